This is an optimization exercise on Yosys and OpenROAD, whose aim is small area and a short achievable clock period, not a production implementation. At most, simulation tests tie the RTL to the original design; equivalence was not proved. Runs are listed by start time; runs that overlapped did not see each other's results, and the first one shown may already differ from the original design. Some runs may be left out. An edit can pass the tests and still lose a function that they never use. Only the layout flow was run in runs 1, 3, 10 and 11; the RTL was not checked for function there. No activity file was given, so power comes from the tool's default toggle rates.

$ cat design/flow/config.mk
export PLATFORM = sky130hd
export DESIGN_NAME = dccap_fa
export DESIGN_NICKNAME = dccap_fa
export VERILOG_FILES = /design/flow/design.v
export SDC_FILE = /design/flow/constraint.sdc
export NUM_CORES = 4
export LEC_CHECK = 0
export CAP_MARGIN = 20
export CORE_MARGIN = 2
export CORE_UTILIZATION = 40
export SLEW_MARGIN = 20
$ cat design/flow/constraint.sdc
create_clock -name core_clock -period 125.0 [get_ports {clk}]
set_input_delay 25.0000 -clock core_clock [delete_from_list [all_inputs] [get_ports {clk}]]
set_output_delay 25.0000 -clock core_clock [all_outputs]
set_load 0.01 [all_outputs]
$ cat design/flow/design.v
module dccap_framer (
    input  wire        clk,
    input  wire        rst,
    input  wire        tick,
    input  wire        cmd_ill,      
    input  wire        cmd_fr,       
    input  wire [3:0]  cmd_op,
    input  wire [7:0]  cmd_a,
    input  wire [15:0] cmd_d,
    output wire        bus_req,
    output wire        bus_rd,
    output wire [1:0]  bus_len,
    output wire [23:0] bus_wdata,
    input  wire        bus_ack,
    input  wire        bus_ok,
    input  wire [15:0] bus_rdata,
    output wire [31:0] fr_status,
    output wire [31:0] result
);
    localparam [15:0] EXPECTED_ID = 16'h3055;
    localparam [2:0] OP_WRREG  = 3'd1;
    localparam [2:0] OP_RDREG  = 3'd2;
    localparam [2:0] OP_RDRES  = 3'd3;
    localparam [2:0] OP_RDID   = 3'd4;
    localparam [2:0] OP_DEVRST = 3'd5;
    localparam [2:0] OP_INIT   = 3'd6;
    reg         busy;
    reg [1:0]   err;         
    reg         ovr, ill, idmm;
    reg [27:0]  res;
    reg [4:0]   pc;
    reg [1:0]   att;         
    reg         wt;          
    reg [13:0]  wcnt;
    reg [2:0]   opc;
    reg [23:0]  wb;
    reg [3:0]   xb;
    assign fr_status = {21'd0, idmm, ill, ovr, 2'd0, err, 3'd0, busy};
    assign result    = {4'd0, res};
    reg u_tx1, u_tx3, u_rx, u_idchk, u_settle, u_fin;
    always @(*) begin
        u_tx1 = 1'b0; u_tx3 = 1'b0; u_rx = 1'b0;
        u_idchk = 1'b0; u_settle = 1'b0; u_fin = 1'b0;
        case (opc)
            OP_WRREG, OP_DEVRST: begin
                if (pc == 5'd0) u_tx3 = 1'b1;
                else            u_fin = 1'b1;
            end
            OP_RDREG, OP_RDID: begin
                case (pc)
                    5'd0:    u_tx1 = 1'b1;
                    5'd1:    u_rx  = 1'b1;
                    default: u_fin = 1'b1;
                endcase
            end
            OP_RDRES: begin
                case (pc)
                    5'd0, 5'd2: u_tx1 = 1'b1;
                    5'd1, 5'd3: u_rx  = 1'b1;
                    default:    u_fin = 1'b1;
                endcase
            end
            OP_INIT: begin
                if (pc == 5'd0)       u_tx1 = 1'b1;
                else if (pc == 5'd1)  u_rx = 1'b1;
                else if (pc == 5'd2)  u_idchk = 1'b1;
                else if (pc <= 5'd20) u_tx3 = 1'b1;
                else if (pc == 5'd21) u_settle = 1'b1;
                else                  u_fin = 1'b1;
            end
            default: u_fin = 1'b1;
        endcase
    end
    reg [23:0] tx_bytes;
    assign bus_wdata = u_rx ? 24'd0 : tx_bytes;
    always @(*) begin
        case (opc)
            OP_RDRES:  tx_bytes = {5'd0, wb[1:0], pc[1], 16'd0};
            OP_RDID:   tx_bytes = {8'h7F, 16'd0};
            OP_DEVRST: tx_bytes = {8'h1A, 16'h8000};
            OP_INIT: begin
                case (pc)
                    5'd3:  tx_bytes = {8'h14, 16'h1001};
                    5'd4:  tx_bytes = {8'h15, 16'h1001};
                    5'd5:  tx_bytes = {8'h16, 16'h1001};
                    5'd6:  tx_bytes = {8'h17, 16'h1001};
                    5'd7:  tx_bytes = {8'h1E, 16'h8800};
                    5'd8:  tx_bytes = {8'h1F, 16'h8800};
                    5'd9:  tx_bytes = {8'h20, 16'h8800};
                    5'd10: tx_bytes = {8'h21, 16'h8800};
                    5'd11: tx_bytes = {8'h10, 16'h000A};
                    5'd12: tx_bytes = {8'h11, 16'h000A};
                    5'd13: tx_bytes = {8'h12, 16'h000A};
                    5'd14: tx_bytes = {8'h13, 16'h000A};
                    5'd15: tx_bytes = {8'h08, 16'hFFFF};
                    5'd16: tx_bytes = {8'h09, 16'hFFFF};
                    5'd17: tx_bytes = {8'h0A, 16'hFFFF};
                    5'd18: tx_bytes = {8'h0B, 16'hFFFF};
                    5'd19: tx_bytes = {8'h1B, 16'hC20D};
                    5'd20: tx_bytes = {8'h1A, 16'h1E01};
                    default: tx_bytes = {8'h7F, 16'd0};
                endcase
            end
            default:   tx_bytes = wb;      
        endcase
    end
    wire running = busy && !wt;
    assign bus_req = running && (u_tx1 || u_tx3 || u_rx);
    assign bus_rd  = u_rx;
    assign bus_len = u_tx3 ? 2'd3 : u_tx1 ? 2'd1 : 2'd2;
    wire settle   = u_settle;            
    wire wait_end = settle ? (wcnt == 14'd10000) : (wcnt == 14'd5000);
    wire rx_hi    = (opc == OP_RDRES) && !pc[1];    
    always @(posedge clk) begin
        if (rst) begin
            busy <= 1'b0;
            err  <= 2'd0;
            ovr  <= 1'b0;
            ill  <= 1'b0;
            idmm <= 1'b0;
            res  <= 28'd0;
            pc   <= 5'd0;
            att  <= 2'd0;
            wt   <= 1'b0;
            wcnt <= 14'd0;
            opc  <= 3'd0;
        end else begin
            if (busy) begin
                if (wt) begin
                    if (wait_end) begin
                        if (settle) pc  <= pc + 5'd1;
                        else        att <= att + 2'd1;
                        wt   <= 1'b0;
                        wcnt <= 14'd0;
                    end else if (tick) begin
                        wcnt <= wcnt + 14'd1;
                    end
                end else if (u_tx1 || u_tx3 || u_rx) begin
                    if (bus_ack) begin
                        if (bus_ok) begin
                            pc  <= pc + 5'd1;
                            att <= 2'd0;
                        end else if (att != 2'd2) begin
                            wt <= 1'b1;
                        end else begin
                            err  <= 2'd1;
                            busy <= 1'b0;
                            att  <= 2'd0;
                        end
                    end
                end else if (u_idchk) begin
                    res  <= {12'd0, wb[15:0]};
                    idmm <= (wb[15:0] != EXPECTED_ID);
                    pc   <= pc + 5'd1;
                end else if (u_settle) begin
                    wt <= 1'b1;
                end else begin  
                    if (opc == OP_RDRES)
                        res <= {wb[23:16], xb, wb[15:0]};
                    else if (opc == OP_RDREG || opc == OP_RDID)
                        res <= {12'd0, wb[15:0]};
                    err  <= 2'd0;
                    busy <= 1'b0;
                end
            end
            if (cmd_ill) ill <= 1'b1;
            if (cmd_fr) begin
                if (busy) begin
                    ovr <= 1'b1;
                end else if (cmd_op[2:0] == OP_RDRES && cmd_a[7:2] != 6'd0) begin
                    err <= 2'd2;
                end else begin
                    opc  <= cmd_op[2:0];
                    pc   <= 5'd0;
                    err  <= 2'd0;
                    if (cmd_op[2:0] == OP_INIT) idmm <= 1'b0;
                    busy <= 1'b1;
                end
            end
        end
    end
    always @(posedge clk) begin
        if (!busy && cmd_fr) begin
            wb[23:2] <= {cmd_a, cmd_d[15:2]};
            wb[1:0]  <= (cmd_op[2:0] == OP_RDRES) ? cmd_a[1:0] : cmd_d[1:0];
        end else if (running && u_rx && bus_ack && bus_ok) begin
            if (rx_hi) {wb[23:16], xb} <= bus_rdata[11:0];
            else       wb[15:0] <= bus_rdata;
        end
    end
endmodule
module dccap_act #(
    parameter integer SPLIT = 8           
) (
    input  wire        clk,
    input  wire        rst,
    input  wire        tick,
    input  wire        set_duty,     
    input  wire [15:0] duty_arg,
    input  wire        set_hz,       
    input  wire [23:0] hz_arg,
    output reg         out_a,
    output reg         out_b,
    output wire        out_pwm,
    output wire [31:0] act_status,
    output wire [31:0] toggle_hz,
    output wire [31:0] toggle_reload,
    output wire [31:0] pwm_ccr,
    output wire [31:0] pwm_ccr_next
);
    localparam [18:0] NUM = 19'd500000;   
    localparam integer K  = SPLIT;
    localparam [1:0] HB_IDLE     = 2'd0;
    localparam [1:0] HB_CLAIM    = 2'd1;
    localparam [1:0] HB_DEADTIME = 2'd2;
    wire [6:0] duty_clamped = duty_arg[15]               ? 7'd0 :
                              (duty_arg[14:0] > 15'd100) ? 7'd100 : duty_arg[6:0];
    function [9:0] ccr_of;
        input [6:0] d;
        reg [9:0] t;
        begin
            t = {d, 3'b000} + {2'b00, d, 1'b0};
            ccr_of = (d[6] & d[5] & d[2]) ? 10'd999 : t;
        end
    endfunction
    wire [18:0] d1 = hz_arg[18:0];
    wire [18:0] d2;
    wire [18:0] r1 [16:K];       
    wire [15:K] q1;
    assign r1[16] = NUM;
    function [19:0] dstage;      
        input [18:0] r;
        input [18:0] d;
        input integer k;
        integer i;
        reg b, ov;
        reg [18:0] t;
        begin
            b = 1'b0; ov = 1'b0; t = r;
            for (i = 0; i < 19; i = i + 1) begin
                if (i + k < 19) begin
                    t[i+k] = r[i+k] ^ d[i] ^ b;
                    b = (~r[i+k] & d[i]) | (~(r[i+k] ^ d[i]) & b);
                end else begin
                    ov = ov | d[i];
                end
            end
            dstage = (ov | b) ? {1'b0, r} : {1'b1, t};
        end
    endfunction
    genvar k;
    generate
        for (k = 15; k >= K; k = k - 1) begin : g_s1
            assign {q1[k], r1[k]} = dstage(r1[k+1], d1, k);
        end
    endgenerate
    reg  [18:K] dv_r;            
    reg  [15:K] dv_q;            
    wire [18:0] r2 [K:0];
    wire [15:0] q2;
    assign r2[K] = {dv_r, NUM[K-1:0]};
    assign q2[15:K] = dv_q;
    generate
        for (k = K - 1; k >= 0; k = k - 1) begin : g_s2
            assign {q2[k], r2[k]} = dstage(r2[k+1], d2, k);
        end
    endgenerate
    reg [6:0]  duty;
    reg [6:0]  duty_act;     
    reg        ccr_upd;
    reg [3:0]  pwm_lo;       
    reg [6:0]  pwm_hi;
    reg [23:0] tog_hz;
    reg [15:0] tog_cnt;
    reg        pending;
    reg [1:0]  hb_phase;
    reg        hb_target;    
    reg [10:0] hb_dt;
    assign d2 = tog_hz[18:0];
    wire hz_lt8  = ~|tog_hz[23:3];
    wire hz_zero = hz_lt8 & ~|tog_hz[2:0];
    wire tog_run = ~hz_zero;
    wire hz_big  = (tog_hz > 24'd500000);
    wire [15:0] reload = hz_lt8 ? {16{~hz_zero}} :
                         hz_big ? 16'd1 : q2;
    wire pwm_wrap = (pwm_hi == 7'd99) && (pwm_lo == 4'd9);
    assign out_pwm = (pwm_hi < duty_act) &&
                     !(duty_act[6] && duty_act[5] && duty_act[2] && pwm_wrap);
    wire [15:0] tog_inc   = tog_cnt + 16'd1;
    wire        tog_event = tog_run && (tog_inc == reload);
    wire        hz_load   = set_hz && (hz_arg != 24'd0);
    always @(posedge clk) begin
        if (hz_load) begin
            dv_r <= r1[K][18:K];
            dv_q <= q1;
        end
    end
    always @(posedge clk) begin
        if (rst) begin
            duty      <= 7'd0;
            duty_act  <= 7'd0;
            ccr_upd   <= 1'b0;
            pwm_lo    <= 4'd0;
            pwm_hi    <= 7'd0;
            tog_hz    <= 24'd0;
            tog_cnt   <= 16'd0;
            pending   <= 1'b0;
            out_a     <= 1'b0;
            out_b     <= 1'b0;
            hb_phase  <= HB_IDLE;
            hb_target <= 1'b0;
            hb_dt     <= 11'd0;
        end else begin
            if (tick) begin
                if (tog_event) begin
                    tog_cnt <= 16'd0;
                    pending <= 1'b1;
                end else if (tog_run) begin
                    tog_cnt <= tog_inc;
                end
                if (pwm_wrap) begin
                    pwm_lo <= 4'd0;
                    pwm_hi <= 7'd0;
                    if (ccr_upd) begin
                        duty_act <= duty;
                        ccr_upd  <= 1'b0;
                    end
                end else if (pwm_lo == 4'd9) begin
                    pwm_lo <= 4'd0;
                    pwm_hi <= pwm_hi + 7'd1;
                end else begin
                    pwm_lo <= pwm_lo + 4'd1;
                end
                if (hb_phase == HB_DEADTIME && hb_dt != 11'd2000)
                    hb_dt <= hb_dt + 11'd1;
            end
            case (hb_phase)
                HB_IDLE: begin
                    if (pending) hb_phase <= HB_CLAIM;
                end
                HB_CLAIM: begin
                    pending   <= 1'b0;
                    hb_target <= out_a;
                    out_a     <= 1'b0;
                    out_b     <= 1'b0;
                    hb_dt     <= 11'd0;
                    hb_phase  <= HB_DEADTIME;
                end
                default: begin
                    if (hb_dt == 11'd2000) begin
                        out_a    <= !hb_target;
                        out_b    <= hb_target;
                        hb_phase <= HB_IDLE;
                    end
                end
            endcase
            if (set_duty) begin
                duty    <= duty_clamped;
                ccr_upd <= 1'b1;
            end
            if (hz_load) begin
                tog_cnt <= 16'd0;
                tog_hz  <= hz_arg;
            end
        end
    end
    wire [1:0] dir  = {out_b, out_a};
    wire [1:0] view = pending ? 2'd1 : (hb_phase != HB_IDLE) ? 2'd2 : 2'd0;
    assign act_status    = {6'd0, view, 1'b0, duty, 7'd0, out_pwm, dir, hb_phase, tog_run, pending, out_b, out_a};
    assign toggle_hz     = {8'd0, tog_hz};
    assign toggle_reload = {16'd0, reload};
    assign pwm_ccr       = {22'd0, ccr_of(duty_act)};
    assign pwm_ccr_next  = {ccr_upd, 21'd0, ccr_of(duty)};
endmodule
module dccap_fa (
    input  wire        clk,
    input  wire        rst,          
    input  wire        tick,         
    input  wire        cmd_we,
    input  wire [31:0] cmd_wdata,
    input  wire [2:0]  rd_addr,
    output reg  [31:0] rd_data,
    output wire        busy,         
    output wire        bus_req,
    output wire        bus_rd,
    output wire [1:0]  bus_len,
    output wire [23:0] bus_wdata,
    input  wire        bus_ack,
    input  wire        bus_ok,
    input  wire [15:0] bus_rdata,
    output wire        out_a,
    output wire        out_b,
    output wire        out_pwm
);
    wire [3:0]  op = cmd_wdata[31:28];
    wire [3:0]  z  = cmd_wdata[27:24];
    wire [7:0]  a  = cmd_wdata[23:16];
    wire [15:0] d  = cmd_wdata[15:0];
    reg legal_fr, legal_act;
    always @(*) begin
        legal_fr  = 1'b0;
        legal_act = 1'b0;
        if (z == 4'd0) begin
            case (op)
                4'h1:             legal_fr  = 1'b1;
                4'h2, 4'h3:       legal_fr  = (d == 16'd0);
                4'h4, 4'h5, 4'h6: legal_fr  = (a == 8'd0) && (d == 16'd0);
                4'h8:             legal_act = (a == 8'd0);
                4'h9:             legal_act = 1'b1;
                default: ;
            endcase
        end
    end
    wire cmd_ill  = cmd_we && !legal_fr && !legal_act;
    wire cmd_fr   = cmd_we && legal_fr;
    wire set_duty = cmd_we && legal_act && (op == 4'h8);
    wire set_hz   = cmd_we && legal_act && (op == 4'h9);
    wire [31:0] fr_status, result;
    wire [31:0] act_status, toggle_hz, toggle_reload, pwm_ccr, pwm_ccr_next;
    dccap_framer u_framer (
        .clk       (clk),
        .rst       (rst),
        .tick      (tick),
        .cmd_ill   (cmd_ill),
        .cmd_fr    (cmd_fr),
        .cmd_op    (op),
        .cmd_a     (a),
        .cmd_d     (d),
        .bus_req   (bus_req),
        .bus_rd    (bus_rd),
        .bus_len   (bus_len),
        .bus_wdata (bus_wdata),
        .bus_ack   (bus_ack),
        .bus_ok    (bus_ok),
        .bus_rdata (bus_rdata),
        .fr_status (fr_status),
        .result    (result)
    );
    dccap_act #(.SPLIT(6)) u_act (
        .clk           (clk),
        .rst           (rst),
        .tick          (tick),
        .set_duty      (set_duty),
        .duty_arg      (d),
        .set_hz        (set_hz),
        .hz_arg        (cmd_wdata[23:0]),
        .out_a         (out_a),
        .out_b         (out_b),
        .out_pwm       (out_pwm),
        .act_status    (act_status),
        .toggle_hz     (toggle_hz),
        .toggle_reload (toggle_reload),
        .pwm_ccr       (pwm_ccr),
        .pwm_ccr_next  (pwm_ccr_next)
    );
    assign busy = fr_status[0];
    always @(*) begin
        case (rd_addr)
            3'd0:    rd_data = 32'd0;           
            3'd1:    rd_data = fr_status;
            3'd2:    rd_data = result;
            3'd3:    rd_data = act_status;
            3'd4:    rd_data = toggle_hz;
            3'd5:    rd_data = toggle_reload;
            3'd6:    rd_data = pwm_ccr;
            default: rd_data = pwm_ccr_next;
        endcase
    end
endmodule
$ cat design/flow/run.sh
#!/bin/bash
# synth_recipe.tcl (not shown) runs the flow's synth.tcl, then flattens the netlist and writes it again
# the make line also repeats each setting of config.mk as NAME=value (left out here)
make -C /OpenROAD-flow-scripts/flow DESIGN_CONFIG=/design/flow/config.mk WORK_HOME=/design/flow/orfs CLKGATE_MAP_FILE= SYNTH_SCRIPT=/design/flow/synth_recipe.tcl finish
==> summary.txt, run 1 <==
Std-Cell Rows=slightly below 80; DR WL/cell=20.7 um; sequential fraction of the synthesis area=0.263; CP dominant cell by count=fa_1; GRT overflow=0; post-DP HPWL=about 44000 um; setup bufs post-CTS=0; Pwr Density=7.65 nW/um2; Setup Slack @ Placement=63.68 ns; Synth cell types=just over 100; crit path max fanout=18; vias=between 15000 and 20000; final worst slack=between 60 and 70 ns; register area=4710 um2; CTS Buffer Depth=3; Syn Inst Count=around 2100; largest net degree at the start of global routing=84; DR pass1 iterations=5; Syn-to-layout area delta=13.5%; CP max stage cell=nor3b_4; clk slew on worst S/H paths=~0.050 ns; total of max-cap violations=0; drt initial violations=roughly 1400; Fin Setup TNS=0 ns; Inst Count DP=~2700; f_max=around 16 MHz; DRC viols=0; Final setup viols=0; post-CTS sizing=0; Max Clock Skew=between 0.015 and 0.02 ns; Final min period=between 60 and 70 ns; Crit Path Category=register to output port; peak supply drop=just over 0.008 mV; total CTS buffers=25; Root Driver=clkbuf_16; die width=between 200 and 250 um; Critical Path RT=roughly 100 ns; initial antenna violation count=1; largest stage delay on the critical path=roughly 0.66 ns; gr usage total=0.245; fill count=about 4300; Min-Delay Path Class=register to register; fin cells=roughly 2800; CTS Sinks=210; vias in the first global route=between 15000 and 20000; Initial Util=0.406; first-pass GRT wire length=~90000 um; Post-synth EDFFs=around 50; Max-slew headroom=0.306; final clock period utilization by the worst path=0.495; Via density=around 5.8; outcome=complete, no violations; Nets=roughly 2400; multi-input combinational cell area=12300 um2; Async SR Flop Fraction=0; IO buf count=117; CTS tree=done; final hold violation count=0; Worst-Margin Slew=between 1 and 1.5 ns; I/O pin count=121; Top FF cell, synth=dfxtp_1; Final Core Density=0.461; Pins Over Slew Limit=0; #FFs+latches synth=210; worst skew pair latency=between 0.5 and 0.6 ns; overall routed net length=~57000 um; CP Capture Type=output port; Placer Congestion=roughly 0.91; antenna viol nets, final=0; Leak Pwr=a little under 8 nW; die area=approximately 47000 um2; layout cell share with drive strength beyond 1=0.0818; H-tree depth=1; Synth Warn #=3; die height=216 um; core area=between 40000 and 50000 um2; RSZ-0062 raised after global routing=no; syn avg cell area=about 8.5 um2; Startpoint Class=register; synthesized area=between 15000 and 20000 um2; CTS Hold Bufs=0; crit path DAT=between 30 and 40 ns
[state kept, by name (all words and copies together) (netlist names), 2 cells and up, named ones only]
name	count
u_framer.opc	3
u_act.pwm_hi	7
u_framer.wb	24
u_act.tog_hz	24
u_act.hb_dt	11
u_framer.pc	5
u_act.hb_phase	2
u_act.pwm_lo	4
u_act.duty_act	7
u_act.duty	7
u_framer.xb	4
u_act.tog_cnt	16
u_framer.res	28
u_framer.err	2
u_act.dv_r	13
u_framer.att	2
u_act.dv_q	10
u_framer.wcnt	14
[area by class of cell]
| cell class | instances | area share |
|---|---|---|
| Sequential cell | 210 | 0.231 |
| Clock buffer | 34 | 0.0354 |
| Antenna cell | 1 | 0.000123 |
| Multi-Input combinational cell | 1664 | 0.605 |
| Inverter | 115 | 0.0212 |
| Tap cell | 592 | 0.0364 |
| Clock inverter | 8 | 0.00381 |
| Timing Repair Buffer | 144 | 0.0671 |
[where the power goes]
group	internal [mW]	switching (mW)
logic	0.00549	0.00874
registers	0.0695	0.000158
clock network	0.0423	0.0297
[Yosys cell counts, types with 18 or more instances]
cell type  instances  area (um2)
o22ai_1           23         144
xor2_1            25         219
a31oi_1           26         163
edfxtp_1          51        1530
fa_1             146        2920
clkbuf_1          82         308
xnor2_1           27         236
nand3_1           65         325
mux2i_1           70         701
ha_1              55         688
a21oi_1          133         666
a22oi_1           32         240
inv_1            111         417
o22a_1            18         158
o21ai_0           64         320
nand2_1          302        1130
dfxtp_1          159        3180
nor4_1            19         119
nand4_1           20         125
mux2_2            65         732
nor2_1           254         953
nand2b_1          20         125
nor3_1            38         190
[through the flow]
| step | instance area (um2) | power (mW) | hold WS [ns] |
|---|---|---|---|
| detailed placement | 19600 | 0.0852 | 0.445 |
| floorplan | 18000 | 0.0786 | 0.427 |
| global placement | 19600 | 0.0849 | 0.442 |
| finish | 20400 | 0.156 | 0.453 |
| global route | 20400 | 0.161 | 0.475 |
| CTS | 20400 | 0.157 | 0.453 |
[cells by family after synthesis]
kind of cell,Yosys count,synth area share
adder cells (fa/ha/maj),201,0.201
XOR/XNOR,52,0.0254
buffers and inverters,232,0.0525
other,1,0.000209
AND/OR/NAND/NOR,835,0.218
flip-flops,210,0.263
multiplexers,135,0.0798
AO/OA/AOI/OAI,438,0.160
[placed cells by master, fill, tap and decap left out, types with 8 or more instances in the layout]
cell	Yosys	final
xnor2_1	27	27
nor4_1	19	19
mux2_2	65	65
or3_1	13	13
a211oi_1	12	12
mux2i_1	70	70
ha_1	55	55
a21oi_1	133	133
o21ai_0	64	63
fa_1	146	146
and3_1	14	14
nand4_1	20	20
o21ai_1	15	16
or2_2	9	9
a22oi_1	32	32
clkbuf_16	0	26
a31oi_1	26	26
nand2b_1	20	20
o22a_1	18	18
nor2_1	254	254
buf_4	6	28
o21a_1	8	8
nand3_1	65	65
o22ai_1	23	23
o31ai_1	11	11
inv_1	111	111
a21o_1	15	15
and2_1	10	10
dfxtp_1	159	159
xor2_1	25	25
edfxtp_1	51	51
clkdlybuf4s50_1	0	115
nor2b_1	12	12
nor3_1	38	37
nand2_1	302	302
[final timing paths]
path	from	depth (start not counted)	to	slack [ns]
worst max-delay path	u_act.tog_hz[1]	102	rd_data[0]	63.15
worst min-delay path	u_framer.res[7]	2	u_framer.res[7]	0.45
worst max register to register	u_act.tog_hz[1]	103	u_act.tog_cnt[6]	88.62
worst min register to register	u_framer.res[7]	2	u_framer.res[7]	0.45
[routing by layer]
metal	global-route usage	vias to the layer above	share of wire
li1	-	7476	-
met1	0.327	7705	0.43
met2	0.401	629	0.46
met3	0.0302	141	0.064
met4	0.106	2	0.045
met5	0	-	0.00019
[critical path: cells and delay by family (launching register included)]
kind	cells	cell delay, ns
buffers and inverters	7	1.00
DFF	1	0.64
AOI/OAI and AO/OA	8	2.09
and+or+nand+nor	12	3.58
adders and majority gates	75	29.01
==> run 2: changes to the inputs <==
--- a/design/flow/design.v
+++ b/design/flow/design.v
@@ -38,78 +38,38 @@
     assign fr_status = {21'd0, idmm, ill, ovr, 2'd0, err, 3'd0, busy};
     assign result    = {4'd0, res};
-    reg u_tx1, u_tx3, u_rx, u_idchk, u_settle, u_fin;
-    always @(*) begin
-        u_tx1 = 1'b0; u_tx3 = 1'b0; u_rx = 1'b0;
-        u_idchk = 1'b0; u_settle = 1'b0; u_fin = 1'b0;
-        case (opc)
-            OP_WRREG, OP_DEVRST: begin
-                if (pc == 5'd0) u_tx3 = 1'b1;
-                else            u_fin = 1'b1;
-            end
-            OP_RDREG, OP_RDID: begin
-                case (pc)
-                    5'd0:    u_tx1 = 1'b1;
-                    5'd1:    u_rx  = 1'b1;
-                    default: u_fin = 1'b1;
-                endcase
-            end
-            OP_RDRES: begin
-                case (pc)
-                    5'd0, 5'd2: u_tx1 = 1'b1;
-                    5'd1, 5'd3: u_rx  = 1'b1;
-                    default:    u_fin = 1'b1;
-                endcase
-            end
-            OP_INIT: begin
-                if (pc == 5'd0)       u_tx1 = 1'b1;
-                else if (pc == 5'd1)  u_rx = 1'b1;
-                else if (pc == 5'd2)  u_idchk = 1'b1;
-                else if (pc <= 5'd20) u_tx3 = 1'b1;
-                else if (pc == 5'd21) u_settle = 1'b1;
-                else                  u_fin = 1'b1;
-            end
-            default: u_fin = 1'b1;
-        endcase
-    end
-    reg [23:0] tx_bytes;
-    assign bus_wdata = u_rx ? 24'd0 : tx_bytes;
-    always @(*) begin
-        case (opc)
-            OP_RDRES:  tx_bytes = {5'd0, wb[1:0], pc[1], 16'd0};
-            OP_RDID:   tx_bytes = {8'h7F, 16'd0};
-            OP_DEVRST: tx_bytes = {8'h1A, 16'h8000};
-            OP_INIT: begin
-                case (pc)
-                    5'd3:  tx_bytes = {8'h14, 16'h1001};
-                    5'd4:  tx_bytes = {8'h15, 16'h1001};
-                    5'd5:  tx_bytes = {8'h16, 16'h1001};
-                    5'd6:  tx_bytes = {8'h17, 16'h1001};
-                    5'd7:  tx_bytes = {8'h1E, 16'h8800};
-                    5'd8:  tx_bytes = {8'h1F, 16'h8800};
-                    5'd9:  tx_bytes = {8'h20, 16'h8800};
-                    5'd10: tx_bytes = {8'h21, 16'h8800};
-                    5'd11: tx_bytes = {8'h10, 16'h000A};
-                    5'd12: tx_bytes = {8'h11, 16'h000A};
-                    5'd13: tx_bytes = {8'h12, 16'h000A};
-                    5'd14: tx_bytes = {8'h13, 16'h000A};
-                    5'd15: tx_bytes = {8'h08, 16'hFFFF};
-                    5'd16: tx_bytes = {8'h09, 16'hFFFF};
-                    5'd17: tx_bytes = {8'h0A, 16'hFFFF};
-                    5'd18: tx_bytes = {8'h0B, 16'hFFFF};
-                    5'd19: tx_bytes = {8'h1B, 16'hC20D};
-                    5'd20: tx_bytes = {8'h1A, 16'h1E01};
-                    default: tx_bytes = {8'h7F, 16'd0};
-                endcase
-            end
-            default:   tx_bytes = wb;      
-        endcase
-    end
+    wire op_wr1  = (opc == OP_WRREG) || (opc == OP_DEVRST);
+    wire op_rd   = (opc == OP_RDREG) || (opc == OP_RDID);
+    wire op_res  = (opc == OP_RDRES);
+    wire op_init = (opc == OP_INIT);
+    wire pc0     = (pc == 5'd0);
+    wire init_wr = op_init && (pc[4:2] != 3'd0) && (pc < 5'd22);
+    wire u_tx3    = (op_wr1 && pc0) || init_wr;
+    wire u_tx1    = ((op_rd || op_init) && pc0) || (op_res && !pc[0] && !pc[2]);
+    wire u_rx     = ((op_rd || op_init) && pc == 5'd1) || (op_res && pc[0]);
+    wire u_idchk  = op_init && (pc == 5'd2);
+    wire u_settle = op_init && (pc == 5'd22);
+    wire u_bus    = u_tx1 || u_tx3 || u_rx;
+    wire [7:0] tab_a =
+        (pc[4:2] == 3'd1) ? {6'b000101, pc[1:0]} :                         
+        (pc[4:2] == 3'd2) ? (pc[1] ? {7'b0010000, pc[0]} : {7'b0001111, pc[0]}) :  
+        (pc[4:2] == 3'd3) ? {6'b000100, pc[1:0]} :                         
+        (pc[4:2] == 3'd4) ? {6'b000010, pc[1:0]} :                         
+                            {7'b0001101, ~pc[0]};                          
+    wire [15:0] tab_d =
+        (pc[4:2] == 3'd1) ? 16'h1001 :
+        (pc[4:2] == 3'd2) ? 16'h8800 :
+        (pc[4:2] == 3'd3) ? 16'h000A :
+        (pc[4:2] == 3'd4) ? 16'hFFFF :
+        (pc[0] ? 16'h1E01 : 16'hC20D);
+    assign bus_wdata[23:16] = u_rx ? 8'd0 : init_wr ? tab_a : wb[23:16];
+    assign bus_wdata[15:0]  = !u_tx3 ? 16'd0 : init_wr ? tab_d : wb[15:0];
     wire running = busy && !wt;
-    assign bus_req = running && (u_tx1 || u_tx3 || u_rx);
+    assign bus_req = running && u_bus;
     assign bus_rd  = u_rx;
     assign bus_len = u_tx3 ? 2'd3 : u_tx1 ? 2'd1 : 2'd2;
     wire settle   = u_settle;            
     wire wait_end = settle ? (wcnt == 14'd10000) : (wcnt == 14'd5000);
-    wire rx_hi    = (opc == OP_RDRES) && !pc[1];    
+    wire rx_v0res = op_res && !pc[1];    
+    wire [15:0] rdv = {wb[23:16], wb[15:12], xb};
     always @(posedge clk) begin
         if (rst) begin
@@ -120,15 +80,12 @@
             idmm <= 1'b0;
             res  <= 28'd0;
-            pc   <= 5'd0;
             att  <= 2'd0;
             wt   <= 1'b0;
             wcnt <= 14'd0;
-            opc  <= 3'd0;
         end else begin
             if (busy) begin
                 if (wt) begin
                     if (wait_end) begin
-                        if (settle) pc  <= pc + 5'd1;
-                        else        att <= att + 2'd1;
+                        if (!settle) att <= att + 2'd1;
                         wt   <= 1'b0;
                         wcnt <= 14'd0;
@@ -136,8 +93,7 @@
                         wcnt <= wcnt + 14'd1;
                     end
-                end else if (u_tx1 || u_tx3 || u_rx) begin
+                end else if (u_bus) begin
                     if (bus_ack) begin
                         if (bus_ok) begin
-                            pc  <= pc + 5'd1;
                             att <= 2'd0;
                         end else if (att != 2'd2) begin
@@ -150,14 +106,13 @@
                     end
                 end else if (u_idchk) begin
-                    res  <= {12'd0, wb[15:0]};
-                    idmm <= (wb[15:0] != EXPECTED_ID);
-                    pc   <= pc + 5'd1;
+                    res  <= {12'd0, rdv};
+                    idmm <= (rdv != EXPECTED_ID);
                 end else if (u_settle) begin
                     wt <= 1'b1;
                 end else begin  
-                    if (opc == OP_RDRES)
-                        res <= {wb[23:16], xb, wb[15:0]};
-                    else if (opc == OP_RDREG || opc == OP_RDID)
-                        res <= {12'd0, wb[15:0]};
+                    if (op_res)
+                        res <= {wb[11:0], rdv};
+                    else if (op_rd)
+                        res <= {12'd0, rdv};
                     err  <= 2'd0;
                     busy <= 1'b0;
@@ -171,6 +126,4 @@
                     err <= 2'd2;
                 end else begin
-                    opc  <= cmd_op[2:0];
-                    pc   <= 5'd0;
                     err  <= 2'd0;
                     if (cmd_op[2:0] == OP_INIT) idmm <= 1'b0;
@@ -180,16 +133,38 @@
         end
     end
+    wire accept  = cmd_fr && !busy && !(cmd_op[2:0] == OP_RDRES && cmd_a[7:2] != 6'd0);
+    wire step1   = busy && (wt ? (wait_end && settle) : (u_bus && bus_ack && bus_ok));
+    wire step2   = running && u_idchk;
+    always @(posedge clk) begin
+        if (accept) begin
+            opc <= cmd_op[2:0];
+            pc  <= 5'd0;
+        end else if (step1) begin
+            pc  <= pc + 5'd1;
+        end else if (step2) begin
+            pc  <= pc + 5'd2;
+        end
+    end
+    wire [2:0] cop = cmd_op[2:0];
+    wire [7:0] first_a = ((cop == OP_RDRES) ? {cmd_a[6:0], 1'b0} : cmd_a) |
+                         ((cop == OP_RDID || cop == OP_INIT) ? 8'h7F : 8'h00) |
+                         ((cop == OP_DEVRST) ? 8'h1A : 8'h00);
+    wire [15:0] first_d = cmd_d | ((cop == OP_DEVRST) ? 16'h8000 : 16'h0000);
     always @(posedge clk) begin
         if (!busy && cmd_fr) begin
-            wb[23:2] <= {cmd_a, cmd_d[15:2]};
-            wb[1:0]  <= (cmd_op[2:0] == OP_RDRES) ? cmd_a[1:0] : cmd_d[1:0];
+            wb <= {first_a, first_d};
         end else if (running && u_rx && bus_ack && bus_ok) begin
-            if (rx_hi) {wb[23:16], xb} <= bus_rdata[11:0];
-            else       wb[15:0] <= bus_rdata;
+            if (rx_v0res) begin
+                wb[11:0] <= bus_rdata[11:0];
+                wb[16]   <= 1'b1;
+            end else begin
+                {wb[23:16], wb[15:12], xb} <= bus_rdata;
+            end
         end
     end
 endmodule
 module dccap_act #(
-    parameter integer SPLIT = 8           
+    parameter integer SPLIT = 8,          
+    parameter integer LA    = 16'h00FF    
 ) (
     input  wire        clk,
@@ -233,15 +208,24 @@
         input [18:0] d;
         input integer k;
+        input integer la;
         integer i;
-        reg b, ov;
+        reg b, b1, ov, g0, p0, g1, p1;
         reg [18:0] t;
         begin
             b = 1'b0; ov = 1'b0; t = r;
-            for (i = 0; i < 19; i = i + 1) begin
-                if (i + k < 19) begin
-                    t[i+k] = r[i+k] ^ d[i] ^ b;
-                    b = (~r[i+k] & d[i]) | (~(r[i+k] ^ d[i]) & b);
+            for (i = 19 - k; i < 19; i = i + 1)
+                ov = ov | d[i];
+            for (i = 0; i + k < 19; i = i + 1 + la) begin
+                g0 = ~r[i+k] & d[i];
+                p0 = ~(r[i+k] ^ d[i]);
+                t[i+k] = ~p0 ^ b;
+                b1 = g0 | (p0 & b);
+                if (la != 0 && i + k + 1 < 19) begin
+                    g1 = ~r[i+k+1] & d[i+1];
+                    p1 = ~(r[i+k+1] ^ d[i+1]);
+                    t[i+k+1] = ~p1 ^ b1;
+                    b = (g1 | (p1 & g0)) | (p1 & p0 & b);
                 end else begin
-                    ov = ov | d[i];
+                    b = b1;
                 end
             end
@@ -252,5 +236,5 @@
     generate
         for (k = 15; k >= K; k = k - 1) begin : g_s1
-            assign {q1[k], r1[k]} = dstage(r1[k+1], d1, k);
+            assign {q1[k], r1[k]} = dstage(r1[k+1], d1, k, (LA >> k) & 1);
         end
     endgenerate
@@ -263,5 +247,5 @@
     generate
         for (k = K - 1; k >= 0; k = k - 1) begin : g_s2
-            assign {q2[k], r2[k]} = dstage(r2[k+1], d2, k);
+            assign {q2[k], r2[k]} = dstage(r2[k+1], d2, k, (LA >> k) & 1);
         end
     endgenerate
@@ -304,19 +288,12 @@
             pwm_hi    <= 7'd0;
             tog_hz    <= 24'd0;
-            tog_cnt   <= 16'd0;
             pending   <= 1'b0;
             out_a     <= 1'b0;
             out_b     <= 1'b0;
             hb_phase  <= HB_IDLE;
-            hb_target <= 1'b0;
-            hb_dt     <= 11'd0;
         end else begin
             if (tick) begin
-                if (tog_event) begin
-                    tog_cnt <= 16'd0;
+                if (tog_event)
                     pending <= 1'b1;
-                end else if (tog_run) begin
-                    tog_cnt <= tog_inc;
-                end
                 if (pwm_wrap) begin
                     pwm_lo <= 4'd0;
@@ -332,6 +309,4 @@
                     pwm_lo <= pwm_lo + 4'd1;
                 end
-                if (hb_phase == HB_DEADTIME && hb_dt != 11'd2000)
-                    hb_dt <= hb_dt + 11'd1;
             end
             case (hb_phase)
@@ -341,8 +316,6 @@
                 HB_CLAIM: begin
                     pending   <= 1'b0;
-                    hb_target <= out_a;
                     out_a     <= 1'b0;
                     out_b     <= 1'b0;
-                    hb_dt     <= 11'd0;
                     hb_phase  <= HB_DEADTIME;
                 end
@@ -359,8 +332,18 @@
                 ccr_upd <= 1'b1;
             end
-            if (hz_load) begin
-                tog_cnt <= 16'd0;
+            if (hz_load)
                 tog_hz  <= hz_arg;
-            end
+        end
+    end
+    always @(posedge clk) begin
+        if (hz_load)
+            tog_cnt <= 16'd0;
+        else if (tick && tog_run)
+            tog_cnt <= tog_event ? 16'd0 : tog_inc;
+        if (hb_phase == HB_CLAIM) begin
+            hb_dt     <= 11'd0;
+            hb_target <= out_a;
+        end else if (tick && hb_phase == HB_DEADTIME && hb_dt != 11'd2000) begin
+            hb_dt <= hb_dt + 11'd1;
         end
     end
@@ -437,5 +420,5 @@
         .result    (result)
     );
-    dccap_act #(.SPLIT(6)) u_act (
+    dccap_act #(.SPLIT(8), .LA(16'h001F)) u_act (
         .clk           (clk),
         .rst           (rst),
--- a/design/flow/config.mk
+++ b/design/flow/config.mk
@@ -6,6 +6,8 @@
 export NUM_CORES = 4
 export LEC_CHECK = 0
+export ABC_AREA = 1
 export CAP_MARGIN = 20
 export CORE_MARGIN = 2
 export CORE_UTILIZATION = 40
+export CTS_BUF_LIST = sky130_fd_sc_hd__clkbuf_8
 export SLEW_MARGIN = 20
==> summary.txt, run 2 <==
max reg flops=28 (unchanged); ANT cells=0 (was 1); total CTS buffers=17 (was 25); initial antenna violation count=0 (was 1); setup bufs post-CTS=0 (unchanged); Critical Path RT=100.00 ns (about the same); largest stage delay on the critical path=1.02 ns (was 0.66 ns); Buf/Inv on CP=13 (was 7); Syn-to-layout area delta=12.3% (was 13.5%); Pwr Density=6.63 nW/um2 (was 7.65 nW/um2); fill count=4243 (was 4256); DRC viols=0 (unchanged); largest net degree at the start of global routing=56 (was 84); post-CTS sizing=0 (unchanged); Root Driver=clkbuf_8 (was clkbuf_16); Crit Path Category=register to output port (unchanged); worst skew pair latency=0.51 ns (was 0.54 ns); CP dominant cell by count=nand2_1 (was fa_1); Final setup viols=0 (unchanged); Initial Util=0.404 (was 0.406); Top FF cell, synth=dfxtp_1 (unchanged); sequential fraction of the synthesis area=0.254 (was 0.263); dominant cell by count in the synthesized netlist=nand2_1 (unchanged); Max Clock Skew=0.0184 ns (was 0.0170 ns); Max-slew headroom=0.271 (was 0.306); commonest non-fill, non-tap cell in the layout=nand2_1 (unchanged); vias=15700 (was 16000); Synth Warn #=3 (unchanged); #FFs+latches synth=189 (was 210); area leader, netlist=dfxtp_1 (unchanged); CTS Sinks=189 (was 210); syn avg cell area=7.47 um2 (was 8.53 um2); antenna viol nets, final=0 (unchanged); total of max-cap violations=0 (unchanged); Syn Inst Count=2265 (was 2104); synthesized area=16900 um2 (was 18000 um2); Pins Over Slew Limit=0 (unchanged); Area after DPL=18600 um2 (was 19600 um2); GRT overflow=0 (unchanged); Hold WS=0.454 ns (was 0.453 ns); post-synth top area share=0.163 (was 0.177); Tot Pwr=0.126 mW (was 0.156 mW); Nets=2635 (was 2418); Largest regs=u_framer.res (28), u_act.tog_hz (24), u_framer.wb (24) (unchanged); Fin Setup TNS=0 ns (unchanged); vias in the first global route=15100 (was 15800); Async SR Flop Fraction=0 (unchanged); gr usage total=0.248 (was 0.245); crit path max fanout=27 (was 18); drt initial violations=1193 (was 1354); CP Capture Type=output port (unchanged); I/O pin count=121 (unchanged); CTS Hold Bufs=0 (unchanged); overall routed net length=53800 um (was 57400 um); die width=210 um (was 216 um); die height=210 um (was 216 um); post-DP HPWL=43800 um (was 43900 um); H-tree depth=4 (was 1); outcome=complete, no violations (unchanged); DR WL/cell=18.5 um (was 20.7 um); CTS tree=done (unchanged); Post-synth EDFFs=51 (unchanged); fin area=19000 um2 (was 20400 um2); RSZ-0062 raised after global routing=no (unchanged); layout cell share with drive strength beyond 1=0.0580 (was 0.0818); CTS Buffer Depth=2 (was 3); final clock period utilization by the worst path=0.437 (was 0.495); clk slew on worst S/H paths=0.09 ns (was 0.05 ns); Leak Pwr=8.20 nW (was 7.82 nW); Worst-Margin Slew=1.08 ns (was 1.04 ns); commonest cells in the netlist=535 x nand2_1, 284 x inv_1, 173 x a21oi_1 (was 302 x nand2_1, 254 x nor2_1, 159 x dfxtp_1); peak supply drop=0.00518 mV (was 0.00821 mV); CP max stage cell=dfxtp_1 (was nor3b_4); Placer Congestion=0.947 (was 0.915); commonest non-fill, non-tap cells in the layout=535 x nand2_1, 285 x inv_1, 173 x a21oi_1, 154 x nor2_1, 152 x o21ai_0 (was 302 x nand2_1, 254 x nor2_1, 159 x dfxtp_1, 146 x fa_1, 133 x a21oi_1); Top reg by flops=u_framer.res (unchanged); Final Core Density=0.454 (was 0.461); crit path DAT=29.67 ns (was 36.85 ns); Startpoint Class=register (unchanged); f_max=18.3 MHz (was 16.2 MHz); Min-Delay Path Class=register to register (unchanged); core area=41900 um2 (was 44200 um2); Worst path top cell family by delay=adder cells (unchanged); die area=44000 um2 (was 46600 um2); Via density=5.41 (was 5.76); final hold violation count=0 (unchanged); Synth cell types=68 (was 103); DR pass1 iterations=5 (unchanged); Final min period=54.67 ns (was 61.85 ns); IO buf count=117 (unchanged); first-pass GRT wire length=84900 um (was 90100 um); top cells by area, synth=dfxtp_1 16%, fa_1 14%, nand2_1 12% (was dfxtp_1 18%, fa_1 16%, edfxtp_1 8.5%); Std-Cell Rows=75 (was 77)
[run 2: changes by cell type in the layout (fill, tap and decap cells not counted), moves of 40 or more]
cell / previous run / this run
nand2_1: 302 / 535
inv_1: 111 / 285
nor2_1: 254 / 154
o21ai_0: 63 / 152
mux2_2: 65 / 7
ha_1: 55 / 110
mux2i_1: 70 / 17
a21oi_1: 133 / 173
[run 2: kinds of logic (layout without fill, tap and decap cells)]
group	after synthesis	count (layout)	share of synthesized area
mux	25	25	0.0160
xor+xnor	47	47	0.0243
simple gates	910	910	0.231
other cells	1	3	0.000222
flops	189	189	0.254
compound gates	495	495	0.169
buf+inv	371	468	0.0860
fa+ha+maj	227	227	0.220
[run 2: cell type report]
type	instances	area, um2	share of cell area
Multi-Input combinational cell	1707	11200	0.589
Sequential cell	189	4290	0.226
Tap cell	539	674	0.0355
Timing Repair Buffer	132	1280	0.0676
Inverter	304	1140	0.0600
Clock inverter	15	185	0.00974
Clock buffer	17	234	0.0123
[run 2: final timing paths]
| path | startpoint | end | slack [ns] | cells past startpoint |
|---|---|---|---|---|
| hold reg to reg | u_act.hb_dt[10] | u_act.hb_dt[10] | 0.45 | 1 |
| setup reg to reg | u_act.tog_hz[0] | u_act.tog_cnt[14] | 95.91 | 152 |
| setup / recovery | u_act.tog_hz[0] | rd_data[0] | 70.33 | 147 |
| hold / removal | u_act.hb_dt[10] | u_act.hb_dt[10] | 0.45 | 1 |
[run 2: layer usage]
layer | up-vias | wire length, um | track usage
li1 | 7692 | - | -
met1 | 7473 | 23300 | 0.325
met2 | 453 | 26000 | 0.422
met3 | 95 | 2410 | 0.0272
met4 | 0 | 2010 | 0.0949
met5 | - | 0 | 0
[run 2: worst reg2reg max path, delay by kind of cell, from the launching register on]
| family | cells | cell delay (ns) |
|---|---|---|
| fa+ha+maj | 42 | 15.37 |
| mux | 1 | 0.39 |
| flops | 1 | 1.02 |
| simple gates | 91 | 9.01 |
| buf+inv | 13 | 2.70 |
| compound gates | 5 | 0.50 |
[run 2: metrics by stage]
stage / instances / setup WS, ns
after floorplan: 2267 / 73.48
after global placement: 2871 / 71.62
after detailed placement: 2871 / 70.90
after CTS: 2903 / 70.31
after global routing: 2903 / 67.92
final: 2903 / 70.33
[run 2: power by group]
part,leakage (nW),total [mW],switching (mW),internal (mW)
combinational,6.43,0.0173,0.0104,0.00682
clock,0.210,0.0439,0.0238,0.0201
sequential,1.56,0.0648,0.00123,0.0636
==> run 3: changes to the inputs <==
--- a/design/flow/design.v
+++ b/design/flow/design.v
@@ -420,5 +420,5 @@
         .result    (result)
     );
-    dccap_act #(.SPLIT(8), .LA(16'h001F)) u_act (
+    dccap_act #(.SPLIT(7), .LA(16'h009F)) u_act (
         .clk           (clk),
         .rst           (rst),
==> design/flow/flow/run.sh (new file) <==
#!/bin/bash
# The standard layout (standard.sh: ORFS synthesis to final
# layout), with every port buffered by a plain buffer cell instead of
# the default choice, a delay buffer.
set -euo pipefail
export BUFFER_PORTS_ARGS="-buffer_cell sky130_fd_sc_hd__buf_2"
bash standard.sh finish > standard_flow.log 2>&1
==> design/flow/standard.sh (new file) <==
#!/bin/bash
# synth_recipe.tcl (not shown) runs the flow's synth.tcl, then flattens the netlist and writes it again
# the make line also repeats each setting of config.mk as NAME=value (left out here)
make -C /OpenROAD-flow-scripts/flow DESIGN_CONFIG=/design/flow/config.mk WORK_HOME=/design/flow/orfs CLKGATE_MAP_FILE= SYNTH_SCRIPT=/design/flow/synth_recipe.tcl "${@:-finish}"
--- a/design/flow/config.mk
+++ b/design/flow/config.mk
@@ -9,5 +9,6 @@
 export CAP_MARGIN = 20
 export CORE_MARGIN = 2
-export CORE_UTILIZATION = 40
+export CORE_UTILIZATION = 60
 export CTS_BUF_LIST = sky130_fd_sc_hd__clkbuf_8
+export CTS_CLUSTER_SIZE = 10
 export SLEW_MARGIN = 20
removed: design/flow/run.sh
==> summary.txt, run 3 <==
outcome=complete, no violations (unchanged); multi-input combinational cell area=11400 um2 (was 11200 um2); Inst Count DP=2778 (was 2871); final clock period utilization by the worst path=0.417 (was 0.437); Synth cell types=69 (was 68); CTS tree=done (unchanged); core area=28000 um2 (was 41900 um2); Post-synth EDFFs=53 (was 51); Fin Setup TNS=0 ns (unchanged); CP dominant cell by count=buf_2 (was nand2_1); setup bufs post-CTS=0 (unchanged); syn avg cell area=7.40 um2 (was 7.47 um2); CP Capture Type=output port (unchanged); Leak Pwr=8.42 nW (was 8.20 nW); #FFs+latches synth=191 (was 189); Initial Util=0.614 (was 0.404); Root Driver=clkbuf_8 (unchanged); CTS Hold Bufs=0 (unchanged); peak supply drop=0.00621 mV (was 0.00518 mV); total CTS buffers=17 (unchanged); Syn-to-layout area delta=7.79% (was 12.3%); layout cell share with drive strength beyond 1=0.0929 (was 0.0580); GRT overflow=0 (unchanged); antenna viol nets, final=0 (unchanged); worst reg2reg setup slack=100.36 ns (was 95.91 ns); post-synth top area share=0.161 (was 0.163); Top reg by flops=u_framer.res (unchanged); Min-Delay Path Class=register to register (unchanged); area leader, netlist=dfxtp_1 (unchanged); Final min period=52.16 ns (was 54.67 ns); register area=4350 um2 (was 4290 um2); FF-to-FF path depth=133 (was 152); Largest regs=u_framer.res (28), u_act.tog_hz (24), u_framer.wb (24) (unchanged); die height=173 um (was 210 um); commonest non-fill, non-tap cell in the layout=nand2_1 (unchanged); gr usage total=0.344 (was 0.248); max reg flops=28 (unchanged); I/O pin count=121 (unchanged); Pwr Density=6.84 nW/um2 (was 6.63 nW/um2); worst hold path depth=1 (unchanged); Synth Warn #=3 (unchanged); initial antenna violation count=0 (unchanged); Via density=5.87 (was 5.41); Async SR Flop Fraction=0 (unchanged); top cells by area, synth=dfxtp_1 16%, fa_1 13%, nand2_1 12% (was dfxtp_1 16%, fa_1 14%, nand2_1 12%); RSZ-0062 raised after global routing=no (unchanged); final hold violation count=0 (unchanged); Nets=2708 (was 2635); CTS Sinks=191 (was 189); largest stage delay on the critical path=0.65 ns (was 1.02 ns); synthesized area=17200 um2 (was 16900 um2); f_max=19.2 MHz (was 18.3 MHz); commonest cells in the netlist=537 x nand2_1, 308 x inv_1, 186 x nor2_1 (was 535 x nand2_1, 284 x inv_1, 173 x a21oi_1); Max-slew headroom=0.284 (was 0.271); die width=173 um (was 210 um); fin cells=2810 (was 2903); dominant cell by count in the synthesized netlist=nand2_1 (unchanged); commonest non-fill, non-tap cells in the layout=537 x nand2_1, 307 x inv_1, 186 x nor2_1, 185 x a21oi_1, 181 x o21ai_0 (was 535 x nand2_1, 285 x inv_1, 173 x a21oi_1, 154 x nor2_1, 152 x o21ai_0); post-DP HPWL=41300 um (was 43800 um); IO buf count=117 (unchanged); total of max-cap violations=0 (unchanged); drt initial violations=1535 (was 1193); overall routed net length=51400 um (was 53800 um); CP max stage cell=clkinv_1 (was dfxtp_1); H-tree depth=4 (unchanged); crit path DAT=27.16 ns (was 29.67 ns); worst skew pair latency=0.51 ns (about the same); crit path max fanout=19 (was 27); worst hold endpoint=u_act.hb_dt[10] (unchanged); DRC viols=0 (unchanged); Std-Cell Rows=61 (was 75); vias in the first global route=15700 (was 15100); Final Core Density=0.662 (was 0.454); DR WL/cell=18.3 um (was 18.5 um); Syn Inst Count=2326 (was 2265); largest net degree at the start of global routing=64 (was 56); Final setup viols=0 (unchanged); Critical R2R Launch=u_act.tog_hz[2] (was u_act.tog_hz[0]); post-CTS sizing=0 (unchanged); Worst-Margin Slew=1.07 ns (was 1.08 ns); first-pass GRT wire length=82500 um (was 84900 um); Top FF cell, synth=dfxtp_1 (unchanged); die area=30100 um2 (was 44000 um2); Placer Congestion=0.982 (was 0.947); clk slew on worst S/H paths=0.11 ns (was 0.09 ns); fill count=2571 (was 4243); vias=16500 (was 15700); Startpoint Class=primary input (was register); CTS Buffer Depth=2 (unchanged); Pins Over Slew Limit=0 (unchanged); Reg-to-Reg End=u_act.tog_cnt[9] (was u_act.tog_cnt[14]); Critical Path RT=100.00 ns (about the same); CP Cell Sequence=buf_2 > nor3_1 > buf_4 > clkinv_1 > o22ai_1 > a211oi_1 > a32oi_1 > buf_2; ANT cells=0 (unchanged); Max Clock Skew=0.0167 ns (was 0.0184 ns); worst hold start=u_act.hb_dt[10] (unchanged); Crit Path Category=primary input to output port (was register to output port); DR pass1 iterations=6 (was 5); sequential fraction of the synthesis area=0.253 (was 0.254)
run 3: layout make-up:
type,count,share of cell area
multi-input cells,1750,0.612
well taps,378,0.0255
clock inverters,15,0.0107
repair buffers,132,0.0376
inverters,327,0.0664
clock buffers,17,0.0126
flip-flops and latches,191,0.235
run 3: cell families (layout without fill, tap and decap cells):
kind of cell | Yosys count | after routing | synth area share
compound gates | 508 | 508 | 0.167
xor+xnor | 55 | 55 | 0.0280
fa+ha+maj | 232 | 232 | 0.218
buf+inv | 387 | 491 | 0.0873
flops | 191 | 191 | 0.253
mux | 19 | 19 | 0.0116
other cells | 1 | 3 | 0.000218
simple gates | 933 | 933 | 0.235
run 3: power by group:
| group | internal, mW | switching (mW) |
|---|---|---|
| clock | 0.0159 | 0.0280 |
| sequential | 0.0644 | 0.00121 |
| combinational | 0.00592 | 0.0113 |
| total | 0.0863 | 0.0406 |
run 3: critical path, delay by kind of cell:
family,cells,cell delay (ns)
AOI/OAI and AO/OA,3,0.79
buffers and inverters,4,1.19
and+or+nand+nor,1,0.18
run 3: worst max-delay path by stage:
stage / cells after the start / end / start
final: 8 / rd_data[6] / rd_addr[0]
after global routing: 107 / u_act.dv_r[18] / cmd_wdata[6]
after CTS: 8 / rd_data[6] / rd_addr[0]
after detailed placement: 8 / rd_data[6] / rd_addr[0]
after global placement: 8 / rd_data[5] / rd_addr[0]
after floorplan: 4 / rd_data[24] / rd_addr[0]
run 3: metal layers:
metal / track usage / up-vias / wire [um]
li1: - / 7911 / -
met1: 0.470 / 7746 / 21700
met2: 0.557 / 735 / 23500
met3: 0.0474 / 103 / 4480
met4: 0.132 / 0 / 1820
met5: 0 / - / 0
run 3: stage by stage:
stage	hold WS (ns)	area, um2	power (mW)	worst slack [ns]
after global routing	0.492	18500	0.131	72.63
after global placement	0.442	18100	0.0833	72.92
after CTS	0.466	18500	0.127	72.94
final	0.465	18500	0.127	72.84
after detailed placement	0.448	18100	0.0838	72.94
after floorplan	0.422	17200	0.0781	73.45
==> run 4: changes to the inputs <==
--- a/design/flow/design.v
+++ b/design/flow/design.v
@@ -420,5 +420,5 @@
         .result    (result)
     );
-    dccap_act #(.SPLIT(7), .LA(16'h009F)) u_act (
+    dccap_act #(.SPLIT(7), .LA(16'h001F)) u_act (
         .clk           (clk),
         .rst           (rst),
--- a/design/flow/config.mk
+++ b/design/flow/config.mk
@@ -9,5 +9,5 @@
 export CAP_MARGIN = 20
 export CORE_MARGIN = 2
-export CORE_UTILIZATION = 60
+export CORE_UTILIZATION = 40
 export CTS_BUF_LIST = sky130_fd_sc_hd__clkbuf_8
 export CTS_CLUSTER_SIZE = 10
==> summary.txt, run 4 <==
Final setup viols=0 (unchanged); Pins Over Slew Limit=0 (unchanged); CTS Hold Bufs=0 (unchanged); vias in the first global route=15500 (was 15700); area leader, netlist=dfxtp_1 (unchanged); post-synth top area share=0.160 (was 0.161); sequential fraction of the synthesis area=0.253 (about the same); Max-slew headroom=0.332 (was 0.284); DR WL/cell=18.3 um (about the same); Root Driver=clkbuf_8 (unchanged); die height=212 um (was 173 um); Placer Congestion=0.911 (was 0.982); CTS Buffer Depth=2 (unchanged); drt initial violations=1333 (was 1535); setup bufs post-CTS=0 (unchanged); Max Clock Skew=0.0270 ns (was 0.0167 ns); Syn-to-layout area delta=8.46% (was 7.79%); CP Capture Type=output port (unchanged); die width=212 um (was 173 um); Final Core Density=0.437 (was 0.662); FF-to-FF path depth=132 (was 133); Async SR Flop Fraction=0 (unchanged); vias=16100 (was 16500); worst skew pair latency=0.52 ns (was 0.51 ns); post-DP HPWL=43500 um (was 41300 um); Synth cell types=72 (was 69); CTS Sinks=191 (unchanged); total CTS buffers=17 (unchanged); commonest non-fill, non-tap cell in the layout=nand2_1 (unchanged); Final min period=52.12 ns (was 52.16 ns); max reg flops=28 (unchanged); worst hold start=u_framer.wcnt[9] (was u_act.hb_dt[10]); RSZ-0062 raised after global routing=no (unchanged); total of max-cap violations=0 (unchanged); Leak Pwr=8.48 nW (was 8.42 nW); Startpoint Class=primary input (unchanged); Buf/Inv on CP=6 (was 4); Setup Slack @ Placement=72.80 ns (was 72.94 ns); dominant cell by count in the synthesized netlist=nand2_1 (unchanged); final hold violation count=0 (unchanged); Critical Path RT=100.00 ns (about the same); final worst slack=72.88 ns (was 72.84 ns); CP Cell Sequence=buf_2 > inv_1 > nor3_1 > buf_4 > clkinv_1 > o22ai_1 > a21oi_1 > nand2_1 > a211oi_1 > a32o_1 > inv_1 > buf_2 (was buf_2 > nor3_1 > buf_4 > clkinv_1 > o22ai_1 > a211oi_1 > a32oi_1 > buf_2); die area=44800 um2 (was 30100 um2); crit path max fanout=18 (was 19); Pwr Density=6.73 nW/um2 (was 6.84 nW/um2); crit path DAT=27.12 ns (was 27.16 ns); DR pass1 iterations=5 (was 6); synthesized area=17200 um2 (about the same); peak supply drop=0.00645 mV (was 0.00621 mV); Worst-Margin Slew=0.998 ns (was 1.07 ns); Crit Path Category=primary input to output port (unchanged); Std-Cell Rows=76 (was 61); worst reg2reg setup slack=99.81 ns (was 100.36 ns); Nets=2695 (was 2708); worst hold path depth=2 (was 1); commonest non-fill, non-tap cells in the layout=569 x nand2_1, 287 x inv_1, 178 x nor2_1, 175 x a21oi_1, 165 x o21ai_0 (was 537 x nand2_1, 307 x inv_1, 186 x nor2_1, 185 x a21oi_1, 181 x o21ai_0); gr usage total=0.246 (was 0.344); layout cell share with drive strength beyond 1=0.110 (was 0.0929); Largest regs=u_framer.res (28), u_act.tog_hz (24), u_framer.wb (24) (unchanged); Min-Delay Path Class=register to register (unchanged); DRC viols=0 (unchanged); CTS tree=done (unchanged); #FFs+latches synth=191 (unchanged); largest stage delay on the critical path=0.54 ns (was 0.65 ns); Initial Util=0.403 (was 0.614); antenna viol nets, final=0 (unchanged); top cells by area, synth=dfxtp_1 16%, fa_1 14%, nand2_1 12% (was dfxtp_1 16%, fa_1 13%, nand2_1 12%); critical path launch point=rd_addr[1] (was rd_addr[0]); H-tree depth=4 (unchanged); IO buf count=117 (unchanged); first-pass GRT wire length=85500 um (was 82500 um); Top reg by flops=u_framer.res (unchanged); Inst Count DP=2938 (was 2778); overall routed net length=54200 um (was 51400 um); I/O pin count=121 (unchanged); post-CTS sizing=0 (unchanged); Worst path top cell family by delay=buffers and inverters (unchanged); clk slew on worst S/H paths=0.10 ns (was 0.11 ns); outcome=complete, no violations (unchanged); Critical R2R Launch=u_act.tog_hz[0] (was u_act.tog_hz[2]); commonest cells in the netlist=569 x nand2_1, 286 x inv_1, 178 x nor2_1 (was 537 x nand2_1, 308 x inv_1, 186 x nor2_1); largest net degree at the start of global routing=61 (was 64); Syn Inst Count=2328 (was 2326); Hold WS=0.459 ns (was 0.465 ns); final clock period utilization by the worst path=0.417 (about the same); initial antenna violation count=1 (was 0); GRT overflow=0 (unchanged); core area=42800 um2 (was 28000 um2); Top FF cell, synth=dfxtp_1 (unchanged); CP max stage cell=clkinv_1 (unchanged); worst hold endpoint=u_framer.wcnt[9] (was u_act.hb_dt[10]); f_max=19.2 MHz (about the same); Synth Warn #=3 (unchanged); Fin Setup TNS=0 ns (unchanged); Post-synth EDFFs=53 (unchanged); fin cells=2971 (was 2810); syn avg cell area=7.40 um2 (about the same); Via density=5.42 (was 5.87); Reg-to-Reg End=u_act.tog_cnt[2] (was u_act.tog_cnt[9])
==> run 4: cell count changes in the layout (fill, tap and decap cells not counted), moves of 6 or more <==
| cell | previous run | this run |
|---|---|---|
| a21oi_2 | 1 | 11 |
| nand3_1 | 88 | 81 |
| nand2_1 | 537 | 569 |
| o21ai_0 | 181 | 165 |
| nand3_2 | 6 | 13 |
| inv_1 | 307 | 287 |
| nand2_2 | 7 | 19 |
| o21ai_1 | 17 | 29 |
| nor3_2 | 2 | 8 |
| nor2_1 | 186 | 178 |
| ha_1 | 119 | 109 |
| o211ai_1 | 10 | 4 |
| nor2_2 | 4 | 11 |
| a21oi_1 | 185 | 175 |
==> run 4: through the flow <==
stage	power, mW	area, um2
2_1_floorplan	0.0776	17200
3_3_place_gp	0.0835	18300
3_5_place_dp	0.0838	18300
4_1_cts	0.126	18700
5_1_grt	0.131	18700
6_report	0.126	18700
==> run 4: layout make-up <==
cell class                      count  area, um2
Inverter                          309       1170
Antenna cell                        1       2.50
Fill cell                        4433      24100
Multi-Input combinational cell   1761      11400
Clock inverter                     13        125
Tap cell                          546        683
Sequential cell                   191       4350
Timing Repair Buffer              131        691
Clock buffer                       19        262
==> run 4: worst max path at each step <==
stage	endpoint	slack, ns	depth (start not counted)
after global placement	rd_data[8]	73.02	12
after CTS	rd_data[8]	72.92	12
after detailed placement	u_act.dv_r[8]	72.80	108
after global routing	u_act.dv_r[8]	71.59	108
after floorplan	rd_data[7]	73.68	8
final	rd_data[8]	72.88	12
==> run 4: logic make-up after synthesis <==
| group | share of synthesized area |
|---|---|
| AO/OA/AOI/OAI | 0.158 |
| XOR/XNOR | 0.0239 |
| adder cells (fa/ha/maj) | 0.216 |
| buffers and inverters | 0.0865 |
| flip-flops | 0.253 |
| multiplexers | 0.0121 |
| other | 0.000218 |
| AND/OR/NAND/NOR | 0.251 |
==> run 4: worst register-to-register path, delay by kind of cell, from the launching register on <==
kind | cells | cell delay, ns
fa+ha+maj | 31 | 11.78
buf+inv | 9 | 2.21
simple gates | 86 | 9.30
mux | 1 | 0.38
compound gates | 5 | 0.63
flops | 1 | 0.81
==> run 4: power breakdown <==
part	leakage, nW	internal (mW)	switching (mW)	total, mW
sequential	1.58	0.0644	0.00106	0.0655
clock	0.202	0.0173	0.0257	0.0430
combinational	6.70	0.00580	0.0115	0.0173
==> run 4: routing by layer <==
layer | GRT usage | wire [um] | vias to the layer above
met5 | 0 | 0 | -
met4 | 0.0794 | 1460 | 0
met3 | 0.0322 | 3350 | 77
met2 | 0.386 | 24100 | 585
met1 | 0.351 | 25400 | 7577
li1 | - | - | 7854
==> run 5: changes to the inputs <==
--- a/design/flow/design.v
+++ b/design/flow/design.v
@@ -25,4 +25,16 @@
     localparam [2:0] OP_DEVRST = 3'd5;
     localparam [2:0] OP_INIT   = 3'd6;
+    function [15:0] inc16;           
+        input [15:0] x;
+        integer i;
+        reg c;
+        begin
+            c = 1'b1;
+            for (i = 0; i < 16; i = i + 1) begin
+                inc16[i] = x[i] ^ c;
+                c = c & x[i];
+            end
+        end
+    endfunction
     reg         busy;
     reg [1:0]   err;         
@@ -43,5 +55,5 @@
     wire op_init = (opc == OP_INIT);
     wire pc0     = (pc == 5'd0);
-    wire init_wr = op_init && (pc[4:2] != 3'd0) && (pc < 5'd22);
+    wire init_wr = op_init && (pc[4:2] != 3'd0) && !(pc[4] && pc[2] && pc[1]);   
     wire u_tx3    = (op_wr1 && pc0) || init_wr;
     wire u_tx1    = ((op_rd || op_init) && pc0) || (op_res && !pc[0] && !pc[2]);
@@ -87,9 +99,9 @@
                 if (wt) begin
                     if (wait_end) begin
-                        if (!settle) att <= att + 2'd1;
+                        if (!settle) att <= {att[0], ~att[0]};    
                         wt   <= 1'b0;
                         wcnt <= 14'd0;
                     end else if (tick) begin
-                        wcnt <= wcnt + 14'd1;
+                        wcnt <= inc16({2'd0, wcnt});
                     end
                 end else if (u_bus) begin
@@ -141,7 +153,7 @@
             pc  <= 5'd0;
         end else if (step1) begin
-            pc  <= pc + 5'd1;
+            pc  <= inc16({11'd0, pc});
         end else if (step2) begin
-            pc  <= pc + 5'd2;
+            pc  <= {inc16({12'd0, pc[4:1]}), pc[0]};
         end
     end
@@ -189,11 +201,50 @@
     localparam [1:0] HB_CLAIM    = 2'd1;
     localparam [1:0] HB_DEADTIME = 2'd2;
+    function [15:0] inc16;           
+        input [15:0] x;
+        integer i;
+        reg c;
+        begin
+            c = 1'b1;
+            for (i = 0; i < 16; i = i + 1) begin
+                inc16[i] = x[i] ^ c;
+                c = c & x[i];
+            end
+        end
+    endfunction
+    function lt24;                   
+        input [23:0] a;
+        input [23:0] b;
+        integer i;
+        reg l;
+        begin
+            l = 1'b0;
+            for (i = 0; i < 24; i = i + 1)
+                l = (~a[i] & b[i]) | (~(a[i] ^ b[i]) & l);
+            lt24 = l;
+        end
+    endfunction
     wire [6:0] duty_clamped = duty_arg[15]               ? 7'd0 :
-                              (duty_arg[14:0] > 15'd100) ? 7'd100 : duty_arg[6:0];
+                              lt24(24'd100, {9'd0, duty_arg[14:0]}) ? 7'd100 : duty_arg[6:0];
+    function [8:0] add7x5;           
+        input [6:0] d;
+        integer i;
+        reg c, a, b;
+        begin
+            add7x5[1:0] = d[1:0];
+            c = 1'b0;
+            for (i = 2; i < 9; i = i + 1) begin
+                a = (i - 2 < 7) ? d[i-2] : 1'b0;
+                b = (i < 7) ? d[i] : 1'b0;
+                add7x5[i] = a ^ b ^ c;
+                c = (a & b) | (a & c) | (b & c);
+            end
+        end
+    endfunction
     function [9:0] ccr_of;
         input [6:0] d;
         reg [9:0] t;
         begin
-            t = {d, 3'b000} + {2'b00, d, 1'b0};
+            t = {add7x5(d), 1'b0};
             ccr_of = (d[6] & d[5] & d[2]) ? 10'd999 : t;
         end
@@ -265,11 +316,11 @@
     wire hz_zero = hz_lt8 & ~|tog_hz[2:0];
     wire tog_run = ~hz_zero;
-    wire hz_big  = (tog_hz > 24'd500000);
+    wire hz_big  = lt24(24'd500000, tog_hz);
     wire [15:0] reload = hz_lt8 ? {16{~hz_zero}} :
                          hz_big ? 16'd1 : q2;
     wire pwm_wrap = (pwm_hi == 7'd99) && (pwm_lo == 4'd9);
-    assign out_pwm = (pwm_hi < duty_act) &&
+    assign out_pwm = lt24({17'd0, pwm_hi}, {17'd0, duty_act}) &&
                      !(duty_act[6] && duty_act[5] && duty_act[2] && pwm_wrap);
-    wire [15:0] tog_inc   = tog_cnt + 16'd1;
+    wire [15:0] tog_inc   = inc16(tog_cnt);
     wire        tog_event = tog_run && (tog_inc == reload);
     wire        hz_load   = set_hz && (hz_arg != 24'd0);
@@ -305,7 +356,7 @@
                 end else if (pwm_lo == 4'd9) begin
                     pwm_lo <= 4'd0;
-                    pwm_hi <= pwm_hi + 7'd1;
+                    pwm_hi <= inc16({9'd0, pwm_hi});
                 end else begin
-                    pwm_lo <= pwm_lo + 4'd1;
+                    pwm_lo <= inc16({12'd0, pwm_lo});
                 end
             end
@@ -345,5 +396,5 @@
             hb_target <= out_a;
         end else if (tick && hb_phase == HB_DEADTIME && hb_dt != 11'd2000) begin
-            hb_dt <= hb_dt + 11'd1;
+            hb_dt <= inc16({5'd0, hb_dt});
         end
     end
@@ -420,5 +471,5 @@
         .result    (result)
     );
-    dccap_act #(.SPLIT(7), .LA(16'h001F)) u_act (
+    dccap_act #(.SPLIT(7), .LA(16'h008F)) u_act (
         .clk           (clk),
         .rst           (rst),
@@ -438,15 +489,10 @@
     );
     assign busy = fr_status[0];
+    wire [7:0] rsel = 8'd1 << rd_addr;
     always @(*) begin
-        case (rd_addr)
-            3'd0:    rd_data = 32'd0;           
-            3'd1:    rd_data = fr_status;
-            3'd2:    rd_data = result;
-            3'd3:    rd_data = act_status;
-            3'd4:    rd_data = toggle_hz;
-            3'd5:    rd_data = toggle_reload;
-            3'd6:    rd_data = pwm_ccr;
-            default: rd_data = pwm_ccr_next;
-        endcase
+        rd_data = ({32{rsel[1]}} & fr_status) | ({32{rsel[2]}} & result) |
+                  ({32{rsel[3]}} & act_status) | ({32{rsel[4]}} & toggle_hz) |
+                  ({32{rsel[5]}} & toggle_reload) | ({32{rsel[6]}} & pwm_ccr) |
+                  ({32{rsel[7]}} & pwm_ccr_next);
     end
 endmodule
--- a/design/flow/config.mk
+++ b/design/flow/config.mk
@@ -11,4 +11,4 @@
 export CORE_UTILIZATION = 40
 export CTS_BUF_LIST = sky130_fd_sc_hd__clkbuf_8
-export CTS_CLUSTER_SIZE = 10
+export CTS_CLUSTER_DIAMETER = 40
 export SLEW_MARGIN = 20
==> summary.txt, run 5 <==
outcome=complete, no violations (unchanged); post-DP HPWL=42100 um (was 43500 um); Synth cell types=72 (unchanged); die area=43500 um2 (was 44800 um2); post-CTS sizing=0 (unchanged); CTS tree=done (unchanged); Synth Warn #=3 (unchanged); drt initial violations=1302 (was 1333); top cells by area, synth=dfxtp_1 17%, fa_1 15%, nand2_1 12% (was dfxtp_1 16%, fa_1 14%, nand2_1 12%); Pwr Density=6.72 nW/um2 (was 6.73 nW/um2); crit path max fanout=19 (was 18); CTS Buffer Depth=2 (unchanged); CP max stage cell=o21ai_0 (was clkinv_1); worst skew pair latency=0.48 ns (was 0.52 ns); Placer Congestion=0.950 (was 0.911); vias in the first global route=14800 (was 15500); die width=209 um (was 212 um); post-synth top area share=0.165 (was 0.160); Pins Over Slew Limit=0 (unchanged); RSZ-0062 raised after global routing=no (unchanged); H-tree depth=4 (unchanged); total CTS buffers=17 (unchanged); initial antenna violation count=1 (unchanged); first-pass GRT wire length=82600 um (was 85500 um); largest net degree at the start of global routing=56 (was 61); Critical Path RT=100.00 ns (about the same); Std-Cell Rows=74 (was 76); Largest regs=u_framer.res (28), u_act.tog_hz (24), u_framer.wb (24) (unchanged); Max-slew headroom=0.280 (was 0.332); GRT overflow=0 (unchanged); peak supply drop=0.00750 mV (was 0.00645 mV); Syn Inst Count=2171 (was 2328); Top FF cell, synth=dfxtp_1 (unchanged); Final setup viols=0 (unchanged); crit path DAT=27.69 ns (was 27.12 ns); Via density=5.49 (was 5.42); dominant cell by count in the synthesized netlist=nand2_1 (unchanged); Syn-to-layout area delta=8.83% (was 8.46%); CP Cell Sequence=buf_2 > inv_1 > nor3_1 > clkinv_1 > o21ai_0 > buf_2 (was buf_2 > inv_1 > nor3_1 > buf_4 > clkinv_1 > o22ai_1 > a21oi_1 > nand2_1 > a211oi_1 > a32o_1 > inv_1 > buf_2); syn avg cell area=7.71 um2 (was 7.40 um2); synthesized area=16700 um2 (was 17200 um2); final clock period utilization by the worst path=0.421 (was 0.417); IO buf count=117 (unchanged); overall routed net length=52100 um (was 54200 um); CTS Hold Bufs=0 (unchanged); Initial Util=0.407 (was 0.403); Hold WS=0.467 ns (was 0.459 ns); Async SR Flop Fraction=0 (unchanged); f_max=19.0 MHz (was 19.2 MHz); Fin Setup TNS=0 ns (unchanged); Top reg by flops=u_framer.res (unchanged); ANT cells=0 (was 1); Leak Pwr=8.55 nW (was 8.48 nW); Final min period=52.69 ns (was 52.12 ns); largest stage delay on the critical path=0.82 ns (was 0.54 ns); Root Driver=clkbuf_8 (unchanged); sequential fraction of the synthesis area=0.260 (was 0.253); DR WL/cell=18.6 um (was 18.3 um); I/O pin count=121 (unchanged); DR pass1 iterations=6 (was 5); antenna viol nets, final=0 (unchanged); CP Capture Type=output port (unchanged); clk slew on worst S/H paths=0.11 ns (was 0.10 ns); Crit Path Category=primary input to output port (unchanged); Startpoint Class=primary input (unchanged); final hold violation count=0 (unchanged); Min-Delay Path Class=register to register (unchanged); gr usage total=0.241 (was 0.246); core area=41100 um2 (was 42800 um2); layout cell share with drive strength beyond 1=0.103 (was 0.110); Worst-Margin Slew=1.07 ns (was 0.998 ns); commonest non-fill, non-tap cells in the layout=531 x nand2_1, 250 x inv_1, 155 x a21oi_1, 154 x o21ai_0, 141 x nor2_1 (was 569 x nand2_1, 287 x inv_1, 178 x nor2_1, 175 x a21oi_1, 165 x o21ai_0); commonest cells in the netlist=531 x nand2_1, 250 x inv_1, 155 x a21oi_1 (was 569 x nand2_1, 286 x inv_1, 178 x nor2_1); total of max-cap violations=0 (unchanged); max reg flops=28 (unchanged); DRC viols=0 (unchanged); CTS Sinks=191 (unchanged); Nets=2572 (was 2695); vias=15400 (was 16100); #FFs+latches synth=191 (unchanged); Max Clock Skew=0.0132 ns (was 0.0270 ns); setup bufs post-CTS=0 (unchanged); commonest non-fill, non-tap cell in the layout=nand2_1 (unchanged); die height=209 um (was 212 um); CP dominant cell by count=buf_2; Post-synth EDFFs=53 (unchanged); area leader, netlist=dfxtp_1 (unchanged)
==> run 5: cell types whose count changed in the layout (fill, tap and decap cells not counted), moves of 8 or more <==
cell and delta:
a21oi_1 -20, nand3_2 -8, xor2_1 -10, nand2_2 -15, a21oi_2 -10, nand2_1 -38, o21ai_0 -11, nand3_1 +8
inv_2 +8, ha_1 +29, nor3_1 -20, nor2_1 -37, inv_1 -37
==> run 5: cell families after synthesis <==
| logic type | after synthesis | share of synthesized area |
|---|---|---|
| compound gates | 457 | 0.156 |
| xor+xnor | 32 | 0.0167 |
| fa+ha+maj | 263 | 0.253 |
| buf+inv | 346 | 0.0813 |
| flops | 191 | 0.260 |
| mux | 19 | 0.0119 |
| other cells | 1 | 0.000224 |
| simple gates | 862 | 0.221 |
==> run 5: final cells by class <==
type | count | area [um2]
fill | 4184 | 22900
multi-input combinational | 1636 | 11000
sequential | 191 | 4350
inverter | 278 | 1050
timing repair buffer | 128 | 672
tap | 532 | 666
clock buffer | 17 | 234
clock inverter | 14 | 196
==> run 5: critical path: cells and delay by family <==
| family | cells | cell delay [ns] |
|---|---|---|
| AND/OR/NAND/NOR | 1 | 0.62 |
| buffers and inverters | 4 | 1.23 |
| AO/OA/AOI/OAI | 1 | 0.82 |
==> run 5: layer usage <==
layer / vias to the layer above / global-route usage / share of wire
met3: 70 / 0.0275 / 0.067
met4: 2 / 0.0621 / 0.023
met2: 563 / 0.387 / 0.45
met5: - / 0 / 0.00025
li1: 7395 / - / -
met1: 7323 / 0.346 / 0.46
==> run 5: path summary, 6_finish.rpt <==
path | slack, ns | endpoint | cells past startpoint | from
worst max-delay path | 72.31 | rd_data[18] | 6 | rd_addr[2]
worst min-delay path | 0.47 | u_framer.ovr | 2 | u_framer.ovr
worst max register to register | 97.72 | u_act.tog_cnt[10] | 132 | u_act.tog_hz[0]
worst min register to register | 0.47 | u_framer.ovr | 2 | u_framer.ovr
==> run 5: metrics by stage <==
| stage | cells | power, mW | util | worst slack, ns | instance area, um2 |
|---|---|---|---|---|---|
| final | 2796 | 0.122 | 0.443 | 72.31 | 18200 |
| after global routing | 2796 | 0.127 | 0.443 | 70.44 | 18200 |
| after CTS | 2795 | 0.124 | 0.443 | 71.98 | 18200 |
| after detailed placement | 2764 | 0.0784 | 0.432 | 72.41 | 17800 |
| after global placement | 2764 | 0.0780 | 0.432 | 72.42 | 17800 |
| after floorplan | 2173 | 0.0735 | - | 73.72 | 16700 |
==> run 5: power by group <==
group / total [mW] / leakage, nW / internal, mW / switching [mW]
clock: 0.0453 / 0.218 / 0.0205 / 0.0248
combinational: 0.0124 / 6.76 / 0.00401 / 0.00842
sequential: 0.0647 / 1.58 / 0.0641 / 0.000585
total: 0.122 / 8.55 / 0.0886 / 0.0338
==> run 6: changes to the inputs <==
--- a/design/flow/config.mk
+++ b/design/flow/config.mk
@@ -11,4 +11,4 @@
 export CORE_UTILIZATION = 40
 export CTS_BUF_LIST = sky130_fd_sc_hd__clkbuf_8
-export CTS_CLUSTER_DIAMETER = 40
+export CTS_CLUSTER_SIZE = 10
 export SLEW_MARGIN = 20
==> summary.txt, run 6 <==
Critical Path RT=100.00 ns (about the same); DR pass1 iterations=6 (unchanged); Syn Inst Count=2171 (unchanged); drt initial violations=1302 (unchanged); commonest cells in the netlist=531 x nand2_1, 250 x inv_1, 155 x a21oi_1 (unchanged); total of max-cap violations=0 (unchanged); Pins Over Slew Limit=0 (unchanged); layout cell share with drive strength beyond 1=0.103 (unchanged); post-CTS sizing=0 (unchanged); switching share of total power=0.276 (unchanged); peak supply drop=0.00750 mV (unchanged); top cells by area, synth=dfxtp_1 17%, fa_1 15%, nand2_1 12% (unchanged); Placer Congestion=0.950 (unchanged); H-tree depth=4 (unchanged); Reg-to-Reg End=u_act.tog_cnt[10] (unchanged); #FFs+latches synth=191 (unchanged); Max Clock Skew=0.0132 ns (unchanged); commonest non-fill, non-tap cell in the layout=nand2_1 (unchanged); CTS tree=done (unchanged); overall routed net length=52100 um (unchanged); worst reg2reg setup slack=97.72 ns (about the same); die area=43500 um2 (unchanged); Startpoint Class=primary input (unchanged); post-DP HPWL=42100 um (unchanged); critical path launch point=rd_addr[2] (unchanged); vias in the first global route=14800 (unchanged); worst hold endpoint=u_framer.ovr (unchanged); ANT cells=0 (unchanged); vias=15400 (unchanged); FF-to-FF path depth=132 (unchanged); core area=41100 um2 (unchanged); initial antenna violation count=1 (unchanged); RSZ-0062 raised after global routing=no (unchanged); worst hold path depth=2 (unchanged); crit path DAT=27.69 ns (about the same); Nets=2572 (unchanged); first-pass GRT wire length=82600 um (unchanged); Fin Setup TNS=0 ns (unchanged); final hold violation count=0 (unchanged); Psw=0.0338 mW (unchanged); total CTS buffers=17 (unchanged); register area=4350 um2 (unchanged); Leak Pwr=8.55 nW (unchanged); CTS Sinks=191 (unchanged); Async SR Flop Fraction=0 (unchanged); die width=209 um (unchanged); I/O pin count=121 (unchanged); Tot Pwr=0.122 mW (unchanged); Min-Delay Path Class=register to register (unchanged); setup bufs post-CTS=0 (unchanged); post-synth top area share=0.165 (unchanged); Largest regs=u_framer.res (28), u_act.tog_hz (24), u_framer.wb (24) (unchanged); Initial Util=0.407 (unchanged); Crit Path Category=primary input to output port (unchanged); Synth cell types=72 (unchanged); Syn-to-layout area delta=8.83% (unchanged); clk slew on worst S/H paths=0.11 ns (about the same); worst hold start=u_framer.ovr (unchanged); final clock period utilization by the worst path=0.421 (unchanged); Via density=5.49 (unchanged); Worst-Margin Slew=1.07 ns (unchanged); IO buf count=117 (unchanged); part of the power in registers=0.528 (about the same); CTS Hold Bufs=0 (unchanged); Final min period=52.69 ns (unchanged); antenna viol nets, final=0 (unchanged); gr usage total=0.241 (unchanged); Max-slew headroom=0.280 (unchanged); Final setup viols=0 (unchanged); dominant cell by count in the synthesized netlist=nand2_1 (unchanged); Root Driver=clkbuf_8 (unchanged); Std-Cell Rows=74 (unchanged); outcome=complete, no violations (unchanged); DRC viols=0 (unchanged); die height=209 um (unchanged); fin cells=2796 (unchanged); clock power share=0.370 (about the same); CP Capture Type=output port (unchanged); multi-input combinational cell area=11000 um2 (unchanged); largest net degree at the start of global routing=56 (unchanged); Critical R2R Launch=u_act.tog_hz[0] (unchanged); area leader, netlist=dfxtp_1 (unchanged); syn avg cell area=7.71 um2 (unchanged); Top FF cell, synth=dfxtp_1 (unchanged); GRT overflow=0 (unchanged); Pint=0.0886 mW (unchanged); Synth Warn #=3 (unchanged); commonest non-fill, non-tap cells in the layout=531 x nand2_1, 250 x inv_1, 155 x a21oi_1, 154 x o21ai_0, 141 x nor2_1 (unchanged); f_max=19.0 MHz (unchanged); DR WL/cell=18.6 um (unchanged); worst skew pair latency=0.48 ns (about the same); synthesized area=16700 um2 (unchanged); Top reg by flops=u_framer.res (unchanged); CTS Buffer Depth=2 (unchanged); Comb pwr share=0.102 (about the same); sequential fraction of the synthesis area=0.260 (unchanged); Inst Count DP=2764 (unchanged); max reg flops=28 (unchanged); Pwr Density=6.72 nW/um2 (unchanged); Post-synth EDFFs=53 (unchanged); crit path max fanout=19 (unchanged); fill count=4184 (unchanged)
-- run 6: cell families (layout without fill, tap and decap cells) --
kind of cell	Yosys count	after routing	share of synthesized area
AND/OR/NAND/NOR	862	862	0.221
AO/OA/AOI/OAI	457	457	0.156
buffers and inverters	346	437	0.0813
adder cells (fa/ha/maj)	263	263	0.253
flip-flops	191	191	0.260
XOR/XNOR	32	32	0.0167
multiplexers	19	19	0.0119
other	1	3	0.000224
-- run 6: worst max-delay path by stage --
stage | end | cells after the start
2_1_floorplan | rd_data[16] | 5
3_3_place_gp | rd_data[18] | 6
3_5_place_dp | rd_data[18] | 6
4_1_cts | rd_data[0] | 128
5_1_grt | rd_data[0] | 129
6_report | rd_data[18] | 6
-- run 6: area by class of cell --
type	instances	share of cell area
clock buffers	17	0.0128
clock inverters	14	0.0108
inverters	278	0.0575
multi-input cells	1636	0.606
flip-flops and latches	191	0.239
well taps	532	0.0365
repair buffers	128	0.0369
-- run 6: stage by stage --
| stage | setup slack (ns) | cell area, um2 | hold WS [ns] | util |
|---|---|---|---|---|
| after detailed placement | 72.41 | 17800 | 0.447 | 0.432 |
| after floorplan | 73.72 | 16700 | 0.425 | - |
| after global placement | 72.42 | 17800 | 0.444 | 0.432 |
| final | 72.31 | 18200 | 0.467 | 0.443 |
| after global routing | 70.44 | 18200 | 0.493 | 0.443 |
| after CTS | 71.98 | 18200 | 0.469 | 0.443 |
-- run 6: critical path, cell delays in order --
cell,delay (ns)
buf_2,0.12
inv_1,0.08
nor3_1,0.62
clkinv_1,0.78
o21ai_0,0.82
buf_2,0.25
-- run 6: power groups by stage --
| stage | clock [mW] | combinational (mW) | sequential, mW |
|---|---|---|---|
| after floorplan | 0 | 0.00754 | 0.0659 |
| after global placement | 0 | 0.0120 | 0.0661 |
| after detailed placement | 0 | 0.0123 | 0.0661 |
| after CTS | 0.0465 | 0.0124 | 0.0647 |
| after global routing | 0.0486 | 0.0140 | 0.0648 |
| final | 0.0453 | 0.0124 | 0.0647 |
-- run 6: per-layer routing --
metal,vias to the layer above,global-route usage,wire length (um)
li1,7395,-,-
met4,2,0.0621,1180
met5,-,0,13
met1,7323,0.346,23800
met3,70,0.0275,3510
met2,563,0.387,23700
==> run 7: changes to the inputs <==
==> design/flow/flow/run.sh (replaced) <==
#!/bin/bash
# The standard layout (standard.sh: ORFS synthesis to final
# layout) with two changes: every port is buffered by a plain buffer
# cell instead of the default choice (a delay buffer), and the clock tree
# is built without dummy balancing loads.
set -euo pipefail
export BUFFER_PORTS_ARGS="-buffer_cell sky130_fd_sc_hd__buf_1"
export CTS_ARGS="-sink_clustering_enable -repair_clock_nets -buf_list sky130_fd_sc_hd__clkbuf_8 -dont_use_dummy_load"
bash standard.sh finish > standard_flow.log 2>&1
==> summary.txt, run 7 <==
Hold WS=0.462 ns (was 0.467 ns); H-tree depth=4 (unchanged); Nets=2581 (was 2572); clk slew on worst S/H paths=0.11 ns (about the same); drt initial violations=1194 (was 1302); synthesized area=16700 um2 (unchanged); DR pass1 iterations=5 (was 6); overall routed net length=50800 um (was 52100 um); CTS Hold Bufs=0 (unchanged); ANT cells=0 (unchanged); Via density=5.47 (was 5.49); #FFs+latches synth=191 (unchanged); largest net degree at the start of global routing=56 (unchanged); core area=41100 um2 (unchanged); Pint=0.0800 mW (was 0.0886 mW); Std-Cell Rows=74 (unchanged); post-CTS sizing=0 (unchanged); Psw=0.0292 mW (was 0.0338 mW); Syn-to-layout area delta=7.14% (was 8.83%); Leak Pwr=8.10 nW (was 8.55 nW); Top reg by flops=u_framer.res (unchanged); Initial Util=0.407 (unchanged); final clock period utilization by the worst path=0.421 (about the same); CP Capture Type=output port (unchanged); total CTS buffers=17 (unchanged); peak supply drop=0.00662 mV (was 0.00750 mV); Synth Warn #=3 (unchanged); clock power share=0.297 (was 0.370); die width=209 um (unchanged); Max-slew headroom=0.218 (was 0.280); die area=43500 um2 (unchanged); max reg flops=28 (unchanged); IO buf count=117 (unchanged); commonest non-fill, non-tap cell in the layout=nand2_1 (unchanged); Post-synth EDFFs=53 (unchanged); Largest regs=u_framer.res (28), u_act.tog_hz (24), u_framer.wb (24) (unchanged); DR WL/cell=18.2 um (was 18.6 um); GRT overflow=0 (unchanged); switching share of total power=0.268 (was 0.276); outcome=complete, no violations (unchanged); Async SR Flop Fraction=0 (unchanged); Root Driver=clkbuf_8 (unchanged); sequential fraction of the synthesis area=0.260 (unchanged); antenna viol nets, final=0 (unchanged); dominant cell by count in the synthesized netlist=nand2_1 (unchanged); vias in the first global route=14500 (was 14800); Critical Path RT=100.00 ns (about the same); Final setup viols=0 (unchanged); Crit Path Category=primary input to output port (unchanged); first-pass GRT wire length=80400 um (was 82600 um); Final min period=52.62 ns (was 52.69 ns); CTS tree=done (unchanged); Max Clock Skew=0.0415 ns (was 0.0132 ns); CTS Buffer Depth=2 (unchanged); initial antenna violation count=0 (was 1); I/O pin count=121 (unchanged); top cells by area, synth=dfxtp_1 17%, fa_1 15%, nand2_1 12% (unchanged); vias=15300 (was 15400); Startpoint Class=primary input (unchanged); crit path DAT=27.62 ns (was 27.69 ns); setup bufs post-CTS=0 (unchanged); Synth cell types=72 (unchanged); Syn Inst Count=2171 (unchanged); f_max=19.0 MHz (about the same); commonest non-fill, non-tap cells in the layout=531 x nand2_1, 250 x inv_1, 155 x a21oi_1, 154 x o21ai_0, 141 x nor2_1 (unchanged); Top FF cell, synth=dfxtp_1 (unchanged); Comb pwr share=0.111 (was 0.102); Pwr Density=6.09 nW/um2 (was 6.72 nW/um2); crit path max fanout=19 (unchanged); commonest cells in the netlist=531 x nand2_1, 250 x inv_1, 155 x a21oi_1 (unchanged); worst skew pair latency=0.49 ns (was 0.48 ns); Placer Congestion=0.945 (was 0.950); Min-Delay Path Class=register to register (unchanged); gr usage total=0.234 (was 0.241); area leader, netlist=dfxtp_1 (unchanged); DRC viols=0 (unchanged); CTS Sinks=191 (unchanged); final hold violation count=0 (unchanged); Fin Setup TNS=0 ns (unchanged); part of the power in registers=0.592 (was 0.528); die height=209 um (unchanged); syn avg cell area=7.71 um2 (unchanged); layout cell share with drive strength beyond 1=0.0496 (was 0.103); total of max-cap violations=0 (unchanged); Pins Over Slew Limit=0 (unchanged); post-synth top area share=0.165 (unchanged); Worst-Margin Slew=1.17 ns (was 1.07 ns); post-DP HPWL=40800 um (was 42100 um); RSZ-0062 raised after global routing=no (unchanged)
==> run 7: cell counts after synthesis <==
Identical to the previous run, type by type.
==> run 7: cell type report <==
| type | instances | area, um2 |
|---|---|---|
| Clock buffer | 17 | 234 |
| Fill cell | 4240 | 23200 |
| Inverter | 278 | 1050 |
| Multi-Input combinational cell | 1636 | 11000 |
| Sequential cell | 191 | 4350 |
| Tap cell | 532 | 666 |
| Timing Repair Buffer | 137 | 591 |
==> run 7: power by group through the flow <==
| stage | registers [mW] | logic (mW) | clock network [mW] |
|---|---|---|---|
| 2_1_floorplan | 0.0659 | 0.00754 | 0 |
| 3_3_place_gp | 0.0661 | 0.0117 | 0 |
| 3_5_place_dp | 0.0661 | 0.0121 | 0 |
| 4_1_cts | 0.0647 | 0.0121 | 0.0327 |
| 5_1_grt | 0.0648 | 0.0136 | 0.0350 |
| 6_report | 0.0647 | 0.0121 | 0.0324 |
==> run 7: kinds of logic (layout without fill, tap and decap cells) <==
logic type	Yosys count	after routing	share of synthesized area
and+or+nand+nor	862	862	0.221
muxes	19	19	0.0119
xor gates and xnor gates	32	32	0.0167
AOI/OAI and AO/OA	457	457	0.156
other	1	3	0.000224
adders and majority gates	263	263	0.253
DFF	191	191	0.260
buffers and inverters	346	432	0.0813
==> run 7: worst max-delay path, cell delays in order <==
cell      delay (ns)
buf_1           0.16
inv_1           0.11
nor3_1          0.67
clkinv_1        0.79
o221ai_1        0.67
buf_1           0.20
==> run 7: metrics by stage <==
| step | power, mW | setup WS, ns | std cells | util | instance area (um2) |
|---|---|---|---|---|---|
| 3_5_place_dp | 0.0781 | 72.48 | 2774 | 0.431 | 17700 |
| 6_report | 0.109 | 72.38 | 2791 | 0.436 | 17900 |
| 3_3_place_gp | 0.0778 | 72.60 | 2774 | 0.431 | 17700 |
| 2_1_floorplan | 0.0735 | 73.72 | 2173 | - | 16700 |
| 4_1_cts | 0.109 | 72.23 | 2791 | 0.436 | 17900 |
| 5_1_grt | 0.113 | 70.33 | 2791 | 0.436 | 17900 |
==> run 7: final timing paths <==
| check | cells past startpoint | endpoint | startpoint | slack [ns] |
|---|---|---|---|---|
| worst min-delay path | 0 | u_act.hb_target | u_act.out_a | 0.46 |
| worst max-delay path | 6 | rd_data[12] | rd_addr[2] | 72.38 |
| worst min register to register | 0 | u_act.hb_target | u_act.out_a | 0.46 |
| worst max register to register | 134 | u_act.tog_cnt[8] | u_act.tog_hz[0] | 97.66 |
==> run 7: metal layers <==
| layer | wire length, um | global-route usage |
|---|---|---|
| met4 | 1250 | 0.0687 |
| met5 | 0 | 0 |
| met1 | 23700 | 0.336 |
| met3 | 3070 | 0.0291 |
| met2 | 22800 | 0.371 |
==> run 8: changes to the inputs <==
--- a/design/flow/flow/run.sh
+++ b/design/flow/flow/run.sh
@@ -7,3 +7,4 @@
 export BUFFER_PORTS_ARGS="-buffer_cell sky130_fd_sc_hd__buf_1"
 export CTS_ARGS="-sink_clustering_enable -repair_clock_nets -buf_list sky130_fd_sc_hd__clkbuf_8 -dont_use_dummy_load"
+export RECOVER_POWER=40
 bash standard.sh finish > standard_flow.log 2>&1
==> summary.txt, run 8 <==
outcome=finished with violations (was complete, no violations); SO Viols=max-capacitance violations, max-slew violations; Synth Warn #=3 (unchanged); synthesized area=16700 um2 (unchanged); total of max-cap violations=3 (was 0); antenna viol nets, final=0 (unchanged); Root Driver=clkbuf_8 (unchanged); f_max=19.0 MHz (about the same); area leader, netlist=dfxtp_1 (unchanged); mux cell area share after synthesis=0.0119 (unchanged); RSZ-0062 raised after global routing=no (unchanged); dominant cell by count in the synthesized netlist=nand2_1 (unchanged); Pwr Density=6.09 nW/um2 (about the same); largest family of logic cells by synthesized area=adder cells (unchanged); final hold violation count=0 (unchanged); crit path max fanout=19 (unchanged); commonest non-fill, non-tap cell in the layout=nand2_1 (unchanged); crit path DAT=27.59 ns (was 27.62 ns); layout cell share with drive strength beyond 1=0.0474 (was 0.0496); Final setup viols=0 (unchanged); commonest cells in the netlist=531 x nand2_1, 250 x inv_1, 155 x a21oi_1 (unchanged); top cells by area, synth=dfxtp_1 17%, fa_1 15%, nand2_1 12% (unchanged); syn avg cell area=7.71 um2 (unchanged); CP Capture Type=output port (unchanged); Top reg by flops=u_framer.res (unchanged); post-synth top area share=0.165 (unchanged); Startpoint Class=primary input (unchanged); Worst-Margin Slew=2.26 ns (was 1.17 ns); core area=41100 um2 (unchanged); Critical Path RT=100.00 ns (about the same); Top FF cell, synth=dfxtp_1 (unchanged); Syn-to-layout area delta=7.04% (was 7.14%); peak supply drop=0.00668 mV (was 0.00662 mV); largest stage delay on the critical path=0.78 ns (was 0.79 ns); Initial Util=0.407 (unchanged); xor/xnor share of the synthesized area=0.0167 (unchanged); worst hold path depth=0 (unchanged); largest net degree at the start of global routing=56 (unchanged); Final min period=52.59 ns (was 52.62 ns); H-tree depth=4 (unchanged); CTS Buffer Depth=2 (unchanged); final worst slack=72.41 ns (was 72.38 ns); Max-slew headroom=-0.504 (was 0.218); Nets=2581 (unchanged); Hold WS=0.463 ns (was 0.462 ns); Largest regs=u_framer.res (28), u_act.tog_hz (24), u_framer.wb (24) (unchanged); die area=43500 um2 (unchanged); max reg flops=28 (unchanged); GRT overflow=0 (unchanged); Setup Slack @ Placement=72.48 ns (unchanged); Pins Over Slew Limit=138 (was 0); CTS tree=done (unchanged); setup bufs post-CTS=0 (unchanged); fill count=4246 (was 4240); DR WL/cell=18.2 um (about the same); Leak Pwr=8.09 nW (was 8.10 nW); DR pass1 iterations=7 (was 5); total CTS buffers=17 (unchanged); vias in the first global route=14500 (unchanged); CP dominant cell by count=buf_1 (unchanged); CP Cell Sequence=buf_1 > inv_1 > nor3_1 > clkinv_1 > o2111ai_1 > buf_1 (was buf_1 > inv_1 > nor3_1 > clkinv_1 > o221ai_1 > buf_1); IO buf count=117 (unchanged); sequential fraction of the synthesis area=0.260 (unchanged); Crit Path Category=primary input to output port (unchanged); Via density=5.46 (was 5.47); Max Clock Skew=0.0435 ns (was 0.0415 ns); Async SR Flop Fraction=0 (unchanged); die height=209 um (unchanged); #FFs+latches synth=191 (unchanged); drt initial violations=1229 (was 1194); Fin Setup TNS=0 ns (unchanged); die width=209 um (unchanged); initial antenna violation count=0 (unchanged); post-synthesis compound-gate area fraction=0.156 (unchanged); commonest non-fill, non-tap cells in the layout=531 x nand2_1, 250 x inv_1, 155 x a21oi_1, 154 x o21ai_0, 142 x nor2_1 (was 531 x nand2_1, 250 x inv_1, 155 x a21oi_1, 154 x o21ai_0, 141 x nor2_1); post-synthesis adder-cell area fraction=0.253 (unchanged); Synth cell types=72 (unchanged); overall routed net length=50700 um (was 50800 um); simple-gate share of the synthesized area=0.221 (unchanged); worst skew pair latency=0.49 ns (about the same); DRC viols=0 (unchanged); multi-input combinational cell area=11000 um2 (about the same); CP max stage cell=clkinv_1 (unchanged); Std-Cell Rows=74 (unchanged); post-DP HPWL=40800 um (unchanged); I/O pin count=121 (unchanged); Placer Congestion=0.945 (unchanged); FF-to-FF path depth=134 (unchanged); clk slew on worst S/H paths=0.11 ns (about the same); Syn Inst Count=2171 (unchanged); CTS Hold Bufs=0 (unchanged); register area=4350 um2 (unchanged); CTS Sinks=191 (unchanged); vias=15200 (was 15300); first-pass GRT wire length=80400 um (unchanged); Min-Delay Path Class=register to register (unchanged); gr usage total=0.234 (unchanged); Post-synth EDFFs=53 (unchanged); final clock period utilization by the worst path=0.421 (about the same); ANT cells=0 (unchanged); post-CTS sizing=0 (unchanged)
## run 8: final timing paths
path                                    endpoint  slack, ns             from
worst max-delay path                 rd_data[10]      72.41       rd_addr[2]
worst min-delay path             u_act.hb_target       0.46      u_act.out_a
worst max register to register  u_act.tog_cnt[8]      97.68  u_act.tog_hz[0]
worst min register to register   u_act.hb_target       0.46      u_act.out_a
## run 8: critical path: cells and delay by family
| family | cells | cell delay (ns) |
|---|---|---|
| compound gates | 1 | 0.68 |
| buf+inv | 4 | 1.25 |
| simple gates | 1 | 0.64 |
## run 8: cells by family (layout without fill, tap and decap cells)
family                   after synthesis  after routing
AO/OA/AOI/OAI                        457            457
other                                  1              3
adder cells (fa/ha/maj)              263            263
buffers and inverters                346            432
AND/OR/NAND/NOR                      862            862
XOR/XNOR                              32             32
multiplexers                          19             19
flip-flops                           191            191
## run 8: cell type report
type	instances	area share
clock buffers	17	0.0131
well taps	532	0.0372
multi-input cells	1636	0.616
flip-flops and latches	191	0.243
repair buffers	137	0.0325
inverters	278	0.0584
## run 8: power by group
group	internal, mW	switching, mW	total (mW)
Sequential	0.0641	0.000591	0.0647
Clock	0.0121	0.0203	0.0323
Combinational	0.00380	0.00827	0.0121
Total	0.0800	0.0291	0.109
## run 8: through the flow
step,std cells,util,area (um2),total power [mW]
floorplan,2173,-,16700,0.0735
global placement,2774,0.431,17700,0.0778
detailed placement,2774,0.431,17700,0.0781
CTS,2791,0.436,17900,0.109
global route,2791,0.436,17900,0.113
finish,2791,0.436,17900,0.109
## run 8: per-layer routing
metal	track usage	vias to the layer above	part of all wire	routed length, um
met5	0	-	0	0
met4	0.0687	0	0.024	1190
met3	0.0291	76	0.060	3040
met2	0.371	514	0.45	22800
met1	0.336	7266	0.47	23600
li1	-	7392	-	-
==> run 9: changes to the inputs <==
--- a/design/flow/flow/run.sh
+++ b/design/flow/flow/run.sh
@@ -7,4 +7,4 @@
 export BUFFER_PORTS_ARGS="-buffer_cell sky130_fd_sc_hd__buf_1"
 export CTS_ARGS="-sink_clustering_enable -repair_clock_nets -buf_list sky130_fd_sc_hd__clkbuf_8 -dont_use_dummy_load"
-export RECOVER_POWER=40
+export RECOVER_POWER=100
 bash standard.sh finish > standard_flow.log 2>&1
==> summary.txt, run 9 <==
vias=15300 (was 15200); Std-Cell Rows=74 (unchanged); crit path DAT=30.20 ns (was 27.59 ns); outcome=finished with violations (unchanged); H-tree depth=4 (unchanged); final clock period utilization by the worst path=0.442 (was 0.421); layout cell share with drive strength beyond 1=0.0372 (was 0.0474); Via density=5.47 (was 5.46); Top FF cell, synth=dfxtp_1 (unchanged); sequential fraction of the synthesis area=0.260 (unchanged); first-pass GRT wire length=80400 um (unchanged); Root Driver=clkbuf_8 (unchanged); synthesized area=16700 um2 (unchanged); Synth Warn #=3 (unchanged); post-CTS sizing=0 (unchanged); Worst path top cell family by delay=adder cells (was buffers and inverters); I/O pin count=121 (unchanged); largest stage delay on the critical path=1.04 ns (was 0.78 ns); ANT cells=0 (unchanged); die height=209 um (unchanged); peak supply drop=0.00662 mV (was 0.00668 mV); overall routed net length=50800 um (was 50700 um); Min-Delay Path Class=register to register (unchanged); RSZ-0062 raised after global routing=no (unchanged); f_max=18.1 MHz (was 19.0 MHz); CP dominant cell by count=nand2_1 (was buf_1); die width=209 um (unchanged); Post-synth EDFFs=53 (unchanged); commonest non-fill, non-tap cell in the layout=nand2_1 (unchanged); die area=43500 um2 (unchanged); CTS tree=done (unchanged); DRC viols=0 (unchanged); Leak Pwr=8.04 nW (was 8.09 nW); Inst Count DP=2774 (unchanged); Buf/Inv on CP=10 (was 4); area leader, netlist=dfxtp_1 (unchanged); Crit Path Category=register to output port (was primary input to output port); largest net degree at the start of global routing=56 (unchanged); commonest cells in the netlist=531 x nand2_1, 250 x inv_1, 155 x a21oi_1 (unchanged); CTS Sinks=191 (unchanged); Synth cell types=72 (unchanged); mux cell area share after synthesis=0.0119 (unchanged); Final setup viols=0 (unchanged); max reg flops=28 (unchanged); CP max stage cell=clkbuf_1 (was clkinv_1); post-synthesis adder-cell area fraction=0.253 (unchanged); Tot Pwr=0.109 mW (about the same); Worst-Margin Slew=2.25 ns (was 2.26 ns); worst skew pair latency=0.49 ns (about the same); Max Clock Skew=0.0425 ns (was 0.0435 ns); clk slew on worst S/H paths=0.11 ns (about the same); xor/xnor share of the synthesized area=0.0167 (unchanged); total CTS buffers=17 (unchanged); vias in the first global route=14500 (unchanged); fin cells=2791 (unchanged); CTS Buffer Depth=2 (unchanged); dominant cell by count in the synthesized netlist=nand2_1 (unchanged); #FFs+latches synth=191 (unchanged); initial antenna violation count=1 (was 0); Pins Over Slew Limit=155 (was 138); drt initial violations=1174 (was 1229); commonest non-fill, non-tap cells in the layout=533 x nand2_1, 254 x inv_1, 159 x o21ai_0, 155 x a21oi_1, 147 x nor2_1 (was 531 x nand2_1, 250 x inv_1, 155 x a21oi_1, 154 x o21ai_0, 142 x nor2_1); Pwr Density=6.12 nW/um2 (was 6.09 nW/um2); fin area=17800 um2 (was 17900 um2); CTS Hold Bufs=0 (unchanged); top cells by area, synth=dfxtp_1 17%, fa_1 15%, nand2_1 12% (unchanged); DR WL/cell=18.2 um (about the same); Critical Path RT=100.00 ns (about the same); Initial Util=0.407 (unchanged); post-synth top area share=0.165 (unchanged); crit path max fanout=27 (was 19); Final min period=55.20 ns (was 52.59 ns); Area after DPL=17700 um2 (unchanged); Fin Setup TNS=0 ns (unchanged); core area=41100 um2 (unchanged); syn avg cell area=7.71 um2 (unchanged); antenna viol nets, final=0 (unchanged); post-DP HPWL=40800 um (unchanged); final hold violation count=0 (unchanged); Startpoint Class=register (was primary input); gr usage total=0.234 (unchanged); Placer Congestion=0.945 (unchanged); CP Capture Type=output port (unchanged); worst reg2reg setup slack=94.73 ns (was 97.68 ns); Top reg by flops=u_framer.res (unchanged); GRT overflow=0 (unchanged); total of max-cap violations=4 (was 3); post-synthesis compound-gate area fraction=0.156 (unchanged); largest family of logic cells by synthesized area=adder cells (unchanged); Nets=2581 (unchanged); setup bufs post-CTS=0 (unchanged); simple-gate share of the synthesized area=0.221 (unchanged); Max-slew headroom=-0.501 (was -0.504); Syn-to-layout area delta=6.51% (was 7.04%); SO Viols=max-capacitance violations, max-slew violations (unchanged); IO buf count=117 (unchanged); Syn Inst Count=2171 (unchanged); DR pass1 iterations=6 (was 7); Async SR Flop Fraction=0 (unchanged); Largest regs=u_framer.res (28), u_act.tog_hz (24), u_framer.wb (24) (unchanged)
-- run 9: area by class of cell --
type / instances / area (um2)
sequential: 191 / 4350
multi-input combinational: 1636 / 11000
fill: 4263 / 23300
inverter: 278 / 1050
timing repair buffer: 137 / 548
clock buffer: 17 / 234
tap: 532 / 666
-- run 9: final timing paths --
check,startpoint,to,depth (start not counted)
max reg2reg,u_act.tog_hz[0],u_act.tog_cnt[3],134
max,u_act.tog_hz[0],rd_data[0],131
min reg2reg,u_act.out_a,u_act.hb_target,0
min,u_act.out_a,u_act.hb_target,0
-- run 9: report_power, final --
part | internal (mW) | switching (mW)
sequential | 0.0641 | 0.000588
clock | 0.0121 | 0.0204
combinational | 0.00370 | 0.00821
total | 0.0799 | 0.0292
-- run 9: worst reg2reg max path, delay by kind of cell (launching register included) --
kind,cells,cell delay [ns]
buf+inv,9,3.63
flops,1,0.84
compound gates,6,0.94
fa+ha+maj,42,16.11
mux,1,0.44
simple gates,76,8.20
-- run 9: layer usage --
layer	vias up	GRT usage	wire (um)
li1	7380	-	-
met1	7270	0.336	23500
met2	542	0.371	22900
met3	79	0.0291	3160
met4	2	0.0687	1200
met5	-	0	13
-- run 9: logic make-up (layout without fill, tap and decap cells) --
kind of cell,Yosys count,count (layout)
compound gates,457,457
other cells,1,3
xor+xnor,32,32
mux,19,19
flops,191,191
buf+inv,346,432
fa+ha+maj,263,263
simple gates,862,862
-- run 9: per-stage QoR --
step	util	setup slack (ns)	hold slack, ns
floorplan	-	73.72	0.425
global placement	0.431	72.60	0.448
detailed placement	0.431	72.48	0.449
finish	0.434	69.80	0.461
CTS	0.436	72.23	0.456
global route	0.434	67.40	0.466
==> run 10: changes to the inputs <==
--- a/design/flow/design.v
+++ b/design/flow/design.v
@@ -302,8 +302,7 @@
     endgenerate
     reg [6:0]  duty;
-    reg [6:0]  duty_act;     
+    reg [9:0]  ccr_act;      
     reg        ccr_upd;
-    reg [3:0]  pwm_lo;       
-    reg [6:0]  pwm_hi;
+    reg [9:0]  pwm_cnt;
     reg [23:0] tog_hz;
     reg [15:0] tog_cnt;
@@ -319,7 +318,7 @@
     wire [15:0] reload = hz_lt8 ? {16{~hz_zero}} :
                          hz_big ? 16'd1 : q2;
-    wire pwm_wrap = (pwm_hi == 7'd99) && (pwm_lo == 4'd9);
-    assign out_pwm = lt24({17'd0, pwm_hi}, {17'd0, duty_act}) &&
-                     !(duty_act[6] && duty_act[5] && duty_act[2] && pwm_wrap);
+    wire [9:0] ccr_next = ccr_of(duty);      
+    wire pwm_wrap = (pwm_cnt == 10'd999);
+    assign out_pwm = lt24({14'd0, pwm_cnt}, {14'd0, ccr_act});
     wire [15:0] tog_inc   = inc16(tog_cnt);
     wire        tog_event = tog_run && (tog_inc == reload);
@@ -334,8 +333,7 @@
         if (rst) begin
             duty      <= 7'd0;
-            duty_act  <= 7'd0;
+            ccr_act   <= 10'd0;
             ccr_upd   <= 1'b0;
-            pwm_lo    <= 4'd0;
-            pwm_hi    <= 7'd0;
+            pwm_cnt   <= 10'd0;
             tog_hz    <= 24'd0;
             pending   <= 1'b0;
@@ -348,15 +346,11 @@
                     pending <= 1'b1;
                 if (pwm_wrap) begin
-                    pwm_lo <= 4'd0;
-                    pwm_hi <= 7'd0;
+                    pwm_cnt <= 10'd0;
                     if (ccr_upd) begin
-                        duty_act <= duty;
-                        ccr_upd  <= 1'b0;
+                        ccr_act <= ccr_next;
+                        ccr_upd <= 1'b0;
                     end
-                end else if (pwm_lo == 4'd9) begin
-                    pwm_lo <= 4'd0;
-                    pwm_hi <= inc16({9'd0, pwm_hi});
                 end else begin
-                    pwm_lo <= inc16({12'd0, pwm_lo});
+                    pwm_cnt <= inc16({6'd0, pwm_cnt});
                 end
             end
@@ -404,6 +398,6 @@
     assign toggle_hz     = {8'd0, tog_hz};
     assign toggle_reload = {16'd0, reload};
-    assign pwm_ccr       = {22'd0, ccr_of(duty_act)};
-    assign pwm_ccr_next  = {ccr_upd, 21'd0, ccr_of(duty)};
+    assign pwm_ccr       = {22'd0, ccr_act};
+    assign pwm_ccr_next  = {ccr_upd, 21'd0, ccr_next};
 endmodule
 module dccap_fa (
@@ -471,5 +465,5 @@
         .result    (result)
     );
-    dccap_act #(.SPLIT(7), .LA(16'h008F)) u_act (
+    dccap_act #(.SPLIT(7), .LA(16'h009F)) u_act (
         .clk           (clk),
         .rst           (rst),
--- a/design/flow/flow/run.sh
+++ b/design/flow/flow/run.sh
@@ -7,4 +7,3 @@
 export BUFFER_PORTS_ARGS="-buffer_cell sky130_fd_sc_hd__buf_1"
 export CTS_ARGS="-sink_clustering_enable -repair_clock_nets -buf_list sky130_fd_sc_hd__clkbuf_8 -dont_use_dummy_load"
-export RECOVER_POWER=100
 bash standard.sh finish > standard_flow.log 2>&1
==> summary.txt, run 10 <==
outcome=complete, no violations (was finished with violations); Fin Setup TNS=0 ns (unchanged); fin area=18100 um2 (was 17800 um2); post-DP HPWL=43600 um (was 40800 um); post-CTS sizing=0 (unchanged); largest stage delay on the critical path=0.79 ns (was 1.04 ns); RSZ-0062 raised after global routing=no (unchanged); clk slew on worst S/H paths=0.10 ns (was 0.11 ns); CP Cell Sequence=buf_1 > inv_1 > nor3_1 > clkinv_1 > o221ai_1 > buf_1; Syn Inst Count=2197 (was 2171); CTS Sinks=193 (was 191); Buf/Inv on CP=4 (was 10); post-synth top area share=0.166 (was 0.165); crit path DAT=27.54 ns (was 30.20 ns); Max Clock Skew=0.0412 ns (was 0.0425 ns); mux cell area share after synthesis=0.0124 (was 0.0119); CTS tree=done (unchanged); synthesized area=16900 um2 (was 16700 um2); part of the power in registers=0.570 (was 0.593); dominant cell by count in the synthesized netlist=nand2_1 (unchanged); total CTS buffers=17 (unchanged); GRT overflow=0 (unchanged); Pins Over Slew Limit=0 (was 155); CTS Buffer Depth=2 (unchanged); Worst path top cell family by delay=buffers and inverters (was adder cells); drt initial violations=1312 (was 1174); Area after DPL=17900 um2 (was 17700 um2); area leader, netlist=dfxtp_1 (unchanged); top cells by area, synth=dfxtp_1 17%, fa_1 14%, nand2_1 11% (was dfxtp_1 17%, fa_1 15%, nand2_1 12%); Top reg by flops=u_framer.res (unchanged); Post-synth EDFFs=53 (unchanged); Via density=5.47 (about the same); vias in the first global route=14900 (was 14500); Largest regs=u_framer.res (28), u_act.tog_hz (24), u_framer.wb (24) (unchanged); first-pass GRT wire length=84200 um (was 80400 um); I/O pin count=121 (unchanged); Pint=0.0830 mW (was 0.0799 mW); initial antenna violation count=3 (was 1); Critical Path RT=100.00 ns (about the same); Worst-Margin Slew=1.01 ns (was 2.25 ns); Final setup viols=0 (unchanged); largest net degree at the start of global routing=67 (was 56); DR WL/cell=19.1 um (was 18.2 um); DRC viols=0 (unchanged); total of max-cap violations=0 (was 4); Leak Pwr=8.24 nW (was 8.04 nW); H-tree depth=4 (unchanged); #FFs+latches synth=193 (was 191); commonest non-fill, non-tap cell in the layout=nand2_1 (unchanged); xor/xnor share of the synthesized area=0.0197 (was 0.0167); Inst Count DP=2802 (was 2774); final clock period utilization by the worst path=0.420 (was 0.442); Initial Util=0.404 (was 0.407); Synth cell types=65 (was 72); Comb pwr share=0.152 (was 0.109); crit path max fanout=19 (was 27); Placer Congestion=0.951 (was 0.945); layout cell share with drive strength beyond 1=0.0452 (was 0.0372); Syn-to-layout area delta=7.17% (was 6.51%); CP dominant cell by count=buf_1 (was nand2_1); Root Driver=clkbuf_8 (unchanged); simple-gate share of the synthesized area=0.218 (was 0.221); post-synthesis compound-gate area fraction=0.160 (was 0.156); die area=43900 um2 (was 43500 um2); Max-slew headroom=0.323 (was -0.501); largest family of logic cells by synthesized area=adder cells (unchanged); clock power share=0.278 (was 0.298); syn avg cell area=7.69 um2 (was 7.71 um2); setup bufs post-CTS=0 (unchanged); final hold violation count=0 (unchanged); worst skew pair latency=0.50 ns (was 0.49 ns); Nets=2605 (was 2581); Std-Cell Rows=75 (was 74); core area=41800 um2 (was 41100 um2); max reg flops=28 (unchanged); Crit Path Category=primary input to output port (was register to output port); Final min period=52.54 ns (was 55.20 ns); Hold WS=0.462 ns (was 0.461 ns); Psw=0.0332 mW (was 0.0292 mW); CTS Hold Bufs=0 (unchanged); CP Capture Type=output port (unchanged); Async SR Flop Fraction=0 (unchanged); CP max stage cell=clkinv_1 (was clkbuf_1); vias=15400 (was 15300); commonest cells in the netlist=509 x nand2_1, 255 x inv_1, 157 x nor2_1 (was 531 x nand2_1, 250 x inv_1, 155 x a21oi_1); commonest non-fill, non-tap cells in the layout=509 x nand2_1, 253 x inv_1, 157 x nor2_1, 151 x a21oi_1, 151 x ha_1 (was 533 x nand2_1, 254 x inv_1, 159 x o21ai_0, 155 x a21oi_1, 147 x nor2_1); fin cells=2822 (was 2791); sequential fraction of the synthesis area=0.260 (about the same); post-synthesis adder-cell area fraction=0.248 (was 0.253); peak supply drop=0.00513 mV (was 0.00662 mV); gr usage total=0.248 (was 0.234); Min-Delay Path Class=register to register (unchanged); switching share of total power=0.286 (was 0.268); die width=209 um (about the same); f_max=19.0 MHz (was 18.1 MHz); Startpoint Class=primary input (was register); overall routed net length=53800 um (was 50800 um); die height=209 um (about the same); DR pass1 iterations=5 (was 6); Pwr Density=6.42 nW/um2 (was 6.12 nW/um2); IO buf count=117 (unchanged); Top FF cell, synth=dfxtp_1 (unchanged); antenna viol nets, final=0 (unchanged); Synth Warn #=3 (unchanged)
-- run 10: cell count changes after synthesis, moves of 12 or more --
cell      delta
o21ai_0     -12
ha_1        +13
nor2_1      +16
o211ai_1    +12
o21ai_1     +23
nand2_1     -22
-- run 10: kinds of logic after synthesis --
family                     after synthesis
other                                    1
xor gates and xnor gates                38
DFF                                    193
AOI/OAI and AO/OA                      471
and+or+nand+nor                        859
buffers and inverters                  349
muxes                                   20
adders and majority gates              266
-- run 10: routing by layer --
| layer | wire length, um | share of wire | global-route usage |
|---|---|---|---|
| met2 | 25400 | 0.47 | 0.416 |
| met3 | 2930 | 0.055 | 0.0364 |
| met4 | 1690 | 0.031 | 0.0836 |
| met1 | 23700 | 0.44 | 0.330 |
| met5 | 16 | 0.00030 | 0 |
-- run 10: final timing paths --
| check | slack (ns) | end | start | cells after the start |
|---|---|---|---|---|
| worst max-delay path | 72.46 | rd_data[20] | rd_addr[2] | 6 |
| worst min-delay path | 0.46 | u_act.out_a | u_act.hb_target | 1 |
| worst max register to register | 98.78 | u_act.tog_cnt[11] | u_act.tog_hz[0] | 132 |
| worst min register to register | 0.46 | u_act.out_a | u_act.hb_target | 1 |
-- run 10: per-stage QoR --
| stage | power (mW) | util | setup slack, ns |
|---|---|---|---|
| final | 0.116 | 0.433 | 72.46 |
| after global routing | 0.121 | 0.433 | 71.29 |
| after CTS | 0.117 | 0.433 | 72.59 |
| after detailed placement | 0.0851 | 0.428 | 72.59 |
| after global placement | 0.0846 | 0.427 | 72.61 |
| after floorplan | 0.0796 | - | 73.74 |
-- run 10: power groups by stage --
stage / combinational, mW / clock (mW) / sequential (mW)
floorplan: 0.0123 / 0 / 0.0673
global placement: 0.0171 / 0 / 0.0676
detailed placement: 0.0175 / 0 / 0.0676
CTS: 0.0176 / 0.0329 / 0.0662
global route: 0.0199 / 0.0350 / 0.0664
finish: 0.0176 / 0.0324 / 0.0662
-- run 10: final cells by class --
class,instances,area (um2)
Timing Repair Buffer,136,582
Inverter,277,1050
Clock buffer,17,234
Antenna cell,3,7.51
Sequential cell,193,4390
Tap cell,539,674
Fill cell,4282,23700
Multi-Input combinational cell,1657,11200
==> run 11: changes to the inputs <==
--- a/design/flow/design.v
+++ b/design/flow/design.v
@@ -465,5 +465,5 @@
         .result    (result)
     );
-    dccap_act #(.SPLIT(7), .LA(16'h009F)) u_act (
+    dccap_act #(.SPLIT(7), .LA(16'h008F)) u_act (
         .clk           (clk),
         .rst           (rst),
==> summary.txt, run 11 <==
outcome=complete, no violations (unchanged); Psw=0.0340 mW (was 0.0332 mW); #FFs+latches synth=193 (unchanged); FF-to-FF path depth=129 (was 132); final hold violation count=0 (unchanged); Max-slew headroom=0.261 (was 0.323); Reg-to-Reg End=u_act.tog_cnt[7] (was u_act.tog_cnt[11]); IO buf count=117 (unchanged); antenna viol nets, final=0 (unchanged); multi-input combinational cell area=11400 um2 (was 11200 um2); syn avg cell area=7.55 um2 (was 7.69 um2); Largest regs=u_framer.res (28), u_act.tog_hz (24), u_framer.wb (24) (unchanged); final clock period utilization by the worst path=0.423 (was 0.420); CTS tree=done (unchanged); Top reg by flops=u_framer.res (unchanged); Final min period=52.93 ns (was 52.54 ns); DR pass1 iterations=7 (was 5); Pwr Density=6.38 nW/um2 (was 6.42 nW/um2); commonest cells in the netlist=569 x nand2_1, 278 x inv_1, 165 x nor2_1 (was 509 x nand2_1, 255 x inv_1, 157 x nor2_1); area leader, netlist=dfxtp_1 (unchanged); Root Driver=clkbuf_8 (unchanged); switching share of total power=0.289 (was 0.286); GRT overflow=0 (unchanged); part of the power in registers=0.565 (was 0.570); commonest non-fill, non-tap cell in the layout=nand2_1 (unchanged); largest net degree at the start of global routing=50 (was 67); Comb pwr share=0.155 (was 0.152); post-synth top area share=0.163 (was 0.166); drt initial violations=1379 (was 1312); CTS Sinks=193 (unchanged); CTS Buffer Depth=2 (unchanged); setup bufs post-CTS=0 (unchanged); Pint=0.0836 mW (was 0.0830 mW); Area after DPL=18200 um2 (was 17900 um2); layout cell share with drive strength beyond 1=0.0559 (was 0.0452); CP max stage cell=dfxtp_1 (was clkinv_1); CP dominant cell by count=nand2_1 (was buf_1); sequential fraction of the synthesis area=0.255 (was 0.260); Synth Warn #=3 (unchanged); Async SR Flop Fraction=0 (unchanged); I/O pin count=121 (unchanged); Critical Path RT=100.00 ns (about the same); ANT cells=0 (was 3); worst reg2reg setup slack=97.19 ns (was 98.78 ns); post-DP HPWL=44000 um (was 43600 um); max reg flops=28 (unchanged); Fin Setup TNS=0 ns (unchanged); largest stage delay on the critical path=0.93 ns (was 0.79 ns); core area=42200 um2 (was 41800 um2); crit path max fanout=27 (was 19); CP Capture Type=output port (unchanged); die area=44700 um2 (was 43900 um2); DR WL/cell=18.6 um (was 19.1 um); Std-Cell Rows=75 (unchanged); Max Clock Skew=0.0424 ns (was 0.0412 ns); fill count=4368 (was 4282); Placer Congestion=0.922 (was 0.951); worst hold endpoint=u_act.out_a (unchanged); vias=15700 (was 15400); Synth cell types=71 (was 65); RSZ-0062 raised after global routing=no (unchanged); post-CTS sizing=0 (unchanged); f_max=18.9 MHz (was 19.0 MHz); worst hold start=u_act.hb_target (unchanged); total of max-cap violations=0 (unchanged); total CTS buffers=17 (unchanged); Nets=2681 (was 2605); Final setup viols=0 (unchanged); Top FF cell, synth=dfxtp_1 (unchanged); Post-synth EDFFs=53 (unchanged); Startpoint Class=register (was primary input); top cells by area, synth=dfxtp_1 16%, fa_1 14%, nand2_1 12% (was dfxtp_1 17%, fa_1 14%, nand2_1 11%); initial antenna violation count=0 (was 3); DRC viols=0 (unchanged); commonest non-fill, non-tap cells in the layout=569 x nand2_1, 278 x inv_1, 164 x nor2_1, 157 x a21oi_1, 153 x o21ai_0 (was 509 x nand2_1, 253 x inv_1, 157 x nor2_1, 151 x a21oi_1, 151 x ha_1); fin area=18400 um2 (was 18100 um2); die height=211 um (was 209 um); clock power share=0.279 (was 0.278); Pins Over Slew Limit=0 (unchanged); Min-Delay Path Class=register to register (unchanged); clk slew on worst S/H paths=0.11 ns (was 0.10 ns); Leak Pwr=8.43 nW (was 8.24 nW); die width=211 um (was 209 um); gr usage total=0.247 (was 0.248); crit path DAT=27.93 ns (was 27.54 ns); vias in the first global route=15100 (was 14900); worst hold path depth=1 (unchanged); Crit Path Category=register to output port (was primary input to output port); dominant cell by count in the synthesized netlist=nand2_1 (unchanged); overall routed net length=53800 um (about the same); register area=4390 um2 (unchanged); first-pass GRT wire length=85300 um (was 84200 um); peak supply drop=0.00654 mV (was 0.00513 mV); Initial Util=0.407 (was 0.404); CTS Hold Bufs=0 (unchanged); Worst-Margin Slew=1.11 ns (was 1.01 ns); Via density=5.41 (was 5.47); Syn-to-layout area delta=7.06% (was 7.17%); Critical R2R Launch=u_act.tog_hz[0] (unchanged); H-tree depth=4 (unchanged); worst skew pair latency=0.51 ns (was 0.50 ns); synthesized area=17200 um2 (was 16900 um2); Syn Inst Count=2280 (was 2197)
[run 11: worst max path at each step]
stage | startpoint | endpoint | slack (ns) | depth (start not counted)
4_1_cts | u_act.tog_hz[0] | rd_data[0] | 72.01 | 127
3_3_place_gp | u_act.tog_hz[0] | rd_data[0] | 73.23 | 129
5_1_grt | u_act.tog_hz[0] | rd_data[0] | 69.77 | 127
2_1_floorplan | rd_addr[2] | rd_data[16] | 73.62 | 5
3_5_place_dp | u_act.tog_hz[0] | rd_data[0] | 72.65 | 127
6_report | u_act.tog_hz[0] | rd_data[0] | 72.07 | 129
[run 11: through the flow]
stage / setup WS [ns] / utilization / power [mW] / hold WS [ns] / instances
after floorplan: 73.62 / - / 0.0797 / 0.423 / 2282
after global placement: 73.23 / 0.430 / 0.0853 / 0.442 / 2884
after detailed placement: 72.65 / 0.430 / 0.0860 / 0.455 / 2884
after CTS: 72.01 / 0.436 / 0.118 / 0.469 / 2901
after global routing: 69.77 / 0.436 / 0.123 / 0.496 / 2901
final: 72.07 / 0.436 / 0.118 / 0.473 / 2901
[run 11: worst max-delay path: cells and delay by family (launching register included)]
kind / cells / cell delay [ns]
flops: 1 / 0.93
fa+ha+maj: 42 / 15.93
simple gates: 72 / 7.69
mux: 1 / 0.41
buf+inv: 8 / 1.12
compound gates: 6 / 1.31
[run 11: logic make-up (layout without fill, tap and decap cells)]
logic type | count (synthesis) | after routing | share of synthesized area
fa+ha+maj | 260 | 260 | 0.242
mux | 20 | 20 | 0.0121
xor+xnor | 36 | 36 | 0.0183
simple gates | 944 | 944 | 0.236
flops | 193 | 193 | 0.255
buf+inv | 370 | 450 | 0.0835
other cells | 1 | 3 | 0.000218
compound gates | 456 | 456 | 0.152
[run 11: power groups by stage]
stage / logic (mW) / registers [mW] / clock network [mW]
after floorplan: 0.0121 / 0.0676 / 0
after global placement: 0.0175 / 0.0678 / 0
after detailed placement: 0.0181 / 0.0679 / 0
after CTS: 0.0181 / 0.0665 / 0.0335
after global routing: 0.0208 / 0.0667 / 0.0355
final: 0.0183 / 0.0665 / 0.0328
[run 11: area by class of cell]
class / instances / area share
clock buffer: 17 / 0.0127
inverter: 297 / 0.0615
multi-input combinational: 1719 / 0.619
sequential: 193 / 0.239
tap: 539 / 0.0366
timing repair buffer: 136 / 0.0316
[run 11: metal layers]
metal | track usage | wire, um | vias to the layer above
li1 | - | - | 7680
met1 | 0.361 | 25200 | 7496
met2 | 0.384 | 24200 | 446
met3 | 0.0310 | 3290 | 65
met4 | 0.0648 | 1120 | 0
met5 | 0 | 0 | -

-- what the ideal ports hide --
How much do the figures lean on ideal ports? The routed layouts below were timed once more, with nothing changed but the port constraints.
Step 1 sets driving cells, clkbuf_16 on the clock port and buf_2 on the other inputs (assumed; they add their load-dependent delay and slew).
Step 2 also shifts input and output timing later by t, the mid clock arrival at the registers, as if the neighbouring blocks saw the same clock.
Slacks: no drivers / after step 1 / after step 2; pairs: no drivers / after step 1.
run | t (ns) | setup slack, ns | latest minus earliest clock arrival (ns) | slew at the worst register clock pin (ns) | cell pins on the clock port's net
run 1 | 0.585 | 63.146 / 63.092 / 63.677 | 0.017 / 0.017 | 0.07 / 0.07 | 1
run 2 | 0.546 | 70.333 / 70.285 / 70.830 | 0.020 / 0.019 | 0.11 / 0.11 | 1
run 3 | 0.546 | 72.841 / 72.822 / 72.822 | 0.018 / 0.019 | 0.12 / 0.12 | 1
run 4 | 0.552 | 72.878 / 72.816 / 72.528 | 0.030 / 0.029 | 0.12 / 0.12 | 1
run 5 | 0.515 | 72.315 / 72.277 / 72.277 | 0.017 / 0.018 | 0.11 / 0.11 | 1
run 6 | 0.515 | 72.315 / 72.277 / 72.277 | 0.017 / 0.018 | 0.11 / 0.11 | 1
run 7 | 0.512 | 72.379 / 72.331 / 72.331 | 0.042 / 0.042 | 0.11 / 0.11 | 1
run 8 | 0.516 | 72.413 / 72.363 / 72.363 | 0.043 / 0.043 | 0.11 / 0.11 | 1
run 9 | 0.512 | 69.801 / 69.756 / 70.268 | 0.043 / 0.043 | 0.11 / 0.11 | 1
run 10 | 0.530 | 72.463 / 72.436 / 72.436 | 0.047 / 0.047 | 0.12 / 0.12 | 1
run 11 | 0.534 | 72.072 / 72.025 / 72.559 | 0.043 / 0.043 | 0.11 / 0.11 | 1
The setup slack of run 4, which loses most, moves by -0.062 ns with the drivers and by -0.350 ns with both steps.
